This is an optimization exercise on Yosys and OpenROAD, whose aim is small area, a short achievable clock period and few clock cycles, not a production implementation. Function was checked by simulation only, so behaviour that the tests miss may differ from the original. The runs stand in the order in which they began. Some may have run side by side, so a run need not build on the results above it, and the first need not be the original design. Not every run is shown, and edits may drop behaviour that the tests do not exercise.

==> design.v <==
module g2p_field (
    input  wire        clk,
    input  wire        rst,         
    input  wire        cmd_valid,
    input  wire [31:0] cmd,
    input  wire [63:0] opa,
    input  wire [63:0] opb,
    output wire        cmd_ready,
    output reg         done,
    output reg  [3:0]  code,
    output reg  [16:0] res
);
    localparam [31:0] OP_SETF = 32'h0A;
    localparam [31:0] OP_FCVT = 32'h10;
    localparam [31:0] OP_FADD = 32'h11;
    localparam [31:0] OP_FSUB = 32'h12;
    localparam [31:0] OP_FMUL = 32'h13;
    localparam [31:0] OP_FDIV = 32'h14;
    localparam [3:0] C_OK       = 4'd0;
    localparam [3:0] C_ILLEGAL  = 4'd1;
    localparam [3:0] C_NOFIELD  = 4'd2;
    localparam [3:0] C_REDEFINE = 4'd3;
    localparam [3:0] C_DEGREE   = 4'd4;
    localparam [3:0] C_MODDEG   = 4'd5;
    localparam [3:0] C_DIVZERO  = 4'd8;
    localparam [2:0] S_IDLE    = 3'd0;
    localparam [2:0] S_MUL     = 3'd1;    
    localparam [2:0] S_INV_SQ  = 3'd2;    
    localparam [2:0] S_INV_MUL = 3'd3;    
    localparam [2:0] S_DIV_FIN = 3'd4;    
    reg [2:0]  state;
    assign cmd_ready = (state == S_IDLE);
    reg        fvalid;
    reg [4:0]  p;
    reg [16:0] fmod;
    wire [15:0] mask   = (p == 5'd16) ? 16'hFFFF : ((16'd1 << p) - 16'd1);
    wire [15:0] topbit = 16'd1 << (p - 5'd1);
    wire [15:0] a_el = opa[15:0] & mask;
    wire [15:0] b_el = opb[15:0] & mask;
    reg [15:0] eng_x;
    reg [15:0] eng_y;       
    reg [15:0] eng_acc;
    reg [4:0]  eng_cnt;
    wire        eng_ovf  = |(eng_acc & topbit);
    wire [16:0] eng_sh   = {eng_acc, 1'b0} ^ (eng_ovf ? fmod : 17'd0);
    wire [15:0] eng_next = eng_sh[15:0] ^ (eng_y[15] ? eng_x : 16'd0);
    wire        eng_done = (eng_cnt == 5'd0);
    reg [15:0] dv_a;        
    reg [15:0] dv_r;        
    reg [15:0] dv_s;        
    reg [4:0]  dv_k;        
    task start_mul;
        input [15:0] x;
        input [15:0] y;
        begin
            eng_x   <= x;
            eng_y   <= y << (5'd16 - p);
            eng_acc <= 16'd0;
            eng_cnt <= p;
        end
    endtask
    always @(posedge clk) begin
        if (rst) begin
            state   <= S_IDLE;
            done    <= 1'b0;
            code    <= C_OK;
            res     <= 17'd0;
            fvalid  <= 1'b0;
            p       <= 5'd0;
            fmod    <= 17'd0;
            eng_x   <= 16'd0;
            eng_y   <= 16'd0;
            eng_acc <= 16'd0;
            eng_cnt <= 5'd0;
            dv_a    <= 16'd0;
            dv_r    <= 16'd0;
            dv_s    <= 16'd0;
            dv_k    <= 5'd0;
        end else begin
            done <= 1'b0;
            if (state != S_IDLE && !eng_done) begin
                eng_acc <= eng_next;
                eng_y   <= eng_y << 1;
                eng_cnt <= eng_cnt - 5'd1;
            end
            case (state)
                S_IDLE: begin
                    if (cmd_valid) begin
                        case (cmd)
                            OP_SETF: begin
                                done <= 1'b1;
                                if (fvalid)
                                    code <= C_REDEFINE;
                                else if (opa == 64'd0 || opa > 64'd16)
                                    code <= C_DEGREE;
                                else if ((opb >> opa[4:0]) != 64'd1)
                                    code <= C_MODDEG;
                                else begin
                                    code   <= C_OK;
                                    res    <= opb[16:0];
                                    fvalid <= 1'b1;
                                    p      <= opa[4:0];
                                    fmod   <= opb[16:0];
                                end
                            end
                            OP_FCVT, OP_FADD, OP_FSUB, OP_FMUL, OP_FDIV: begin
                                if (!fvalid) begin
                                    done <= 1'b1;
                                    code <= C_NOFIELD;
                                end else if (cmd == OP_FCVT) begin
                                    done <= 1'b1;
                                    code <= C_OK;
                                    res  <= {1'b0, a_el};
                                end else if (cmd == OP_FADD || cmd == OP_FSUB) begin
                                    done <= 1'b1;
                                    code <= C_OK;
                                    res  <= {1'b0, a_el ^ b_el};
                                end else if (cmd == OP_FMUL) begin
                                    start_mul(a_el, b_el);
                                    state <= S_MUL;
                                end else if (b_el == 16'd0) begin
                                    done <= 1'b1;
                                    code <= C_DIVZERO;
                                end else begin
                                    dv_a <= a_el;
                                    dv_r <= 16'd1;
                                    dv_s <= b_el;
                                    dv_k <= p - 5'd1;
                                    if (p == 5'd1) begin
                                        start_mul(a_el, 16'd1);
                                        state <= S_DIV_FIN;
                                    end else begin
                                        start_mul(b_el, b_el);
                                        state <= S_INV_SQ;
                                    end
                                end
                            end
                            default: begin
                                done <= 1'b1;
                                code <= C_ILLEGAL;
                            end
                        endcase
                    end
                end
                S_MUL: begin
                    if (eng_done) begin
                        done  <= 1'b1;
                        code  <= C_OK;
                        res   <= {1'b0, eng_acc};
                        state <= S_IDLE;
                    end
                end
                S_INV_SQ: begin
                    if (eng_done) begin
                        dv_s  <= eng_acc;
                        start_mul(dv_r, eng_acc);
                        state <= S_INV_MUL;
                    end
                end
                S_INV_MUL: begin
                    if (eng_done) begin
                        dv_r <= eng_acc;
                        dv_k <= dv_k - 5'd1;
                        if (dv_k == 5'd1) begin
                            start_mul(dv_a, eng_acc);
                            state <= S_DIV_FIN;
                        end else begin
                            start_mul(dv_s, dv_s);
                            state <= S_INV_SQ;
                        end
                    end
                end
                S_DIV_FIN: begin
                    if (eng_done) begin
                        done  <= 1'b1;
                        code  <= C_OK;
                        res   <= {1'b0, eng_acc};
                        state <= S_IDLE;
                    end
                end
                default: state <= S_IDLE;
            endcase
        end
    end
endmodule
==> run.sh <==
#!/bin/bash
# synth_recipe.tcl (not shown) runs the flow's synth.tcl, then flattens the netlist and writes it again
# the make line also repeats each setting of config.mk as NAME=value (left out here)
make -C /OpenROAD-flow-scripts/flow DESIGN_CONFIG=/design/flow/config.mk WORK_HOME=/design/flow/orfs CLKGATE_MAP_FILE= SYNTH_SCRIPT=/design/flow/synth_recipe.tcl finish
==> config.mk <==
export PLATFORM = sky130hd
export DESIGN_NAME = g2p_field
export DESIGN_NICKNAME = g2p_field
export VERILOG_FILES = /design/flow/design.v
export SDC_FILE = /design/flow/constraint.sdc
export NUM_CORES = 4
export LEC_CHECK = 0
export CAP_MARGIN = 20
export CORE_MARGIN = 2
export CORE_UTILIZATION = 40
export SLEW_MARGIN = 20
==> constraint.sdc <==
create_clock -name core_clock -period 8.0 [get_ports {clk}]
set_input_delay 1.6000 -clock core_clock [delete_from_list [all_inputs] [get_ports {clk}]]
set_output_delay 1.6000 -clock core_clock [all_outputs]
set_load 0.01 [all_outputs]
==> flow_summary.json, run 1 <==
{
  "synthArstFlopShare": 0,
  "rr_startpoint": "p[1]$_SDFFE_PP0P_",
  "start_kind": "flip-flop",
  "num_rows": 69,
  "max_slew_margin": 0.223,
  "wl_per_cell_um": 25.4,
  "clock-sinks": 153,
  "regToRegEndpoint": "eng_y[11]$_SDFF_PP0_",
  "post_cts_buffers": 0,
  "ys_ff_latch": 153,
  "crit_arrival_ns": 6.06,
  "die_h_um": 193,
  "critPathCaptureType": "flip-flop",
  "final.min_clock_period_ns": 5.69,
  "yosys.area.top_type": "dfxtp_1",
  "synth_ff_type": "dfxtp_1",
  "worstHoldEndpoint": "dv_a[11]$_SDFFE_PP0P_",
  "antenna_found_initial": 0,
  "grt.met2_usage": 0.529,
  "area_growth_pct": 18.7,
  "syn_area_um2": 14300,
  "crit_chain": "inv_1 > ha_1 > nand2b_1 > nor3_1 > buf_4 > inv_1 > ha_1 > inv_1 > a211o_1 > or4b_1 > o2111ai_2 > nand3_1 > or3_1 > o21ai_1 > buf_4 > a311oi_1 > a221oi_1",
  "vias": 17100,
  "syn_nets": 2190,
  "port_buffers": 185,
  "detail-route-antenna-nets": 0,
  "critical_path_class": "reg -> reg",
  "dpl.cell_count": 2519,
  "grt_start_max_net_pins": 83,
  "setup_slack_ns": 2.31,
  "core_area_um2": 35400,
  "grtUsageTotal": 0.344,
  "min_path_type": "reg -> reg",
  "setup_tns_ns": 0,
  "worstHoldStart": "dv_a[11]$_SDFFE_PP0P_",
  "crit_family": "compound AO/OA/AOI/OAI gates",
  "first_iter_violations": 2354,
  "postCtsHoldBufs": 0,
  "cap_violations": 0,
  "die_area_um2": 37300,
  "clock_path_buffers": 2,
  "synthesis.instances": 2015,
  "cts.htree.levels": 4,
  "clkTransAtPathRegs_ns": 0.07,
  "cts_tree": "done",
  "crit_top_cell": "inv_1",
  "num_antenna_cells": 0,
  "critPathLaunch": "p[1]$_SDFFE_PP0P_",
  "start_util": 0.404,
  "rsz0062_at_grt": "false",
  "use_met3": 0.0512,
  "io_pins": 186,
  "yosysSeqAreaShare": 0.214,
  "r2r_cells": 17,
  "dp_slack_ns": 1.86,
  "fin_skew_ns": 0.0143,
  "critPathBufInv": 5,
  "synth_warnings": 1,
  "crit_slowest_cell": "o21ai_1",
  "worstPathMaxFanout": 16,
  "dp_hpwl_um": 46800,
  "setup_viol": 0,
  "worst-slew-pin-transition_ns": 1.16,
  "gr-max-usage-layer": "met2",
  "fmax_ghz": 0.176,
  "status": "finished clean",
  "fin_cells": 2552,
  "synth_area_leaders": "dfxtp_1 (21%), mux2i_1 (7.9%), nand2_1 (6.9%), a21oi_1 (6.1%), nor2_1 (5.1%)",
  "avgSynthCellArea_um2": 7.10,
  "layout-drive-gt1-share": 0.0756,
  "drv_slew": 0,
  "r2r_slack_ns": 2.31,
  "yosysUniqueCellTypes": 91,
  "whs_path_depth": 2,
  "viasPerCell": 6.70,
  "grt_pass1_vias": 15600,
  "die_w_um": 193,
  "nNetsFinal": 2254,
  "cp_data_required_time_ns": 8.37,
  "route.detailed.drc": 0,
  "synth_enable_flop_cells": 0,
  "gr-usage-met1": 0.476,
  "fin_crit_sh": 0.712,
  "cp_slowest_stage_delay_ns": 0.62,
  "hold_slack_ns": 0.454,
  "hold_violations": 0,
  "yosys.area.top_type_share": 0.214,
  "routed_wl_um": 64900,
  "cts_resized": 0,
  "place_congestion": 0.952,
  "cts_inserted_buffers": 17,
  "grt_pass1_wl_um": 97100,
  "grt.overflow.total": 0,
  "dr.pass1.iters": 7,
  "clock_latency_ns": 0.46,
  "root_buffer": "clkbuf_16"
}
-- flip-flops by register name, summed over array words and instances (netlist names) --
| signal | count |
|---|---|
| eng_cnt | 5 |
| state | 3 |
| eng_acc | 16 |
| eng_x | 16 |
| fmod | 16 |
| dv_r | 16 |
| dv_a | 16 |
| code | 4 |
| res | 17 |
| done | 1 |
| dv_k | 5 |
| fvalid | 1 |
| dv_s | 16 |
| eng_y | 16 |
| p | 5 |
-- metal layers --
layer / share of wire / vias to the layer above
met5: 0 / -
met4: 0.045 / 0
met3: 0.097 / 185
met2: 0.44 / 1046
met1: 0.42 / 8184
li1: - / 7680
-- tightest hold or removal path, delay by kind of cell (launching register included) --
kind / cells / cell delay (ns)
flops: 1 / 0.31
simple gates: 1 / 0.05
compound gates: 1 / 0.05
-- worst max-delay path by stage --
stage | endpoint | slack (ns) | cells past startpoint
floorplan | eng_x[14]$_SDFFE_PP0P_ | 2.85 | 24
global placement | res[6]$_SDFFE_PP0P_ | 2.05 | 11
detailed placement | res[10]$_SDFFE_PP0P_ | 1.86 | 11
CTS | res[5]$_SDFFE_PP0P_ | 2.30 | 11
global route | eng_y[11]$_SDFF_PP0_ | 1.97 | 17
finish | eng_y[11]$_SDFF_PP0_ | 2.31 | 17
-- synthesized netlist by cell type (all sizes together), types with 9 or more instances --
cell type  number
a2111oi         9
a211oi         42
a21oi         175
a221o          11
a221oi          9
a22oi          22
a311oi         24
a31oi          25
and2           13
and3           32
buf            52
clkbuf        141
dfxtp         153
ha             12
inv            30
mux2           25
mux2i         113
mux4           16
nand2         264
nand2b         27
nand3          69
nand4          12
nor2          193
nor2b          18
nor3           81
nor4           44
o2111ai        12
o211ai         42
o21ai          91
o221ai         11
o22ai          28
o31ai          13
or3            16
or4            15
xnor2          32
-- cell type report --
cell class / instances / area (um^2)
multi-input cells: 1638 / 10400
fillers: 3588 / 18400
clock buffers: 18 / 429
well taps: 461 / 577
inverters: 31 / 116
clock inverters: 13 / 160
flip-flops and latches: 153 / 3060
repair buffers: 238 / 2250
-- logic make-up after synthesis --
family | share of synthesized area
mux | 0.124
fa+ha+maj | 0.0105
simple gates | 0.280
compound gates | 0.283
xor+xnor | 0.0245
buf+inv | 0.0643
flops | 0.214
-- cell usage in the layout, fill, tap and decap left out, types with 43 or more instances in the layout --
cell,instances
nand2_1,263
nor2_1,192
clkdlybuf4s50_1,182
a21oi_1,174
dfxtp_1,152
mux2i_1,113
o21ai_0,85
nor3_1,79
nand3_1,69
buf_4,53
nor4_1,43
-- stage by stage --
step,cell area (um^2),utilization
after floorplan,14300,-
after global placement,16400,0.462
after detailed placement,16400,0.462
after CTS,17000,0.479
after global routing,17000,0.480
final,17000,0.480
Testbench counts, summed over its fixed seeds: cycles 404,890.
Power of run 1 is not shown: the default activity estimate is doubtful for this run.
==> run 2, diff against run 1 <==
==> design.v (replaced) <==
module g2p_field (
    input  wire        clk,
    input  wire        rst,         
    input  wire        cmd_valid,
    input  wire [31:0] cmd,
    input  wire [63:0] opa,
    input  wire [63:0] opb,
    output wire        cmd_ready,
    output reg         done,
    output reg  [3:0]  code,
    output wire [16:0] res
);
    localparam integer K  = 4;      
    localparam integer KM = 4;      
    localparam [3:0] C_OK       = 4'd0;
    localparam [3:0] C_ILLEGAL  = 4'd1;
    localparam [3:0] C_NOFIELD  = 4'd2;
    localparam [3:0] C_REDEFINE = 4'd3;
    localparam [3:0] C_DEGREE   = 4'd4;
    localparam [3:0] C_MODDEG   = 4'd5;
    localparam [3:0] C_DIVZERO  = 4'd8;
    localparam [3:0] S_IDLE = 4'd0;
    localparam [3:0] S_MUL  = 4'd1;    
    localparam [3:0] S_DIV  = 4'd2;    
    localparam [3:0] S_CINI = 4'd3;    
    localparam [3:0] S_CSQ  = 4'd4;    
    localparam [3:0] S_CGCD = 4'd5;    
    localparam [3:0] S_CFIN = 4'd6;    
    localparam [3:0] S_SINI = 4'd7;    
    localparam [3:0] S_SSQ  = 4'd8;    
    localparam [3:0] S_SMU  = 4'd9;    
    reg [3:0] state;
    wire st_idle = (state == S_IDLE);
    wire st_mul  = (state == S_MUL);
    wire st_div  = (state == S_DIV);
    wire st_cini = (state == S_CINI);
    wire st_csq  = (state == S_CSQ);
    wire st_cgcd = (state == S_CGCD);
    wire st_cfin = (state == S_CFIN);
    wire st_sini = (state == S_SINI);
    wire st_ssq  = (state == S_SSQ);
    wire st_smu  = (state == S_SMU);
    assign cmd_ready = st_idle;
    reg        fvalid;
    reg        irr;         
    reg [4:0]  p;
    reg [16:0] fmod;
    reg        opa_hi;      
    reg        opb_hi;
    reg [15:0] topbit;      
    reg [KM-1:0] mt;        
    reg [15:0] mask;
    integer i;
    always @* begin
        for (i = 0; i < 16; i = i + 1)
            mask[i] = (p > i);
    end
    wire [15:0] a_el = opa[15:0] & mask;
    wire [15:0] b_el = opb[15:0] & mask;
    wire hi_zero   = (cmd[31:8] == 24'd0);
    wire is_setf   = hi_zero && (cmd[7:0] == 8'h0A);
    wire is_fcvt   = hi_zero && (cmd[7:0] == 8'h10);
    wire is_addsub = hi_zero && ((cmd[7:0] == 8'h11) || (cmd[7:0] == 8'h12));
    wire is_fmul   = hi_zero && (cmd[7:0] == 8'h13);
    wire is_fdiv   = hi_zero && (cmd[7:0] == 8'h14);
    wire is_field  = is_fcvt | is_addsub | is_fmul | is_fdiv;
    wire accept    = st_idle && cmd_valid;
    wire b_zero    = (b_el == 16'd0);
    wire start_mul = accept && fvalid && is_fmul;
    wire start_div = accept && fvalid && is_fdiv && !b_zero;
    wire set_res   = accept && fvalid && (is_fcvt || is_addsub);
    wire deg_bad = opa_hi || (p == 5'd0) || (p[4] && (p[3:0] != 4'd0));
    wire mod_ok  = !opb_hi && ((fmod >> p) == 17'd1);
    reg [16:0] f;
    reg [15:0] g;
    reg [15:0] u;
    reg [16:0] v;           
    reg [6:0]  e;           
    reg [4:0]  cnt;
    assign res = v;
    reg [KM-1:0] ub;        
    reg [KM-1:0] ovf;
    reg [15:0] m_u;
    reg [15:0] m_v;
    integer s, s2;
    always @* begin
        for (s = 0; s < KM; s = s + 1)
            ub[s] = |(u & (topbit >> s));
        for (s = 0; s < KM; s = s + 1) begin
            ovf[s] = ub[s];
            for (s2 = 0; s2 < s; s2 = s2 + 1)
                ovf[s] = ovf[s] ^ (ovf[s2] & mt[s - s2]);
        end
        m_u = u;
        m_v = v[15:0];
        for (s = 0; s < KM; s = s + 1) begin
            if (g[s]) m_v = m_v ^ m_u;
            m_u = {m_u[14:0], 1'b0} ^ (ovf[s] ? fmod[15:0] : 16'd0);
        end
    end
    wire [15:0] m_g   = g >> KM;
    wire        m_fin = (m_g == 16'd0);
    reg [2*K:0] q, q2;
    reg [7:0]   qs;
    reg         es;         
    reg [3:0]   eo;
    reg [16:0] d_f;
    reg [15:0] d_g;
    reg [15:0] d_u;
    reg [15:0] d_v;
    reg [6:0]  d_e;
    reg        g0, sw;
    reg [16:0] d_f_in;
    reg        d_fin;
    reg [16:0] gx;
    reg [15:0] ux;
    reg [16:0] ur;
    integer t, o;
    always @* begin
        for (o = -K; o <= K; o = o + 1) begin
            qs = {e[6], e} + o[7:0];
            q[K + o] = ~qs[7];
        end
        es = 1'b0;
        eo = 4'd0;
        d_f = f; d_g = g; d_u = u; d_v = v[15:0];
        for (t = 0; t < K; t = t + 1) begin
            g0 = d_g[0];
            sw = g0 & q[K];
            d_f_in = d_f;
            gx = {1'b0, d_g} ^ (g0 ? d_f : 17'd0);
            ux = d_u ^ (g0 ? d_v : 16'd0);
            ur = {1'b0, ux} ^ (ux[0] ? fmod : 17'd0);
            q2 = q;
            for (o = -K; o <= K; o = o + 1) begin
                if (sw)
                    q[K + o] = ~q2[K - o];
                else if (o < K)
                    q[K + o] = q2[K + o + 1];
                else
                    q[K + o] = 1'b0;
            end
            if (sw) begin
                d_f = {1'b0, d_g};
                if (!st_cgcd) d_v = d_u;
                es = ~es;
                eo = ~eo;
            end else begin
                eo = eo + 4'd1;
            end
            if (t == K - 1)
                d_fin = (sw ? (d_g == 16'd1) : (d_f_in == 17'd1)) ||
                        (g0 ? (d_g[15:1] == d_f_in[15:1] && !d_f_in[16]) : (d_g[15:1] == 15'd0));
            d_g = gx[16:1];
            d_u = ur[16:1];
        end
        d_e = (es ? ~e : e) + {{3{eo[3]}}, eo};
    end
    reg gcd_pt;
    wire [4:0] cnt1 = cnt + 5'd1;
    always @* begin
        case (p)
            5'd4:  gcd_pt = (cnt1 == 5'd2);
            5'd6:  gcd_pt = (cnt1 == 5'd2) || (cnt1 == 5'd3);
            5'd8:  gcd_pt = (cnt1 == 5'd4);
            5'd9:  gcd_pt = (cnt1 == 5'd3);
            5'd10: gcd_pt = (cnt1 == 5'd2) || (cnt1 == 5'd5);
            5'd12: gcd_pt = (cnt1 == 5'd4) || (cnt1 == 5'd6);
            5'd14: gcd_pt = (cnt1 == 5'd2) || (cnt1 == 5'd7);
            5'd15: gcd_pt = (cnt1 == 5'd3) || (cnt1 == 5'd5);
            5'd16: gcd_pt = (cnt1 == 5'd8);
            default: gcd_pt = (cnt1 == 5'd1);     
        endcase
    end
    wire sq_last = (cnt1 == p);
    wire f_one   = (f == 17'd1);
    wire c_fin   = f_one || (g == 16'd0);        
    wire ini_ok  = !deg_bad && mod_ok;
    wire ini_run = (p != 5'd1) && fmod[0];       
    always @(posedge clk) begin
        if (rst) begin
            state  <= S_IDLE;
            done   <= 1'b0;
            code   <= C_OK;
            fvalid <= 1'b0;
        end else begin
            done <= 1'b0;
            case (state)
                S_IDLE: if (cmd_valid) begin
                    done <= 1'b1;
                    if (is_setf) begin
                        if (fvalid)
                            code <= C_REDEFINE;
                        else begin
                            done  <= 1'b0;
                            state <= S_CINI;
                        end
                    end else if (is_field) begin
                        if (!fvalid)
                            code <= C_NOFIELD;
                        else if (is_fcvt || is_addsub)
                            code <= C_OK;
                        else if (is_fmul) begin
                            code  <= C_OK;
                            done  <= 1'b0;
                            state <= S_MUL;
                        end else if (b_zero)
                            code <= C_DIVZERO;
                        else begin
                            code  <= C_OK;
                            done  <= 1'b0;
                            state <= irr ? S_DIV : S_SINI;
                        end
                    end else
                        code <= C_ILLEGAL;
                end
                S_MUL: if (m_fin) begin
                    done  <= 1'b1;
                    state <= S_IDLE;
                end
                S_DIV: if (d_fin) begin
                    done  <= 1'b1;
                    state <= S_IDLE;
                end
                S_CINI: begin
                    if (deg_bad) begin
                        code  <= C_DEGREE;
                        done  <= 1'b1;
                        state <= S_IDLE;
                    end else if (!mod_ok) begin
                        code  <= C_MODDEG;
                        done  <= 1'b1;
                        state <= S_IDLE;
                    end else begin
                        code   <= C_OK;
                        fvalid <= 1'b1;
                        state  <= ini_run ? S_CSQ : S_CFIN;
                    end
                end
                S_CSQ: if (m_fin) begin
                    if (sq_last)
                        state <= S_CFIN;
                    else if (gcd_pt)
                        state <= S_CGCD;
                end
                S_CGCD: if (c_fin)
                    state <= f_one ? S_CSQ : S_CFIN;
                S_CFIN: begin
                    done  <= 1'b1;
                    state <= S_IDLE;
                end
                S_SINI: state <= S_SSQ;
                S_SSQ: if (m_fin) state <= S_SMU;
                S_SMU: if (m_fin) begin
                    if (cnt == p - 5'd1) begin
                        done  <= 1'b1;
                        state <= S_IDLE;
                    end else
                        state <= S_SSQ;
                end
                default: state <= S_IDLE;
            endcase
        end
    end
    always @(posedge clk) begin
        if (st_idle && !fvalid) begin
            p      <= opa[4:0];
            fmod   <= opb[16:0];
            opa_hi <= (opa[63:5] != 59'd0);
            opb_hi <= (opb[63:17] != 47'd0);
        end
        if (st_cini) begin
            for (i = 0; i < 16; i = i + 1)
                topbit[i] <= (p == i + 1);
            for (i = 1; i < KM; i = i + 1)
                mt[i] <= (p >= i) && fmod[p - i];
            mt[0] <= 1'b0;
            irr <= !ini_run ? (p == 5'd1) : 1'b1;
        end else if (st_cfin && ini_run)
            irr <= irr && (v[15:0] == 16'd2);
        else if (st_cgcd && c_fin && !f_one)
            irr <= 1'b0;
    end
    always @(posedge clk) begin
        if (rst)
            v <= 17'd0;
        else begin
            case (state)
                S_IDLE: begin
                    if (start_mul || start_div)
                        v <= 17'd0;
                    else if (set_res)
                        v <= {1'b0, a_el ^ (is_addsub ? b_el : 16'd0)};
                end
                S_MUL, S_SMU: v <= {1'b0, m_v};
                S_DIV: v <= {1'b0, d_v};
                S_CINI: if (ini_ok && ini_run) v <= 17'd0;
                S_CSQ: begin
                    if (m_fin && !sq_last && !gcd_pt)
                        v <= 17'd0;
                    else
                        v <= {1'b0, m_v};
                end
                S_CGCD: if (c_fin) v <= 17'd0;
                S_CFIN: v <= fmod;
                S_SSQ: v <= m_fin ? 17'd0 : {1'b0, m_v};
                default: ;
            endcase
            if (st_smu && m_fin && cnt != p - 5'd1)
                v <= 17'd0;
        end
    end
    always @(posedge clk) begin
        e <= d_e;
        case (state)
            S_IDLE: begin
                f <= fmod;
                g <= b_el;
                u <= a_el;
                e <= 7'd0;
            end
            S_MUL: begin
                u <= m_u;
                g <= m_g;
            end
            S_DIV: begin
                f <= d_f;
                g <= d_g;
                u <= d_u;
            end
            S_CINI: begin
                u   <= 16'd2;
                g   <= 16'd2;
                cnt <= 5'd0;
            end
            S_CSQ: begin
                if (m_fin) begin
                    cnt <= cnt1;
                    if (gcd_pt) begin
                        f <= fmod;
                        g <= m_v ^ 16'd2;
                        e <= 7'd0;
                    end else begin
                        u <= m_v;
                        g <= m_v;
                    end
                end else begin
                    u <= m_u;
                    g <= m_g;
                end
            end
            S_CGCD: begin
                if (c_fin) begin
                    u <= v[15:0];
                    g <= v[15:0];
                end else begin
                    f <= d_f;
                    g <= d_g;
                    u <= d_u;
                end
            end
            S_SINI: begin
                f   <= {1'b0, u};
                u   <= g;
                cnt <= 5'd1;
            end
            S_SSQ: begin
                if (m_fin) begin
                    u <= m_v;
                    g <= f[15:0];
                    f <= {1'b0, m_v};
                end else begin
                    u <= m_u;
                    g <= m_g;
                end
            end
            S_SMU: begin
                if (m_fin) begin
                    cnt <= cnt + 5'd1;
                    u <= f[15:0];
                    g <= f[15:0];
                    f <= {1'b0, m_v};
                end else begin
                    u <= m_u;
                    g <= m_g;
                end
            end
            default: ;
        endcase
    end
endmodule
--- a/config.mk
+++ b/config.mk
@@ -10,2 +10,3 @@
 export CORE_UTILIZATION = 40
+export SETUP_SLACK_MARGIN = 4.0
 export SLEW_MARGIN = 20
==> run 2 against run 1 <==
Wire length grew 67%. Setup slack gained 1.4 ns. Final cell count grew 30%. Clock skew grew 0.0047 ns. Still clean on timing, DRC and antenna. Flip-flop and latch count shrank 21. Global-route usage grew 9.5 points.
==> flow_summary.json, run 2 <==
{
  "layout-drive-gt1-share": 0.228,
  "clkTransAtPathRegs_ns": 0.06,
  "rsz0062_at_grt": "true",
  "fmax_ghz": 0.235,
  "worst-slew-pin-transition_ns": 1.17,
  "route.detailed.drc": 0,
  "reg_top3": "f: 17 flops, fmod: 17 flops, v: 17 flops",
  "yosys.area.top_type": "edfxtp_1",
  "layout_common_cells": "nand2_1 (389), buf_4 (240), xnor2_1 (212), nor2_1 (184), clkdlybuf4s50_1 (154)",
  "yosysMostFrequentCell": "nand2_1",
  "critPathLaunch": "g[1]$_DFFE_PP_",
  "max_slew_margin": 0.216,
  "cts_tree": "done",
  "synth_area_leaders": "edfxtp_1 (16%), xnor2_1 (13%), nand2_1 (8.3%), xor2_1 (4.4%), a21oi_1 (4.2%)",
  "synthArstFlopShare": 0,
  "root_buffer": "clkbuf_16",
  "grtUsageTotal": 0.438,
  "yosys.area.top_type_share": 0.164,
  "area_growth_pct": 38.4,
  "grt.overflow.total": 0,
  "final_common_cell": "nand2_1",
  "cap_violations": 0,
  "hold_violations": 0,
  "viasPerCell": 6.88,
  "routed_wl_um": 109000,
  "setup_tns_ns": 0,
  "start_kind": "flip-flop",
  "ys_ff_latch": 132,
  "whs_path_depth": 2,
  "syn_area_um2": 17900,
  "fin_crit_sh": 0.532,
  "final.min_clock_period_ns": 4.26,
  "worstHoldStart": "code[1]$_SDFFE_PP0P_",
  "num_rows": 77,
  "nNetsFinal": 2906,
  "synth_ff_type": "edfxtp_1",
  "die_area_um2": 46500,
  "synthesis.instances": 2431,
  "first_iter_violations": 4074,
  "worstPathMaxFanout": 12,
  "yosysUniqueCellTypes": 97,
  "rr_startpoint": "g[1]$_DFFE_PP_",
  "wl_per_cell_um": 32.6,
  "clock-sinks": 132,
  "io_pins": 186,
  "cp_data_required_time_ns": 8.32,
  "synth_enable_flop_cells": 98,
  "crit_arrival_ns": 4.58,
  "syn_nets": 2614,
  "yosys-top-cells-count": "nand2_1 (398), xnor2_1 (258), nor2_1 (190), clkbuf_1 (154), a21oi_1 (150)",
  "r2r_cells": 18,
  "grt_pass1_wl_um": 147000,
  "status": "finished clean",
  "yosysSeqAreaShare": 0.202,
  "synth_warnings": 1,
  "grt_pass1_vias": 20200,
  "die_h_um": 216,
  "antenna_found_initial": 3,
  "setup_viol": 0,
  "place_congestion": 1.05,
  "die_w_um": 216,
  "clock_latency_ns": 0.46,
  "fin_skew_ns": 0.0190,
  "dr.pass1.iters": 7,
  "port_buffers": 185,
  "critical_path_class": "reg -> reg",
  "clock_path_buffers": 2,
  "core_area_um2": 44200,
  "cts.htree.levels": 4,
  "critPathCaptureType": "flip-flop",
  "avgSynthCellArea_um2": 7.38,
  "vias": 22900,
  "min_path_type": "reg -> reg",
  "grt_start_max_net_pins": 47,
  "start_util": 0.406,
  "cts_inserted_buffers": 17,
  "dp_hpwl_um": 75100,
  "drv_slew": 0,
  "detail-route-antenna-nets": 0
}
## run 2: critical path, stage by stage, from the launching register on
cell and delay (ns):
edfxtp_1 0.43, buf_6 0.15, nor3b_4 0.15, or4_4 0.55, nand4_1 0.18, buf_4 0.15, nand2_4 0.12, or4_4 0.56
a21oi_4 0.26, o22a_1 0.24, ha_1 0.24, a21o_1 0.16, a21oi_2 0.16, o21bai_1 0.09, a21oi_1 0.18, xor2_1 0.19
xnor2_1 0.15, xnor2_1 0.13, nor2_1 0.05
## run 2: cells by family after synthesis
family                   Yosys count  synth area share
AND/OR/NAND/NOR                  910             0.235
AO/OA/AOI/OAI                    681             0.259
XOR/XNOR                         354             0.178
buffers and inverters            254            0.0567
flip-flops                       132             0.202
multiplexers                      79            0.0541
adder cells (fa/ha/maj)           21            0.0149
## run 2: routing by layer
| layer | part of all wire | vias to the layer above | GRT usage | wire length, um |
|---|---|---|---|---|
| li1 | - | 9498 | - | - |
| met1 | 0.36 | 10800 | 0.572 | 39200 |
| met2 | 0.41 | 2112 | 0.652 | 44500 |
| met3 | 0.15 | 476 | 0.110 | 15700 |
| met4 | 0.083 | 2 | 0.262 | 9040 |
| met5 | 0.00010 | - | 0 | 11 |
## run 2: cell type report
type                            count  area, um^2
Fill cell                        4139       19400
Multi-Input combinational cell   2046       15000
Timing Repair Buffer              479        4610
Sequential cell                   132        3650
Tap cell                          592         741
Clock buffer                       20         447
Inverter                           45         208
Clock inverter                     12         178
Timing Repair inverter              2        13.8
Antenna cell                        2        5.00
## run 2: worst paths after layout
check                                            end  slack [ns]
worst max-delay path                    e[6]$_DFF_P_        3.74
worst max register to register          e[6]$_DFF_P_        3.74
worst min register to register  code[1]$_SDFFE_PP0P_        0.51
worst min-delay path            code[1]$_SDFFE_PP0P_        0.51
## run 2: metrics by stage
step / util / area, um^2 / instances / hold slack (ns) / setup slack [ns]
2_1_floorplan: - / 18000 / 2431 / 0.489 / 3.98
3_3_place_gp: 0.461 / 20400 / 3075 / 0.484 / 2.12
3_5_place_dp: 0.461 / 20400 / 3077 / 0.498 / 2.36
4_1_cts: 0.514 / 22700 / 3212 / 0.519 / 3.85
5_1_grt: 0.561 / 24800 / 3328 / 0.540 / 3.60
6_report: 0.561 / 24800 / 3330 / 0.509 / 3.74
## run 2: timing repair
item / CTS / global route
endpoints found under the setup margin: 112 / 90
setup buffers: 96 / 107
cloned: 7 / 8
pin swaps: 39 / 108
hold buffers: 0 / 0
gates resized for setup: 187 / 252
Testbench counts for the RTL of run 2, summed over its fixed seeds: cycles 19,503.
Power of run 2 is not shown: the default activity estimate is doubtful for this run.
==> run 3, diff against run 2 <==
--- a/config.mk
+++ b/config.mk
@@ -9,3 +9,3 @@
 export CORE_MARGIN = 2
-export CORE_UTILIZATION = 40
+export CORE_UTILIZATION = 65
 export SETUP_SLACK_MARGIN = 4.0
==> run 3 against run 2 <==
The flow now stops in 5_1_grt. Area after synthesis unchanged. Synthesized cell count unchanged.
==> flow_summary.json, run 3 <==
{
  "avgSynthCellArea_um2": 7.38,
  "synthesis.instances": 2431,
  "start_util": 0.664,
  "postCtsHoldBufs": 0,
  "error": "[ERROR GRT-0232] Routing congestion too high. Check the congestion heatmap in the GUI.",
  "place_congestion": 1.17,
  "synth_area_leaders": "edfxtp_1 (16%), xnor2_1 (13%), nand2_1 (8.3%), xor2_1 (4.4%), a21oi_1 (4.2%)",
  "dp_hpwl_um": 62800,
  "synth_enable_flop_cells": 98,
  "synth_ff_type": "edfxtp_1",
  "syn_nets": 2614,
  "root_buffer": "clkbuf_16",
  "yosysSeqAreaShare": 0.202,
  "worst_endpoint": "e[6]$_DFF_P_/D",
  "yosys.area.top_type": "edfxtp_1",
  "grtUsageTotal": 0.796,
  "yosysUniqueCellTypes": 97,
  "grt_start_max_net_pins": 45,
  "stop_stage": "5_1_grt",
  "clock_path_buffers": 2,
  "cts_inserted_buffers": 17,
  "die_h_um": 170,
  "io_pins": 186,
  "port_buffers": 185,
  "die_w_um": 170,
  "synth_warnings": 1,
  "cts.htree.levels": 4,
  "dp_slack_ns": 1.91,
  "clock-sinks": 132,
  "yosysMostFrequentCell": "nand2_1",
  "worst-endpoint-pin-kind": "register input",
  "yosys-top-cells-count": "nand2_1 (398), xnor2_1 (258), nor2_1 (190), clkbuf_1 (154), a21oi_1 (150)",
  "synthArstFlopShare": 0,
  "syn_area_um2": 17900,
  "yosys.area.top_type_share": 0.164,
  "status": "aborted with a tool error",
  "place_area_um2": 19900,
  "grt.overflow.total": 83,
  "ys_ff_latch": 132,
  "num_rows": 60
}
run 3: how the worst max path moves through the flow:
stage                        end  cells after the start  slack, ns
CTS                 e[6]$_DFF_P_                     19       3.92
detailed placement  e[6]$_DFF_P_                     19       1.91
floorplan           e[6]$_DFF_P_                     19       3.98
global placement    e[6]$_DFF_P_                     19       2.19
run 3: what timing repair did:
action / 4_1_cts
cloned: 11
resized for setup: 157
setup buffers: 102
setup endpoints to repair: 113
endpoints found under the hold margin: 0
pin swaps: 35
run 3: cell families after synthesis:
group	Yosys count	share of synthesized area
DFF	132	0.202
buffers and inverters	254	0.0567
AOI/OAI and AO/OA	681	0.259
and+or+nand+nor	910	0.235
adders and majority gates	21	0.0149
xor gates and xnor gates	354	0.178
muxes	79	0.0541
run 3: per-layer routing:
metal  overflow  global-route usage
met2         39               0.934
met3          1               0.657
met1          2               0.811
met5          0               0.351
met4         41               0.784
run 3: stage by stage:
stage / instances / hold WS [ns]
CTS: 2949 / 0.516
detailed placement: 2804 / 0.489
global placement: 2804 / 0.485
floorplan: 2431 / 0.489
==> run 4, diff against run 3 <==
--- a/design.v
+++ b/design.v
@@ -77,3 +77,3 @@
     reg [16:0] v;           
-    reg [6:0]  e;           
+    reg [5:0]  e;           
     reg [4:0]  cnt;
@@ -103,3 +103,3 @@
     reg [2*K:0] q, q2;
-    reg [7:0]   qs;
+    reg [6:0]   qs;
     reg         es;         
@@ -110,3 +110,4 @@
     reg [15:0] d_v;
-    reg [6:0]  d_e;
+    reg [5:0]  d_e;
+    reg [5:0]  d_ep, d_en;
     reg        g0, sw;
@@ -114,2 +115,3 @@
     reg        d_fin;
+    reg        d_g1;        
     reg [16:0] gx;
@@ -120,4 +122,4 @@
         for (o = -K; o <= K; o = o + 1) begin
-            qs = {e[6], e} + o[7:0];
-            q[K + o] = ~qs[7];
+            qs = {e[5], e} + o[6:0];
+            q[K + o] = ~qs[6];
         end
@@ -150,5 +152,7 @@
             end
-            if (t == K - 1)
-                d_fin = (sw ? (d_g == 16'd1) : (d_f_in == 17'd1)) ||
+            if (t == K - 1) begin
+                d_g1  = (gx[16:1] == 16'd1);
+                d_fin = (sw ? (d_g == 16'd1) : (d_f_in == 17'd1)) || d_g1 ||
                         (g0 ? (d_g[15:1] == d_f_in[15:1] && !d_f_in[16]) : (d_g[15:1] == 15'd0));
+            end
             d_g = gx[16:1];
@@ -156,3 +160,5 @@
         end
-        d_e = (es ? ~e : e) + {{3{eo[3]}}, eo};
+        d_ep = e + {{2{eo[3]}}, eo};
+        d_en = ~e + {{2{eo[3]}}, eo};
+        d_e  = es ? d_en : d_ep;
     end
@@ -295,3 +301,3 @@
                 S_MUL, S_SMU: v <= {1'b0, m_v};
-                S_DIV: v <= {1'b0, d_v};
+                S_DIV: v <= {1'b0, d_g1 ? d_u : d_v};
                 S_CINI: if (ini_ok && ini_run) v <= 17'd0;
@@ -319,3 +325,3 @@
                 u <= a_el;
-                e <= 7'd0;
+                e <= 6'd0;
             end
@@ -341,3 +347,3 @@
                         g <= m_v ^ 16'd2;
-                        e <= 7'd0;
+                        e <= 6'd0;
                     end else begin
--- a/config.mk
+++ b/config.mk
@@ -9,3 +9,3 @@
 export CORE_MARGIN = 2
-export CORE_UTILIZATION = 65
+export CORE_UTILIZATION = 40
 export SETUP_SLACK_MARGIN = 4.0
==> run 4 against run 3 <==
Now clean on timing, DRC and antenna. Synthesized cell count up 5.6%. Area after synthesis up 5.0%.
==> flow_summary.json, run 4 <==
{
  "critPathCaptureType": "flip-flop",
  "grt_pass1_vias": 21800,
  "detail-route-antenna-nets": 0,
  "setup_tns_ns": 0,
  "drv_slew": 0,
  "syn_nets": 2749,
  "grt.met2_usage": 0.630,
  "status": "finished clean",
  "synthArstFlopShare": 0,
  "yosysUniqueCellTypes": 109,
  "cts_tree": "done",
  "cp_data_required_time_ns": 8.31,
  "multi_input_area_um2": 16100,
  "yosys.area.top_type": "edfxtp_1",
  "setup_slack_ns": 3.73,
  "crit_top_cell": "buf_4",
  "area_growth_pct": 40.7,
  "num_rows": 79,
  "synth_area_leaders": "edfxtp_1 (16%), xnor2_1 (9.7%), nand2_1 (7.3%), xor2_1 (6.4%), a21oi_1 (4.9%)",
  "yosys.area.top_type_share": 0.156,
  "setup_viol": 0,
  "clock_latency_ns": 0.46,
  "max_slew_margin": 0.265,
  "io_pins": 186,
  "viasPerCell": 6.92,
  "use_met3": 0.125,
  "rsz0062_at_grt": "true",
  "dp_slack_ns": 1.96,
  "final.min_clock_period_ns": 4.27,
  "critical_path_class": "reg -> reg",
  "synth_ff_type": "edfxtp_1",
  "route.detailed.drc": 0,
  "syn_area_um2": 18800,
  "clkTransAtPathRegs_ns": 0.06,
  "core_area_um2": 46600,
  "synthesis.instances": 2566,
  "cts.htree.levels": 4,
  "port_buffers": 185,
  "synth_enable_flop_cells": 98,
  "fmax_ghz": 0.234,
  "yosysSeqAreaShare": 0.191,
  "nNetsFinal": 3082,
  "reg_top3": "f: 17 flops, fmod: 17 flops, v: 17 flops",
  "grt.overflow.total": 0,
  "crit_arrival_ns": 4.58,
  "seqCellArea_um2": 3620,
  "gr-usage-met1": 0.544,
  "start_kind": "flip-flop",
  "dp_hpwl_um": 76300,
  "gr-max-usage-layer": "met2",
  "routed_wl_um": 112000,
  "cp_slowest_stage_delay_ns": 0.42,
  "start_util": 0.404,
  "worst-slew-pin-transition_ns": 1.09,
  "fin_crit_sh": 0.534,
  "layout_common_cells": "nand2_1 (355), buf_4 (273), nor2_1 (201), clkdlybuf4s50_1 (184), a21oi_1 (170)",
  "dr.pass1.iters": 9,
  "r2r_cells": 18,
  "antenna_found_initial": 5,
  "hold_slack_ns": 0.460,
  "crit_chain": "buf_6 > and3b_4 > o32ai_4 > buf_4 > or3_4 > buf_6 > buf_4 > a31o_2 > a31oi_4 > buf_4 > o211ai_1 > a21oi_1 > a311o_1 > o311ai_4 > or2_4 > a31oi_4 > nand2b_1 > a21oi_1",
  "grt_start_max_net_pins": 45,
  "wl_per_cell_um": 31.7,
  "layout-drive-gt1-share": 0.250,
  "postCtsHoldBufs": 0,
  "cap_violations": 0,
  "first_iter_violations": 4565,
  "yosysMostFrequentCell": "nand2_1",
  "worstPathMaxFanout": 6,
  "die_area_um2": 48800,
  "die_h_um": 221,
  "fill_cells": 4300,
  "root_buffer": "clkbuf_16",
  "clock_path_buffers": 2,
  "grt_pass1_wl_um": 152000,
  "whs_path_depth": 2,
  "avgSynthCellArea_um2": 7.34,
  "place_congestion": 1.04,
  "vias": 24400,
  "grtUsageTotal": 0.422,
  "hold_violations": 0,
  "fin_skew_ns": 0.0147,
  "final_common_cell": "nand2_1",
  "synth_warnings": 1,
  "yosys-top-cells-count": "nand2_1 (364), nor2_1 (216), xnor2_1 (209), a21oi_1 (186), clkbuf_1 (157)",
  "clock-sinks": 131,
  "min_path_type": "reg -> reg",
  "ys_ff_latch": 131,
  "cts_inserted_buffers": 17,
  "crit_slowest_cell": "edfxtp_1",
  "die_w_um": 221
}
-- run 4: routing by layer --
| metal | wire length (um) | up-vias |
|---|---|---|
| met5 | 125 | - |
| met4 | 8360 | 4 |
| met3 | 15900 | 517 |
| met2 | 46500 | 2202 |
| met1 | 40700 | 11600 |
| li1 | - | 10100 |
-- run 4: final timing paths --
check / start / endpoint / slack, ns
setup / recovery: g[1]$_DFFE_PP_ / state[0]$_SDFFE_PP0P_ / 3.73
hold / removal: code[3]$_SDFFE_PP0P_ / code[3]$_SDFFE_PP0P_ / 0.46
setup reg to reg: g[1]$_DFFE_PP_ / state[0]$_SDFFE_PP0P_ / 3.73
hold reg to reg: code[3]$_SDFFE_PP0P_ / code[3]$_SDFFE_PP0P_ / 0.46
-- run 4: cells by family (layout without fill, tap and decap cells) --
| family | Yosys count | count (layout) | share of synthesized area |
|---|---|---|---|
| xor gates and xnor gates | 355 | 355 | 0.169 |
| muxes | 86 | 86 | 0.0546 |
| and+or+nand+nor | 957 | 958 | 0.241 |
| AOI/OAI and AO/OA | 750 | 752 | 0.273 |
| other | 0 | 2 | 0 |
| adders and majority gates | 20 | 20 | 0.0137 |
| DFF | 131 | 131 | 0.191 |
| buffers and inverters | 267 | 610 | 0.0577 |
-- run 4: final cells by class --
| type | count | area share |
|---|---|---|
| Multi-Input combinational cell | 2171 | 0.609 |
| Timing Repair Buffer | 535 | 0.195 |
| Sequential cell | 131 | 0.137 |
| Tap cell | 607 | 0.0287 |
| Clock buffer | 23 | 0.0196 |
| Inverter | 43 | 0.00812 |
| Clock inverter | 9 | 0.00250 |
| Antenna cell | 2 | 0.000189 |
-- run 4: timing repair --
action                                  CTS  global route
resized for setup                       261           208
pin swaps                                78           100
endpoints found under the setup margin   95            81
setup buffers                           157            92
gates cloned                              8            10
-- run 4: worst max-delay path, delay by kind of cell, from the launching register on --
family	cells	cell delay (ns)
buffers and inverters	5	0.77
AOI/OAI and AO/OA	9	1.72
and+or+nand+nor	4	1.21
DFF	1	0.42
-- run 4: through the flow --
stage / cells / instance area (um^2) / util
after floorplan: 2566 / 18900 / -
after global placement: 3219 / 21200 / 0.456
after detailed placement: 3219 / 21200 / 0.456
after CTS: 3416 / 24500 / 0.527
after global routing: 3519 / 26500 / 0.569
final: 3521 / 26500 / 0.569
Testbench counts for the RTL of run 4, summed over its fixed seeds: cycles 18,973.
Power of run 4 is not shown: the default activity estimate is doubtful for this run.
==> run 5, diff against run 4 <==
==> flow/run.sh (new file) <==
#!/bin/bash
# Standard layout, with the port buffers taken as the smallest plain buffer
# (buf_1) instead of the cell buffer_ports picks by default.
set -o pipefail
export BUFFER_PORTS_ARGS="-buffer_cell sky130_fd_sc_hd__buf_1"
bash standard.sh > standard_flow.log 2>&1
==> standard.sh (new file) <==
#!/bin/bash
# synth_recipe.tcl (not shown) runs the flow's synth.tcl, then flattens the netlist and writes it again
# the make line also repeats each setting of config.mk as NAME=value (left out here)
make -C /OpenROAD-flow-scripts/flow DESIGN_CONFIG=/design/flow/config.mk WORK_HOME=/design/flow/orfs CLKGATE_MAP_FILE= SYNTH_SCRIPT=/design/flow/synth_recipe.tcl "${@:-finish}"
--- a/config.mk
+++ b/config.mk
@@ -9,3 +9,3 @@
 export CORE_MARGIN = 2
-export CORE_UTILIZATION = 40
+export CORE_UTILIZATION = 50
 export SETUP_SLACK_MARGIN = 4.0
removed: run.sh
==> run 5 against run 4 <==
Design area decreased by 6.4%. Clock-buffer cell count unchanged. Synthesized cell count unchanged. Global-route usage increased by 8.2 points. Wire length decreased by 7.0%. Critical endpoint is now v[0]$_SDFFE_PP0P_. Largest cell class unchanged. Highest routed layer unchanged.
==> flow_summary.json, run 5 <==
{
  "status": "finished clean",
  "die_w_um": 198,
  "syn_area_um2": 18800,
  "crit_family": "simple AND/OR/NAND/NOR gates",
  "ys_ff_latch": 131,
  "grt_pass1_vias": 21500,
  "final_common_cell": "nand2_1",
  "wl_per_cell_um": 30.7,
  "viasPerCell": 7.15,
  "synth_area_leaders": "edfxtp_1 (16%), xnor2_1 (9.7%), nand2_1 (7.3%), xor2_1 (6.4%), a21oi_1 (4.9%)",
  "postCtsHoldBufs": 0,
  "vias": 24200,
  "yosys.area.top_type_share": 0.156,
  "num_rows": 71,
  "cp_data_required_time_ns": 8.34,
  "synth_ff_type": "edfxtp_1",
  "avgSynthCellArea_um2": 7.34,
  "routed_wl_um": 104000,
  "hold_violations": 0,
  "fmax_ghz": 0.235,
  "die_h_um": 198,
  "die_area_um2": 39200,
  "fin_crit_sh": 0.531,
  "yosys.area.top_type": "edfxtp_1",
  "synthesis.instances": 2566,
  "hold_slack_ns": 0.459,
  "min_path_type": "reg -> reg",
  "path_depth": 16,
  "cts.htree.levels": 4,
  "setup_tns_ns": 0,
  "critPathCaptureType": "flip-flop",
  "synthArstFlopShare": 0,
  "nNetsFinal": 3037,
  "yosys-top-cells-count": "nand2_1 (364), nor2_1 (216), xnor2_1 (209), a21oi_1 (186), clkbuf_1 (157)",
  "setup_viol": 0,
  "dp_hpwl_um": 70600,
  "layout_common_cells": "nand2_1 (341), buf_4 (239), nor2_1 (203), buf_1 (185), a21oi_1 (174)",
  "crit_arrival_ns": 4.59,
  "route.detailed.drc": 0,
  "crit_slowest_cell": "edfxtp_1",
  "fin_skew_ns": 0.0128,
  "place_congestion": 1.09,
  "rsz0062_at_grt": "true",
  "r2r_cells": 16,
  "first_iter_violations": 4214,
  "critPathBufInv": 3,
  "port_buffers": 185,
  "worstPathMaxFanout": 31,
  "critical_path_class": "reg -> reg",
  "antenna_found_initial": 4,
  "crit_top_cell": "nor2_1",
  "yosysSeqAreaShare": 0.191,
  "use_met3": 0.191,
  "grt_pass1_wl_um": 144000,
  "clkTransAtPathRegs_ns": 0.07,
  "fin_util": 0.663,
  "r2r_slack_ns": 3.75,
  "detail-route-antenna-nets": 0,
  "gr-usage-met1": 0.616,
  "yosysMostFrequentCell": "nand2_1",
  "grt.met2_usage": 0.742,
  "grt_start_max_net_pins": 40,
  "clock-sinks": 131,
  "crit_chain": "buf_6 > nand3b_4 > a211o_4 > nand2_2 > buf_12 > inv_8 > nor2_1 > o21ai_2 > xnor2_2 > nand2b_1 > nor2_1 > o311ai_2 > or2_4 > nor2_4 > a2111oi_2 > and4bb_1",
  "dr.pass1.iters": 9,
  "cp_slowest_stage_delay_ns": 0.50,
  "max_slew_margin": 0.247,
  "synth_enable_flop_cells": 98,
  "gr-max-usage-layer": "met2",
  "worst-slew-pin-transition_ns": 1.13,
  "whs_path_depth": 2,
  "cts_tree": "done",
  "final.min_clock_period_ns": 4.25,
  "core_area_um2": 37400,
  "reg_top3": "f: 17 flops, fmod: 17 flops, v: 17 flops",
  "clock_latency_ns": 0.45,
  "syn_nets": 2749,
  "start_util": 0.503,
  "root_buffer": "clkbuf_16",
  "drv_slew": 0,
  "yosysUniqueCellTypes": 109,
  "area_growth_pct": 31.7,
  "cap_violations": 0,
  "grtUsageTotal": 0.503,
  "layout-drive-gt1-share": 0.239,
  "synth_warnings": 1,
  "start_kind": "flip-flop",
  "grt.overflow.total": 0,
  "io_pins": 186,
  "clock_path_buffers": 2,
  "cts_inserted_buffers": 17
}
[run 5: worst paths after layout]
kind	from	end
setup / recovery	g[1]$_DFFE_PP_	v[0]$_SDFFE_PP0P_
hold / removal	code[3]$_SDFFE_PP0P_	code[3]$_SDFFE_PP0P_
setup reg to reg	g[1]$_DFFE_PP_	v[0]$_SDFFE_PP0P_
hold reg to reg	code[3]$_SDFFE_PP0P_	code[3]$_SDFFE_PP0P_
[run 5: worst min-delay path: stages (launching register included)]
cell     delay, ns
dfxtp_1       0.31
nand2_1       0.05
a21oi_1       0.05
[run 5: cells by family after synthesis]
logic type | synth area share
xor+xnor | 0.169
flops | 0.191
compound gates | 0.273
simple gates | 0.241
fa+ha+maj | 0.0137
buf+inv | 0.0577
mux | 0.0546
[run 5: layer usage]
layer,share of wire,up-vias
met1,0.34,11200
met5,0.00056,-
li1,-,10000
met2,0.41,2344
met3,0.17,646
met4,0.088,6
[run 5: layout make-up]
type	instances	area [um^2]
Multi-Input combinational cell	2173	16200
Clock buffer	23	510
Fill cell	3150	12600
Clock inverter	9	90.1
Tap cell	511	639
Antenna cell	2	5.00
Inverter	43	205
Timing Repair Buffer	488	3540
Sequential cell	131	3620
[run 5: repair_timing]
| action | CTS | global route |
|---|---|---|
| hold endpoints to repair | 0 | 0 |
| resized for setup | 245 | 207 |
| setup buffers | 148 | 67 |
| pin swaps | 77 | 70 |
| endpoints found under the setup margin | 93 | 78 |
| cloned | 10 | 6 |
[run 5: per-stage QoR]
stage,setup WS (ns),cell area (um^2),instances
final,3.75,24800,3380
after detailed placement,2.31,19900,3115
after global placement,2.43,19900,3115
after floorplan,4.00,18900,2566
after CTS,3.95,23100,3305
after global routing,3.72,24800,3379
Power of run 5 is not shown: the default activity estimate is doubtful for this run.
==> run 6, diff against run 5 <==
--- a/config.mk
+++ b/config.mk
@@ -10,3 +10,3 @@
 export CORE_UTILIZATION = 50
-export SETUP_SLACK_MARGIN = 4.0
+export SETUP_SLACK_MARGIN = 3.6
 export SLEW_MARGIN = 20
==> run 6 against run 5 <==
Critical path type unchanged. Final cell count shrank 4.7%. Via count shrank 5.3%. Flip-flop and latch count is the same. Design area shrank 12%. Maximum frequency shrank 3.2%. Clock-buffer cell count shrank 4. Critical endpoint is now u[8]$_DFFE_PP_. Setup slack lost 0.14 ns.
==> flow_summary.json, run 6 <==
{
  "wl_per_cell_um": 30.2,
  "syn_area_um2": 18800,
  "root_buffer": "clkbuf_16",
  "io_pins": 186,
  "crit_end": "u[8]$_DFFE_PP_",
  "core_area_um2": 37400,
  "fin_crit_sh": 0.549,
  "fmax_ghz": 0.228,
  "rsz0062_at_grt": "true",
  "fin_skew_ns": 0.0192,
  "max_slew_margin": 0.216,
  "die_w_um": 198,
  "yosysMostFrequentCell": "nand2_1",
  "setup_tns_ns": 0,
  "clkTransAtPathRegs_ns": 0.06,
  "cp_data_required_time_ns": 8.14,
  "dp_hpwl_um": 70000,
  "viasPerCell": 7.11,
  "grtUsageTotal": 0.479,
  "yosysUniqueCellTypes": 109,
  "synthArstFlopShare": 0,
  "hold_violations": 0,
  "avgSynthCellArea_um2": 7.34,
  "first_iter_violations": 4116,
  "cts_inserted_buffers": 17,
  "synth_warnings": 1,
  "synthesis.instances": 2566,
  "yosys-top-cells-count": "nand2_1 (364), nor2_1 (216), xnor2_1 (209), a21oi_1 (186), clkbuf_1 (157)",
  "yosys.area.top_type": "edfxtp_1",
  "min_path_type": "reg -> reg",
  "yosys.area.top_type_share": 0.156,
  "place_congestion": 1.10,
  "critPathLaunch": "fmod[1]$_DFFE_PP_",
  "hold_slack_ns": 0.466,
  "ys_ff_latch": 131,
  "layout-drive-gt1-share": 0.133,
  "setup_viol": 0,
  "detail-route-antenna-nets": 0,
  "route.detailed.drc": 0,
  "vias": 22900,
  "synth_ff_type": "edfxtp_1",
  "clock_path_buffers": 2,
  "start_util": 0.503,
  "critical_path_class": "reg -> reg",
  "area_growth_pct": 16.4,
  "synth_area_leaders": "edfxtp_1 (16%), xnor2_1 (9.7%), nand2_1 (7.3%), xor2_1 (6.4%), a21oi_1 (4.9%)",
  "syn_nets": 2749,
  "whs_path_depth": 2,
  "clock_latency_ns": 0.45,
  "worstPathMaxFanout": 32,
  "cts_tree": "done",
  "reg_top3": "f: 17 flops, fmod: 17 flops, v: 17 flops",
  "cts.htree.levels": 4,
  "synth_enable_flop_cells": 98,
  "r2r_slack_ns": 3.61,
  "drv_slew": 0,
  "start_kind": "flip-flop",
  "num_rows": 71,
  "port_buffers": 185,
  "critPathCaptureType": "flip-flop",
  "regToRegEndpoint": "u[8]$_DFFE_PP_",
  "worst-slew-pin-transition_ns": 1.17,
  "layout_common_cells": "nand2_1 (362), nor2_1 (209), buf_1 (185), a21oi_1 (184), xnor2_1 (181)",
  "crit_arrival_ns": 4.53,
  "grt_pass1_wl_um": 137000,
  "grt_pass1_vias": 20800,
  "postCtsHoldBufs": 0,
  "clock-sinks": 131,
  "rr_startpoint": "fmod[1]$_DFFE_PP_",
  "grt.overflow.total": 0,
  "dr.pass1.iters": 11,
  "cap_violations": 0,
  "grt_start_max_net_pins": 42,
  "routed_wl_um": 97300,
  "final_common_cell": "nand2_1",
  "antenna_found_initial": 3,
  "r2r_cells": 14,
  "final.min_clock_period_ns": 4.39,
  "status": "finished clean",
  "die_area_um2": 39200,
  "die_h_um": 198,
  "yosysSeqAreaShare": 0.191,
  "nNetsFinal": 2879
}
## run 6: cell counts after synthesis
Identical to the previous run, type by type.
## run 6: timing repair
item                                    CTS  global route
setup buffers                            37            35
endpoints found under the setup margin   74            56
gates cloned                              2             3
gates resized for setup                  75            84
hold endpoints to repair                  0             0
pin swaps                                11            20
## run 6: worst max-delay path, cell delays in order, from the launching register on
cell	delay [ns]
edfxtp_1	0.52
buf_6	0.27
o21ai_0	0.11
and3_1	0.21
o31a_1	0.29
or2_1	0.33
o221a_4	0.45
or3_1	0.40
a21oi_1	0.16
a21oi_1	0.06
o21a_1	0.21
xnor2_2	0.24
xor2_1	0.41
xnor2_1	0.25
o21ai_0	0.15
## run 6: cells by family after synthesis
family	after synthesis	synth area share
AOI/OAI and AO/OA	750	0.273
buffers and inverters	267	0.0577
and+or+nand+nor	957	0.241
DFF	131	0.191
xor gates and xnor gates	355	0.169
muxes	86	0.0546
adders and majority gates	20	0.0137
## run 6: cell type report
type                            instances  area [um^2]
Multi-Input combinational cell       2169        14900
Sequential cell                       131         3620
Fill cell                            3522        15500
Clock buffer                           19          443
Antenna cell                            2         5.00
Tap cell                              511          639
Clock inverter                         13          124
Inverter                               43          195
Timing Repair Buffer                  334         2020
## run 6: per-stage QoR
stage / area [um^2] / utilization / worst slack, ns / cells
floorplan: 18800 / - / 3.66 / 2566
global placement: 19800 / 0.530 / 2.52 / 3110
detailed placement: 19800 / 0.531 / 2.35 / 3111
CTS: 21200 / 0.566 / 3.54 / 3182
global route: 21900 / 0.586 / 3.46 / 3220
finish: 21900 / 0.586 / 3.61 / 3222
## run 6: worst min path at each step
| stage | from | endpoint |
|---|---|---|
| after global placement | code[3]$_SDFFE_PP0P_ | code[3]$_SDFFE_PP0P_ |
| after detailed placement | code[3]$_SDFFE_PP0P_ | code[3]$_SDFFE_PP0P_ |
| after floorplan | code[3]$_SDFFE_PP0P_ | code[3]$_SDFFE_PP0P_ |
| after CTS | code[3]$_SDFFE_PP0P_ | code[3]$_SDFFE_PP0P_ |
| final | code[3]$_SDFFE_PP0P_ | code[3]$_SDFFE_PP0P_ |
| after global routing | code[3]$_SDFFE_PP0P_ | code[3]$_SDFFE_PP0P_ |
## run 6: layer usage
| metal | vias to the layer above | share of wire | track usage |
|---|---|---|---|
| li1 | 9660 | - | - |
| met1 | 10700 | 0.36 | 0.607 |
| met2 | 2070 | 0.41 | 0.707 |
| met3 | 507 | 0.16 | 0.169 |
| met4 | 2 | 0.073 | 0.270 |
| met5 | - | 0.00013 | 0 |
Power of run 6 is not shown: the default activity estimate is doubtful for this run.
==> run 7, diff against run 6 <==
--- a/config.mk
+++ b/config.mk
@@ -10,3 +10,3 @@
 export CORE_UTILIZATION = 50
-export SETUP_SLACK_MARGIN = 3.6
+export SETUP_SLACK_MARGIN = 3.2
 export SLEW_MARGIN = 20
==> run 7 against run 6 <==
First-iteration DRC count fell by 14%. Clock skew fell by 0.0012 ns. Flip-flop and latch count did not move. Utilization fell by 2.3 points. Clock-buffer cell count did not move. Critical path depth rose by 1. Via count fell by 2.1%. Synthesized cell count did not move. Wire length fell by 2.2%. Critical endpoint is now u[12]$_DFFE_PP_.
==> flow_summary.json, run 7 <==
{
  "core_area_um2": 37400,
  "cts_tree": "done",
  "vias": 22400,
  "dr.pass1.iters": 12,
  "first_iter_violations": 3546,
  "syn_nets": 2749,
  "synth_warnings": 1,
  "cp_data_required_time_ns": 8.14,
  "yosysMostFrequentCell": "nand2_1",
  "die_h_um": 198,
  "cts_inserted_buffers": 17,
  "yosys-top-cells-count": "nand2_1 (364), nor2_1 (216), xnor2_1 (209), a21oi_1 (186), clkbuf_1 (157)",
  "layout-drive-gt1-share": 0.0977,
  "dp_hpwl_um": 70000,
  "cap_violations": 0,
  "worstPathMaxFanout": 14,
  "yosys.area.top_type_share": 0.156,
  "r2r_slack_ns": 3.20,
  "rsz0062_at_grt": "false",
  "reg_top3": "f: 17 flops, fmod: 17 flops, v: 17 flops",
  "drv_slew": 0,
  "antenna_found_initial": 2,
  "critPathBufInv": 2,
  "postCtsHoldBufs": 0,
  "fill_cells": 3573,
  "max_slew_margin": 0.237,
  "syn_area_um2": 18800,
  "crit_arrival_ns": 4.94,
  "cts.htree.levels": 4,
  "num_rows": 71,
  "crit_chain": "a22oi_1 > nand2_1 > or4_4 > a21boi_2 > o211ai_1 > buf_4 > o21ai_0 > a311oi_1 > xor2_1 > nand2_1 > xnor2_1 > buf_4 > a221oi_1 > o21a_1 > o22ai_1",
  "grt_pass1_vias": 20500,
  "grt_pass1_wl_um": 135000,
  "yosys.area.top_type": "edfxtp_1",
  "fmax_ghz": 0.208,
  "nNetsFinal": 2830,
  "synthArstFlopShare": 0,
  "hold_violations": 0,
  "layout_common_cells": "nand2_1 (362), nor2_1 (211), xnor2_1 (193), buf_1 (185), a21oi_1 (184)",
  "io_pins": 186,
  "wl_per_cell_um": 30.0,
  "final_common_cell": "nand2_1",
  "crit_slowest_cell": "edfxtp_1",
  "start_util": 0.503,
  "critPathCaptureType": "flip-flop",
  "synth_enable_flop_cells": 98,
  "avgSynthCellArea_um2": 7.34,
  "ys_ff_latch": 131,
  "area_growth_pct": 11.9,
  "port_buffers": 185,
  "fin_crit_sh": 0.600,
  "min_path_type": "reg -> reg",
  "die_w_um": 198,
  "route.detailed.drc": 0,
  "worst-slew-pin-transition_ns": 1.14,
  "synth_area_leaders": "edfxtp_1 (16%), xnor2_1 (9.7%), nand2_1 (7.3%), xor2_1 (6.4%), a21oi_1 (4.9%)",
  "crit_family": "compound AO/OA/AOI/OAI gates",
  "grtUsageTotal": 0.473,
  "detail-route-antenna-nets": 0,
  "cp_slowest_stage_delay_ns": 0.74,
  "final.min_clock_period_ns": 4.80,
  "setup_viol": 0,
  "setup_tns_ns": 0,
  "clock_latency_ns": 0.45,
  "yosysUniqueCellTypes": 109,
  "start_kind": "flip-flop",
  "critical_path_class": "reg -> reg",
  "yosysSeqAreaShare": 0.191,
  "synth_ff_type": "edfxtp_1",
  "die_area_um2": 39200,
  "status": "finished clean",
  "place_congestion": 1.10,
  "clkTransAtPathRegs_ns": 0.06,
  "viasPerCell": 7.06,
  "clock-sinks": 131,
  "synthesis.instances": 2566,
  "grt_start_max_net_pins": 55,
  "fin_skew_ns": 0.0180,
  "root_buffer": "clkbuf_16",
  "clock_path_buffers": 2,
  "routed_wl_um": 95100,
  "grt.overflow.total": 0
}
## run 7: logic make-up (layout without fill, tap and decap cells)
kind of cell | after synthesis | after routing | share of synthesized area
simple gates | 957 | 957 | 0.241
compound gates | 750 | 750 | 0.273
xor+xnor | 355 | 355 | 0.169
buf+inv | 267 | 361 | 0.0577
flops | 131 | 131 | 0.191
mux | 86 | 86 | 0.0546
fa+ha+maj | 20 | 20 | 0.0137
other cells | 0 | 1 | 0
## run 7: cell type report
class / instances / area (um^2) / area share
Multi-Input combinational cell: 2168 / 14500 / 0.690
Tap cell: 511 / 639 / 0.0304
Inverter: 43 / 185 / 0.00879
Sequential cell: 131 / 3610 / 0.171
Clock inverter: 13 / 124 / 0.00588
Clock buffer: 19 / 443 / 0.0210
Antenna cell: 1 / 2.50 / 0.000119
Timing Repair Buffer: 286 / 1540 / 0.0729
## run 7: timing repair
action,4_1_cts,5_1_grt
pin swaps,2,6
gates resized for setup,35,47
hold endpoints to repair,0,0
setup buffers,8,20
setup endpoints to repair,57,55
cloned,0,0
## run 7: worst paths after layout
check | startpoint | to | cells after the start
max reg2reg | u[6]$_DFFE_PP_ | u[12]$_DFFE_PP_ | 15
min reg2reg | code[3]$_SDFFE_PP0P_ | code[3]$_SDFFE_PP0P_ | 2
max | u[6]$_DFFE_PP_ | u[12]$_DFFE_PP_ | 15
min | code[3]$_SDFFE_PP0P_ | code[3]$_SDFFE_PP0P_ | 2
## run 7: worst register-to-register path, cell delays in order, from the launching register on
cell and delay (ns):
edfxtp_1 0.74, a22oi_1 0.33, nand2_1 0.13, or4_4 0.69, a21boi_2 0.34, o211ai_1 0.13, buf_4 0.19, o21ai_0 0.21
a311oi_1 0.15, xor2_1 0.43, nand2_1 0.12, xnor2_1 0.17, buf_4 0.19, a221oi_1 0.37, o21a_1 0.21, o22ai_1 0.09
## run 7: per-layer routing
layer,vias up,global-route usage,part of all wire
met3,443,0.165,0.15
met1,10500,0.604,0.37
met2,1923,0.695,0.41
li1,9555,-,-
met5,-,0,0.00069
met4,2,0.264,0.068
## run 7: metrics by stage
stage / cells / utilization / hold slack, ns / setup slack [ns] / cell area [um^2]
after floorplan: 2566 / - / 0.476 / 3.66 / 18800
after detailed placement: 3111 / 0.531 / 0.447 / 2.35 / 19800
after global placement: 3110 / 0.530 / 0.450 / 2.52 / 19800
after global routing: 3171 / 0.563 / 0.521 / 3.20 / 21100
final: 3172 / 0.563 / 0.466 / 3.20 / 21100
after CTS: 3151 / 0.553 / 0.464 / 3.21 / 20700
Power of run 7 is not shown: the default activity estimate is doubtful for this run.
==> run 8, diff against run 7 <==
--- a/design.v
+++ b/design.v
@@ -153,5 +153,5 @@
             if (t == K - 1) begin
-                d_g1  = (gx[16:1] == 16'd1);
-                d_fin = (sw ? (d_g == 16'd1) : (d_f_in == 17'd1)) || d_g1 ||
-                        (g0 ? (d_g[15:1] == d_f_in[15:1] && !d_f_in[16]) : (d_g[15:1] == 15'd0));
+                d_g1  = g0 ? (({1'b0, d_g} ^ d_f_in) >> 1 == 17'd1) : (d_g[15:1] == 15'd1);
+                d_fin = (sw ? (d_g == 16'd1) : (d_f_in == 17'd1)) ||
+                        (g0 ? (({1'b0, d_g} ^ d_f_in) >> 2 == 17'd0) : (d_g[15:2] == 14'd0));
             end
@@ -160,5 +160,9 @@
         end
-        d_ep = e + {{2{eo[3]}}, eo};
-        d_en = ~e + {{2{eo[3]}}, eo};
-        d_e  = es ? d_en : d_ep;
+        d_e = 6'd0;
+        for (o = -K; o <= K; o = o + 2) begin
+            d_ep = e + o[5:0];
+            d_en = ~e + o[5:0];
+            if (eo == o[3:0])
+                d_e = d_e | (es ? d_en : d_ep);
+        end
     end
@@ -181,3 +185,13 @@
     wire sq_last = (cnt1 == p);
-    wire f_one   = (f == 17'd1);
+    reg [4:0]  j0;
+    always @* begin
+        case (p)
+            5'd4, 5'd6, 5'd10, 5'd14: j0 = 5'd1;
+            5'd8, 5'd9, 5'd15:        j0 = 5'd2;
+            5'd12, 5'd16:             j0 = 5'd3;
+            default:                  j0 = 5'd0;
+        endcase
+    end
+    wire [15:0] h0 = 16'd1 << (5'd1 << j0);
+    wire f_one   = (f == 17'd1) || (g == 16'd1);  
     wire c_fin   = f_one || (g == 16'd0);        
@@ -337,5 +351,5 @@
             S_CINI: begin
-                u   <= 16'd2;
-                g   <= 16'd2;
-                cnt <= 5'd0;
+                u   <= h0;
+                g   <= h0;
+                cnt <= j0;
             end
--- a/config.mk
+++ b/config.mk
@@ -10,3 +10,3 @@
 export CORE_UTILIZATION = 50
-export SETUP_SLACK_MARGIN = 3.2
+export SETUP_SLACK_MARGIN = 3.4
 export SLEW_MARGIN = 20
==> run 8 against run 7 <==
Setup slack improved by 0.17 ns. Wire length increased by 3.8%. Non-clock buffer count increased by 55. Flip-flop and latch count increased by 2. Highest routed layer is now met4. Area after synthesis decreased by 0.13%. Design area increased by 3.5%. Critical endpoint is now g[2]$_DFFE_PP_.
==> flow_summary.json, run 8 <==
{
  "status": "finished clean",
  "min_path_type": "reg -> reg",
  "clock-sinks": 133,
  "layout_common_cells": "nand2_1 (446), xnor2_1 (220), nor2_1 (203), buf_1 (185), a21oi_1 (181)",
  "layout-drive-gt1-share": 0.123,
  "area_growth_pct": 15.9,
  "antenna_found_initial": 4,
  "die_area_um2": 39200,
  "grt_pass1_wl_um": 139000,
  "cts_inserted_buffers": 17,
  "worst-slew-pin-transition_ns": 1.26,
  "yosys.area.top_type": "edfxtp_1",
  "dr.pass1.iters": 10,
  "grt.overflow.total": 0,
  "hold_slack_ns": 0.455,
  "yosys-top-cells-count": "nand2_1 (446), xnor2_1 (240), nor2_1 (206), a21oi_1 (184)",
  "whs_path_depth": 2,
  "place_congestion": 1.12,
  "yosysUniqueCellTypes": 105,
  "synthArstFlopShare": 0,
  "nNetsFinal": 2952,
  "clock_latency_ns": 0.48,
  "grt_start_max_net_pins": 61,
  "reg_top3": "f: 17 flops, fmod: 17 flops, v: 17 flops",
  "first_iter_violations": 4128,
  "regToRegEndpoint": "g[2]$_DFFE_PP_",
  "yosys.area.top_type_share": 0.156,
  "final_common_cell": "nand2_1",
  "cp_data_required_time_ns": 8.22,
  "route.detailed.drc": 0,
  "detail-route-antenna-nets": 0,
  "wl_per_cell_um": 30.3,
  "viasPerCell": 7.17,
  "clkTransAtPathRegs_ns": 0.07,
  "port_buffers": 185,
  "ys_ff_latch": 133,
  "drv_slew": 0,
  "root_buffer": "clkbuf_16",
  "worstPathMaxFanout": 23,
  "syn_area_um2": 18800,
  "cts_tree": "done",
  "synth_area_leaders": "edfxtp_1 (16%), xnor2_1 (11%), nand2_1 (8.9%), a21oi_1 (4.9%), xor2_1 (4.3%)",
  "synth_enable_flop_cells": 98,
  "fin_area_um2": 21800,
  "r2r_slack_ns": 3.37,
  "avgSynthCellArea_um2": 7.20,
  "postCtsHoldBufs": 0,
  "start_util": 0.504,
  "fin_skew_ns": 0.0166,
  "start_kind": "flip-flop",
  "vias": 23400,
  "rsz0062_at_grt": "true",
  "die_h_um": 198,
  "critical_path_class": "reg -> reg",
  "place_area_um2": 19800,
  "dp_hpwl_um": 70600,
  "r2r_cells": 13,
  "hold_violations": 0,
  "worstHoldEndpoint": "code[2]$_SDFFE_PP0P_",
  "num_rows": 71,
  "cts.htree.levels": 4,
  "yosysMostFrequentCell": "nand2_1",
  "final.min_clock_period_ns": 4.63,
  "crit_arrival_ns": 4.85,
  "max_slew_margin": 0.160,
  "worstHoldStart": "code[2]$_SDFFE_PP0P_",
  "fill_cells": 3510,
  "yosysSeqAreaShare": 0.194,
  "rr_startpoint": "u[6]$_DFFE_PP_",
  "synth_warnings": 1,
  "core_area_um2": 37300,
  "critPathCaptureType": "flip-flop",
  "grtUsageTotal": 0.487,
  "routed_wl_um": 98700,
  "synthesis.instances": 2613,
  "clock_path_buffers": 2,
  "syn_nets": 2796,
  "synth_ff_type": "edfxtp_1",
  "io_pins": 186,
  "cap_violations": 0,
  "setup_tns_ns": 0,
  "die_w_um": 198,
  "setup_viol": 0,
  "grt_pass1_vias": 20900,
  "fin_crit_sh": 0.579,
  "fmax_ghz": 0.216
}
run 8: what timing repair did:
action / CTS / global route
resized for setup: 54 / 58
pin swaps: 4 / 10
endpoints found under the setup margin: 73 / 54
gates cloned: 2 / 3
setup buffers: 21 / 59
run 8: layout make-up:
cell class                      instances  area, um^2  area share
Clock inverter                         15         216     0.00993
Tap cell                              474         593      0.0272
Timing Repair Buffer                  341        1960      0.0897
Inverter                               55         226      0.0104
Multi-Input combinational cell       2221       14700       0.674
Clock buffer                           17         425      0.0195
Sequential cell                       133        3670       0.168
Antenna cell                            6        15.0    0.000689
run 8: worst max-delay path: stages, from the launching register on:
cell,delay (ns)
edfxtp_1,0.59
a22oi_1,0.33
nand2_2,0.10
or4_4,0.67
and3_4,0.24
o31ai_1,0.38
and2_4,0.42
nor2_1,0.09
xnor2_1,0.25
nor2_1,0.13
xnor2_2,0.42
o22ai_1,0.17
a221oi_1,0.52
nor2_1,0.07
run 8: kinds of logic (layout without fill, tap and decap cells):
kind of cell    Yosys count  count (layout)  share of synthesized area
other cells               0               6                          0
buf+inv                 263             428                     0.0583
flops                   133             133                      0.194
xor+xnor                347             350                      0.169
compound gates          705             705                      0.247
mux                      96              96                     0.0589
fa+ha+maj                22              22                     0.0144
simple gates           1047            1048                      0.258
run 8: worst max path at each step:
stage,start,endpoint,depth (start not counted)
after floorplan,cmd[10],v[12]$_SDFFE_PP0P_,12
after global placement,g[0]$_DFFE_PP_,v[8]$_SDFFE_PP0P_,13
after detailed placement,g[0]$_DFFE_PP_,v[8]$_SDFFE_PP0P_,13
after CTS,e[5]$_DFF_P_,u[10]$_DFFE_PP_,14
after global routing,g[0]$_DFFE_PP_,u[10]$_DFFE_PP_,14
final,u[6]$_DFFE_PP_,g[2]$_DFFE_PP_,13
run 8: through the flow:
step / util / setup WS, ns / instances
CTS: 0.561 / 3.30 / 3194
global route: 0.584 / 3.26 / 3257
global placement: 0.532 / 2.30 / 3139
floorplan: - / 3.73 / 2613
detailed placement: 0.532 / 2.20 / 3139
finish: 0.584 / 3.37 / 3262
run 8: layer usage:
metal	up-vias	global-route usage	part of all wire
met2	2164	0.698	0.40
met4	0	0.340	0.087
li1	9798	-	-
met3	563	0.195	0.16
met1	10900	0.594	0.35
met5	-	0	0
Testbench counts for the RTL of run 8, summed over its fixed seeds: cycles 18,852.
Power of run 8 is not shown: the default activity estimate is doubtful for this run.
==> run 9, diff against run 8 <==
--- a/design.v
+++ b/design.v
@@ -153,5 +153,5 @@
             if (t == K - 1) begin
-                d_g1  = g0 ? (({1'b0, d_g} ^ d_f_in) >> 1 == 17'd1) : (d_g[15:1] == 15'd1);
-                d_fin = (sw ? (d_g == 16'd1) : (d_f_in == 17'd1)) ||
-                        (g0 ? (({1'b0, d_g} ^ d_f_in) >> 2 == 17'd0) : (d_g[15:2] == 14'd0));
+                d_g1  = (gx[16:1] == 16'd1);
+                d_fin = (sw ? (d_g == 16'd1) : (d_f_in == 17'd1)) || d_g1 ||
+                        (g0 ? (d_g[15:1] == d_f_in[15:1] && !d_f_in[16]) : (d_g[15:1] == 15'd0));
             end
@@ -160,9 +160,5 @@
         end
-        d_e = 6'd0;
-        for (o = -K; o <= K; o = o + 2) begin
-            d_ep = e + o[5:0];
-            d_en = ~e + o[5:0];
-            if (eo == o[3:0])
-                d_e = d_e | (es ? d_en : d_ep);
-        end
+        d_ep = e + {{2{eo[3]}}, eo};
+        d_en = ~e + {{2{eo[3]}}, eo};
+        d_e  = es ? d_en : d_ep;
     end
@@ -185,13 +181,3 @@
     wire sq_last = (cnt1 == p);
-    reg [4:0]  j0;
-    always @* begin
-        case (p)
-            5'd4, 5'd6, 5'd10, 5'd14: j0 = 5'd1;
-            5'd8, 5'd9, 5'd15:        j0 = 5'd2;
-            5'd12, 5'd16:             j0 = 5'd3;
-            default:                  j0 = 5'd0;
-        endcase
-    end
-    wire [15:0] h0 = 16'd1 << (5'd1 << j0);
-    wire f_one   = (f == 17'd1) || (g == 16'd1);  
+    wire f_one   = (f == 17'd1);
     wire c_fin   = f_one || (g == 16'd0);        
@@ -351,5 +337,5 @@
             S_CINI: begin
-                u   <= h0;
-                g   <= h0;
-                cnt <= j0;
+                u   <= 16'd2;
+                g   <= 16'd2;
+                cnt <= 5'd0;
             end
--- a/config.mk
+++ b/config.mk
@@ -10,3 +10,4 @@
 export CORE_UTILIZATION = 50
-export SETUP_SLACK_MARGIN = 3.4
+export SETUP_SLACK_MARGIN = 3.6
 export SLEW_MARGIN = 20
+export TNS_END_PERCENT = 30
==> run 9 against run 8 <==
Largest cell class unchanged. Wire length shrank 2.2%. Hold slack gained 0.011 ns. Sequential share of layout area shrank 0.32 points. Utilization grew 0.25 points. Clock skew grew 0.0034 ns. Design area grew 0.66%. Non-clock buffer count grew 1. First-iteration DRC count shrank 2.5%. Still clean.
==> flow_summary.json, run 9 <==
{
  "m1WireLength_um": 35000,
  "worstPathMaxFanout": 32,
  "dp_hpwl_um": 70000,
  "layout_common_cells": "nand2_1 (362), nor2_1 (209), xnor2_1 (187), buf_1 (185), a21oi_1 (184)",
  "synth_area_leaders": "edfxtp_1 (16%), xnor2_1 (9.7%), nand2_1 (7.3%), xor2_1 (6.4%), a21oi_1 (4.9%)",
  "critical_path_class": "reg -> reg",
  "regToRegEndpoint": "u[8]$_DFFE_PP_",
  "grt.overflow.total": 0,
  "final_common_cell": "nand2_1",
  "fin_crit_sh": 0.554,
  "die_h_um": 198,
  "wl_per_cell_um": 29.9,
  "dr.pass1.iters": 9,
  "fill_cells": 3521,
  "die_area_um2": 39200,
  "ys_ff_latch": 131,
  "io_pins": 186,
  "place_congestion": 1.10,
  "status": "finished clean",
  "setup_viol": 0,
  "cts_tree": "done",
  "cts_inserted_buffers": 17,
  "antenna_found_initial": 2,
  "detail-route-antenna-nets": 0,
  "start_kind": "flip-flop",
  "route.detailed.drc": 0,
  "postCtsHoldBufs": 0,
  "vias": 22900,
  "max_slew_margin": 0.231,
  "first_iter_violations": 4024,
  "r2r_cells": 14,
  "grtUsageTotal": 0.479,
  "layout-drive-gt1-share": 0.133,
  "clock_path_buffers": 2,
  "clkTransAtPathRegs_ns": 0.06,
  "hold_violations": 0,
  "cap_violations": 0,
  "min_path_type": "reg -> reg",
  "worstHoldEndpoint": "code[3]$_SDFFE_PP0P_",
  "syn_area_um2": 18800,
  "rr_startpoint": "fmod[1]$_DFFE_PP_",
  "num_antenna_cells": 0,
  "critPathCaptureType": "flip-flop",
  "synthArstFlopShare": 0,
  "grt_pass1_wl_um": 137000,
  "yosysSeqAreaShare": 0.191,
  "avgSynthCellArea_um2": 7.34,
  "clock-sinks": 131,
  "r2r_slack_ns": 3.56,
  "worst-slew-pin-transition_ns": 1.15,
  "synthesis.instances": 2566,
  "crit_slowest_cell": "edfxtp_1",
  "synth_warnings": 1,
  "clock_latency_ns": 0.46,
  "cp_data_required_time_ns": 8.14,
  "rsz0062_at_grt": "true",
  "wl_met2_um": 39700,
  "yosysMostFrequentCell": "nand2_1",
  "whs_path_depth": 2,
  "routed_wl_um": 96500,
  "crit_chain": "buf_6 > o21ai_0 > and3_1 > o31a_1 > or2_1 > o221a_4 > or3_1 > a21oi_1 > a21oi_1 > o21a_1 > xnor2_1 > xor2_1 > xnor2_1 > o21ai_0",
  "setup_tns_ns": 0,
  "routed-wl-met3_um": 14800,
  "die_w_um": 198,
  "grt_pass1_vias": 20700,
  "yosys.area.top_type": "edfxtp_1",
  "worstHoldStart": "code[3]$_SDFFE_PP0P_",
  "port_buffers": 185,
  "synth_ff_type": "edfxtp_1",
  "syn_nets": 2749,
  "drv_slew": 0,
  "num_rows": 71,
  "crit_arrival_ns": 4.57,
  "area_growth_pct": 16.5,
  "yosys-top-cells-count": "nand2_1 (364), nor2_1 (216), xnor2_1 (209), a21oi_1 (186), clkbuf_1 (157)",
  "grt_start_max_net_pins": 42,
  "nNetsFinal": 2887,
  "start_util": 0.503,
  "fin_skew_ns": 0.0200,
  "synth_enable_flop_cells": 98,
  "core_area_um2": 37400,
  "fmax_ghz": 0.225,
  "dr.max_layer_used": "met4",
  "cp_slowest_stage_delay_ns": 0.52,
  "viasPerCell": 7.10,
  "reg_top3": "f: 17 flops, fmod: 17 flops, v: 17 flops",
  "root_buffer": "clkbuf_16",
  "final.min_clock_period_ns": 4.44,
  "cts.htree.levels": 4,
  "yosysUniqueCellTypes": 109,
  "yosys.area.top_type_share": 0.156
}
[run 9: repair_timing]
item / in CTS / in global routing
endpoints found under the setup margin: 74 / 60
hold endpoints to repair: 0 / 0
gates cloned: 2 / 2
setup buffers: 32 / 49
pin swaps: 10 / 20
resized for setup: 71 / 82
[run 9: final cells by class]
type	count	area, um^2	share of cell area
repair buffers	342	2120	0.0965
well taps	511	639	0.0291
inverters	43	195	0.00890
clock inverters	13	124	0.00565
flip-flops and latches	131	3620	0.165
clock buffers	19	443	0.0202
multi-input cells	2169	14800	0.675
[run 9: routing by layer]
metal / global-route usage / up-vias
li1: - / 9685
met1: 0.613 / 10700
met2: 0.701 / 2049
met3: 0.160 / 499
met4: 0.278 / 0
met5: 0 / -
[run 9: worst max-delay path by stage]
stage / start / to / slack, ns / depth (start not counted)
after global routing: g[1]$_DFFE_PP_ / e[5]$_DFF_P_ / 3.50 / 19
after detailed placement: g[1]$_DFFE_PP_ / v[7]$_SDFFE_PP0P_ / 2.35 / 14
after floorplan: g[1]$_DFFE_PP_ / e[5]$_DFF_P_ / 3.66 / 20
after CTS: state[3]$_SDFFE_PP0P_ / u[2]$_DFFE_PP_ / 3.50 / 16
final: fmod[1]$_DFFE_PP_ / u[8]$_DFFE_PP_ / 3.56 / 14
after global placement: g[1]$_DFFE_PP_ / v[10]$_SDFFE_PP0P_ / 2.52 / 14
[run 9: worst max-delay path: cells and delay by family (launching register included)]
| family | cells | cell delay (ns) |
|---|---|---|
| AOI/OAI and AO/OA | 7 | 1.39 |
| xor gates and xnor gates | 3 | 0.97 |
| and+or+nand+nor | 3 | 0.95 |
| DFF | 1 | 0.52 |
| buffers and inverters | 1 | 0.27 |
[run 9: logic make-up after synthesis]
family,after synthesis,synth area share
XOR/XNOR,355,0.169
buffers and inverters,267,0.0577
AO/OA/AOI/OAI,750,0.273
flip-flops,131,0.191
adder cells (fa/ha/maj),20,0.0137
multiplexers,86,0.0546
AND/OR/NAND/NOR,957,0.241
[run 9: stage by stage]
stage                     instance area, um^2   util  setup WS (ns)  hold slack [ns]  cells
after floorplan                         18800      -           3.66            0.476   2566
after global placement                  19800  0.530           2.52            0.450   3110
after detailed placement                19800  0.531           2.35            0.447   3111
after CTS                               21100  0.565           3.50            0.464   3177
after global routing                    21900  0.586           3.50            0.521   3228
final                                   21900  0.586           3.56            0.466   3228
Testbench counts for the RTL of run 9, summed over its fixed seeds: cycles 18,973.
Power of run 9 is not shown: the default activity estimate is doubtful for this run.
==> run 10, diff against run 9 <==
--- a/design.v
+++ b/design.v
@@ -153,5 +153,5 @@
             if (t == K - 1) begin
-                d_g1  = (gx[16:1] == 16'd1);
-                d_fin = (sw ? (d_g == 16'd1) : (d_f_in == 17'd1)) || d_g1 ||
-                        (g0 ? (d_g[15:1] == d_f_in[15:1] && !d_f_in[16]) : (d_g[15:1] == 15'd0));
+                d_g1  = g0 ? (({1'b0, d_g} ^ d_f_in) >> 1 == 17'd1) : (d_g[15:1] == 15'd1);
+                d_fin = (sw ? (d_g == 16'd1) : (d_f_in == 17'd1)) ||
+                        (g0 ? (({1'b0, d_g} ^ d_f_in) >> 2 == 17'd0) : (d_g[15:2] == 14'd0));
             end
@@ -160,5 +160,9 @@
         end
-        d_ep = e + {{2{eo[3]}}, eo};
-        d_en = ~e + {{2{eo[3]}}, eo};
-        d_e  = es ? d_en : d_ep;
+        d_e = 6'd0;
+        for (o = -K; o <= K; o = o + 2) begin
+            d_ep = e + o[5:0];
+            d_en = ~e + o[5:0];
+            if (eo == o[3:0])
+                d_e = d_e | (es ? d_en : d_ep);
+        end
     end
@@ -181,3 +185,13 @@
     wire sq_last = (cnt1 == p);
-    wire f_one   = (f == 17'd1);
+    reg [4:0]  j0;
+    always @* begin
+        case (p)
+            5'd4, 5'd6, 5'd10, 5'd14: j0 = 5'd1;
+            5'd8, 5'd9, 5'd15:        j0 = 5'd2;
+            5'd12, 5'd16:             j0 = 5'd3;
+            default:                  j0 = 5'd0;
+        endcase
+    end
+    wire [15:0] h0 = 16'd1 << (5'd1 << j0);
+    wire f_one   = (f == 17'd1) || (g == 16'd1);  
     wire c_fin   = f_one || (g == 16'd0);        
@@ -337,5 +351,5 @@
             S_CINI: begin
-                u   <= 16'd2;
-                g   <= 16'd2;
-                cnt <= 5'd0;
+                u   <= h0;
+                g   <= h0;
+                cnt <= j0;
             end
--- a/config.mk
+++ b/config.mk
@@ -12,2 +12 @@
 export SLEW_MARGIN = 20
-export TNS_END_PERCENT = 30
==> run 10 against run 9 <==
Via count increased by 3.6%. Still clean. Non-clock buffer count increased by 6. Highest routed layer is now met5. Setup slack got worse by 0.040 ns.
==> flow_summary.json, run 10 <==
{
  "grt.overflow.total": 0,
  "dp_hpwl_um": 70600,
  "critical_path_class": "reg -> reg",
  "reg_top3": "f: 17 flops, fmod: 17 flops, v: 17 flops",
  "status": "finished clean",
  "fin_area_um2": 22400,
  "cp_data_required_time_ns": 8.20,
  "route.detailed.drc": 0,
  "die_w_um": 198,
  "max_slew_margin": 0.103,
  "core_area_um2": 37300,
  "wl_per_cell_um": 31.1,
  "yosysUniqueCellTypes": 105,
  "first_iter_violations": 4573,
  "cap_violations": 0,
  "place_congestion": 1.12,
  "yosysMostFrequentCell": "nand2_1",
  "fin_crit_sh": 0.559,
  "io_pins": 186,
  "viasPerCell": 7.27,
  "yosys-top-cells-count": "nand2_1 (446), xnor2_1 (240), nor2_1 (206), a21oi_1 (184)",
  "fin_skew_ns": 0.0170,
  "synth_area_leaders": "edfxtp_1 (16%), xnor2_1 (11%), nand2_1 (8.9%), a21oi_1 (4.9%), xor2_1 (4.3%)",
  "setup_viol": 0,
  "final.min_clock_period_ns": 4.48,
  "nNetsFinal": 2960,
  "postCtsHoldBufs": 0,
  "detail-route-antenna-nets": 0,
  "routed_wl_um": 102000,
  "yosys.area.top_type_share": 0.156,
  "fmax_ghz": 0.223,
  "grt_pass1_vias": 21200,
  "die_area_um2": 39200,
  "worstPathMaxFanout": 17,
  "num_rows": 71,
  "synth_warnings": 1,
  "antenna_found_initial": 4,
  "syn_area_um2": 18800,
  "synthesis.instances": 2613,
  "critPathCaptureType": "flip-flop",
  "die_h_um": 198,
  "setup_tns_ns": 0,
  "syn_nets": 2796,
  "final_common_cell": "nand2_1",
  "hold_violations": 0,
  "crit_arrival_ns": 4.68,
  "synth_ff_type": "edfxtp_1",
  "clock_path_buffers": 2,
  "min_path_type": "reg -> reg",
  "start_kind": "flip-flop",
  "clkTransAtPathRegs_ns": 0.07,
  "ys_ff_latch": 133,
  "worst-slew-pin-transition_ns": 1.33,
  "root_buffer": "clkbuf_16",
  "avgSynthCellArea_um2": 7.20,
  "fill_cells": 3429,
  "area_growth_pct": 19.2,
  "vias": 23800,
  "rsz0062_at_grt": "true",
  "place_area_um2": 19800,
  "cts_tree": "done",
  "layout_common_cells": "nand2_1 (445), xnor2_1 (205), nor2_1 (203), buf_1 (185), a21oi_1 (180)",
  "layout-drive-gt1-share": 0.142,
  "grt_start_max_net_pins": 61,
  "yosys.area.top_type": "edfxtp_1",
  "start_util": 0.504,
  "grtUsageTotal": 0.501,
  "cts.htree.levels": 4,
  "clock_latency_ns": 0.48,
  "dr.pass1.iters": 13,
  "synth_enable_flop_cells": 98,
  "port_buffers": 185,
  "drv_slew": 0,
  "cts_inserted_buffers": 17,
  "clock-sinks": 133,
  "synthArstFlopShare": 0,
  "yosysSeqAreaShare": 0.194,
  "grt_pass1_wl_um": 142000
}
==> run 10: timing repair <==
action | in CTS | in global routing
hold endpoints to repair | 0 | 0
endpoints found under the setup margin | 74 | 49
setup buffers | 58 | 29
gates resized for setup | 92 | 103
cloned | 4 | 2
pin swaps | 9 | 21
==> run 10: critical path, stage by stage (launching register included) <==
cell and delay (ns):
edfxtp_1 0.56, buf_4 0.23, buf_4 0.21, a22oi_1 0.16, nand3_1 0.15, nor3_2 0.33, or3_4 0.33, nand3_1 0.12
xnor2_1 0.53, o21a_1 0.23, o21ai_1 0.11, xnor2_2 0.57, o21ai_1 0.11, a221oi_1 0.42, a21oi_1 0.13
==> run 10: routing by layer <==
metal | up-vias | routed length (um) | GRT usage
met3 | 675 | 16500 | 0.216
met4 | 2 | 10200 | 0.366
met2 | 2213 | 40200 | 0.715
met1 | 11000 | 34800 | 0.597
met5 | - | 42 | 0.00766
li1 | 9838 | - | -
==> run 10: cells by family after synthesis <==
logic type | count (synthesis) | share of synthesized area
simple gates | 1047 | 0.258
compound gates | 705 | 0.247
flops | 133 | 0.194
mux | 96 | 0.0589
xor+xnor | 347 | 0.169
fa+ha+maj | 22 | 0.0144
buf+inv | 263 | 0.0583
==> run 10: path summary, 6_finish.rpt <==
path | from | to | slack [ns] | depth (start not counted)
max | u[13]$_DFFE_PP_ | u[5]$_DFFE_PP_ | 3.52 | 14
min | code[2]$_SDFFE_PP0P_ | code[2]$_SDFFE_PP0P_ | 0.45 | 2
max reg2reg | u[13]$_DFFE_PP_ | u[5]$_DFFE_PP_ | 3.52 | 14
min reg2reg | code[2]$_SDFFE_PP0P_ | code[2]$_SDFFE_PP0P_ | 0.45 | 2
==> run 10: through the flow <==
step                      worst slack (ns)  std cells   util  hold WS (ns)
after floorplan                       3.73       2613      -         0.478
after global placement                2.30       3139  0.532         0.443
after detailed placement              2.20       3139  0.532         0.448
after CTS                             3.61       3233  0.576         0.458
after global routing                  3.47       3265  0.600         0.477
final                                 3.52       3269  0.601         0.455
==> run 10: final cells by class <==
cell class | instances | area (um^2) | area share
multi-input cells | 2222 | 15200 | 0.678
flip-flops and latches | 133 | 3670 | 0.164
repair buffers | 348 | 2050 | 0.0917
well taps | 474 | 593 | 0.0265
clock buffers | 17 | 425 | 0.0190
inverters | 55 | 240 | 0.0107
clock inverters | 15 | 216 | 0.00966
diodes | 5 | 12.5 | 0.000558
Testbench counts for the RTL of run 10, summed over its fixed seeds: cycles 18,852.
Power of run 10 is not shown: the default activity estimate is doubtful for this run.

==> static timing again, ports no longer ideal <==
No port has a modelled driver above. Below, the same layouts with a new extraction and two added sets of constraints. Step 1: set_driving_cell puts a clkbuf_16 on clk and a buf_2 on each other input, an assumption about the parent block. Step 2, shift: input delay + t, output delay - t, t = (earliest + latest rising clock arrival at the registers) / 2. This alone moves slack from input paths to output paths. Slacks: ideal ports / drivers / drivers and shift; pairs: ideal ports / drivers.
run | t (ns) | setup WS [ns] | clock arrival spread, ns | pins driven straight from the clock port
run 1 | 0.516 | 2.305 / 2.305 / 2.137 | 0.014 / 0.015 | 1
run 2 | 0.504 | 3.742 / 3.742 / 3.566 | 0.019 / 0.019 | 1
run 4 | 0.506 | 3.731 / 3.731 / 3.304 | 0.015 / 0.015 | 1
run 5 | 0.495 | 3.749 / 3.749 / 3.531 | 0.013 / 0.013 | 1
run 6 | 0.498 | 3.607 / 3.607 / 3.429 | 0.019 / 0.019 | 1
run 7 | 0.494 | 3.201 / 3.201 / 3.201 | 0.018 / 0.018 | 1
run 8 | 0.525 | 3.367 / 3.367 / 3.166 | 0.016 / 0.016 | 1
run 9 | 0.500 | 3.564 / 3.564 / 3.438 | 0.020 / 0.020 | 1
run 10 | 0.524 | 3.524 / 3.524 / 3.161 | 0.017 / 0.017 | 1
After both steps setup and hold are still met in every run listed. For run 4, which loses most, drivers alone change the setup slack by 0.000 ns; drivers and shift together by -0.427 ns.
